From an optimization exercise on the open Yosys and OpenROAD flow, aimed at small area, a short achievable clock period and few clock cycles; shortcuts taken in it are not production practice. RTL that was checked went through simulation tests only; none was proved equivalent to the original. Runs are listed by start time; runs that overlapped did not see each other's results, and the first one shown may already differ from the original design. Not every run is shown, and edits may drop behaviour that the tests do not exercise. Function not checked in runs 1 and 4: the RTL went through the layout flow alone. No activity file was given, so power comes from the tool's default toggle rates.

==> design/flow/design.v <==
module tickdeb_s2t (
    input  wire [31:0] q,
    input  wire [9:0]  r,
    input  wire        ovf,
    input  wire        b,
    input  wire [23:0] qh,
    input  wire [9:0]  rh,
    output wire [31:0] q_o,
    output wire [9:0]  r_o,
    output wire        ovf_o
);
    wire [10:0] t   = {r, 1'b0};
    wire        c1  = (t >= 11'd1000);
    wire [10:0] r1  = c1 ? (t - 11'd1000) : t;
    wire [31:0] q1  = {q[30:0], c1};
    wire        ov1 = ovf | q[31];
    wire [10:0] u   = r1 + {1'b0, rh};
    wire        c2  = (u >= 11'd1000);
    wire [10:0] r2  = c2 ? (u - 11'd1000) : u;
    wire [32:0] q2  = {1'b0, q1} + {9'd0, qh} + {32'd0, c2};
    assign q_o   = b ? q2[31:0] : q1;
    assign r_o   = b ? r2[9:0]  : r1[9:0];
    assign ovf_o = b ? (ov1 | q2[32]) : ov1;
endmodule
module tickdeb (
    input  wire         clk,
    input  wire         rst,              
    input  wire [31:0]  cfg_clk_hz,
    input  wire         cfg_policy,       
    input  wire         cfg_map,          
    input  wire         cfg_timer_model,  
    input  wire         cfg_preempt,      
    input  wire [4:0]   cfg_n,
    input  wire [3:0]   cfg_init_stage,
    input  wire [511:0] cfg_dur,          
    input  wire [31:0]  cfg_dur_rel,
    input  wire [31:0]  cfg_dur_held,
    input  wire         in_valid,
    input  wire [63:0]  in_word,
    output wire         in_ready,
    output reg          resp_valid,
    output reg  [1:0]   resp_status,      
    output reg  [31:0]  resp_data         
);
    localparam [1:0] ST_NEXT = 2'd0, ST_FAULT = 2'd1, ST_NOSTEP = 2'd2;
    localparam [2:0] PH_BOOT = 3'd0, PH_STABLE = 3'd1, PH_SETTLING = 3'd2,
                     PH_STALL = 3'd3, PH_RP_DISABLE = 3'd4, PH_RP_LOAD = 3'd5,
                     PH_RP_CLEAR = 3'd6, PH_RP_ENABLE = 3'd7;
    localparam [2:0] F_ILLEGAL_OP = 3'd1, F_SEQUENCE = 3'd2, F_PERIOD_RANGE = 3'd3,
                     F_SPURIOUS_IRQ = 3'd4, F_UNBOUND = 3'd5, F_TIMER_UNCFG = 3'd6,
                     F_CONFIG_INVALID = 3'd7;
    reg         rdy;
    reg         rst_q;
    reg         va;
    reg  [63:0] aw;
    assign in_ready = rdy;
    reg         map_q, pol_q, tm_q, pre_q, hznz_q;
    reg  [4:0]  n_q;
    reg  [3:0]  init_q;
    reg  [3:0]  cnt;
    reg  [31:0] xl;           
    reg  [31:0] y;            
    reg  [1:0]  newp_sel;     
    reg         en, mode, pending, ie, gie, hbound;
    reg  [31:0] tval;
    reg         conf, cand;
    reg  [2:0]  fgph;
    reg  [3:0]  bootix;
    reg  [3:0]  stage;
    reg  [15:0] ntrans;
    reg  [7:0]  dir0, pur0, dir1, pur1;
    reg  [2:0]  fault;
    reg  [7:0]  fopc;
    reg  [23:0] qh;
    reg  [9:0]  rh;
    reg  [3:0]  hcnt;
    reg  [9:0]  cr;
    reg         covf;
    reg         mb;
    reg  [4:0]  bcnt;
    reg  [1:0]  cj;           
    reg         qrdy;
    wire hvalid = (hcnt == 4'd0);
    wire cfg_valid = hznz_q &&
                     (map_q ? !pol_q
                            : (n_q >= 5'd1 && n_q <= 5'd16 && {1'b0, init_q} < n_q));
    wire [31:0] cfgid = {10'd0, 6'd32, 3'd0, (map_q ? 5'd0 : n_q),
                         pre_q, tm_q, map_q, pol_q, 1'b0, 3'd4};
    wire [7:0]  opc = aw[63:56];
    wire [7:0]  fa  = aw[55:48];
    wire [7:0]  fb  = aw[47:40];
    wire [7:0]  fc  = aw[39:32];
    wire [31:0] imm = aw[31:0];
    wire        raw = fa[0];
    wire no_b_c_imm = (fb == 8'd0) && (fc == 8'd0) && (imm == 32'd0);
    wire bare       = (fa == 8'd0) && no_b_c_imm;
    wire is_reset   = (opc == 8'h01) && bare;
    wire is_obs     = (opc == 8'h02) && (fa[7:4] == 4'd0) && no_b_c_imm;
    wire is_cfgp    = (opc == 8'h10) && bare;
    wire is_setrl   = (opc == 8'h11) && (fa == 8'd0) && (fb == 8'd0) && (fc == 8'd0);
    wire is_en      = (opc == 8'h12) && bare;
    wire is_dis     = (opc == 8'h13) && bare;
    wire is_clr     = (opc == 8'h14) && bare;
    wire is_reg     = (opc == 8'h15) && (fa == 8'd1) && no_b_c_imm;
    wire is_ies     = (opc == 8'h16) && bare;
    wire is_gie     = (opc == 8'h17) && bare;
    wire is_gout    = (opc == 8'h20) && (fa[7:1] == 7'd0) && (fc == 8'd0) && (imm == 32'd0);
    wire is_gin     = (opc == 8'h21) && (fa[7:1] == 7'd0) && (fc == 8'd0) && (imm == 32'd0);
    wire is_tick    = (opc == 8'h30) && bare;
    wire is_samp    = (opc == 8'h40) && (fa[7:1] == 7'd0) && no_b_c_imm;
    wire is_rchk    = (opc == 8'h41) && (fa[7:1] == 7'd0) && no_b_c_imm;
    wire is_exp     = (opc == 8'h50) && bare && !tm_q;
    wire is_tclk    = (opc == 8'h51) && bare &&  tm_q;
    wire is_fg  = is_cfgp | is_setrl | is_en | is_dis | is_clr | is_reg | is_ies |
                  is_gie | is_gout | is_gin | is_samp | is_rchk;
    wire is_env = is_exp | is_tclk;
    wire legal  = is_reset | is_obs | is_fg | is_tick | is_env;
    wire irq_req = pending & ie & gie;
    wire [4:0]  stage_inc = {1'b0, stage} + 5'd1;
    wire [3:0]  stage_nx  = (stage_inc == n_q) ? 4'd0 : stage_inc[3:0];
    reg [31:0] boot_hi;
    always @(*) begin
        case (bootix)
            4'd0: boot_hi = 32'h2000_0300;
            4'd1: boot_hi = 32'h2001_0300;
            4'd2: boot_hi = 32'h2101_1000;
            4'd3: boot_hi = 32'h1000_0000;
            4'd4: boot_hi = 32'h1100_0000;
            4'd5: boot_hi = 32'h1501_0000;
            4'd6: boot_hi = 32'h1600_0000;
            4'd7: boot_hi = 32'h1700_0000;
            4'd8: boot_hi = 32'h1200_0000;
            default: boot_hi = 32'hFFFF_FFFF;
        endcase
    end
    wire imm_eq_y = (imm == y);
    wire boot_ok  = (aw[63:32] == boot_hi) && ((bootix == 4'd4) ? imm_eq_y : (imm == 32'd0));
    reg fg_expected;
    always @(*) begin
        case (fgph)
            PH_BOOT:       fg_expected = boot_ok;
            PH_STABLE:     fg_expected = is_samp;
            PH_SETTLING:   fg_expected = is_rchk;
            PH_STALL:      fg_expected = is_samp;
            PH_RP_DISABLE: fg_expected = is_dis;
            PH_RP_LOAD:    fg_expected = is_setrl && imm_eq_y;
            PH_RP_CLEAR:   fg_expected = is_clr;
            default:       fg_expected = is_en;
        endcase
    end
    wire [31:0] xl_m1 = xl - 32'd1;
    reg  [31:0] obs_val;
    always @(*) begin
        case (fa[3:0])
            4'd0:  obs_val = {27'd0, hbound, gie, ie, mode, en};
            4'd1:  obs_val = xl_m1;
            4'd2:  obs_val = {31'd0, pending};
            4'd3:  obs_val = tval;
            4'd4:  obs_val = {28'd0, cnt};
            4'd5:  obs_val = {16'd0, stage, bootix, 1'b0, fgph, 2'b00, cand, conf};
            4'd6:  obs_val = newp_sel[1] ? y : (newp_sel[0] ? xl : 32'd0);
            4'd7:  obs_val = {16'd0, ntrans};
            4'd8:  obs_val = {24'd0, dir0};
            4'd9:  obs_val = {24'd0, pur0};
            4'd10: obs_val = {30'd0, cnt[1:0]};
            4'd11: obs_val = {24'd0, dir1};
            4'd12: obs_val = {24'd0, pur1};
            4'd13: obs_val = {30'd0, cnt[3:2]};
            4'd14: obs_val = {16'd0, fopc, 5'd0, fault};
            default: obs_val = cfgid;
        endcase
    end
    wire        tgt_init = (fgph == PH_BOOT) && (bootix <= 4'd4);
    wire [3:0]  tgt_ix   = tgt_init ? stage : stage_nx;
    wire [31:0] tgt_word = map_q ? (tgt_init ? cfg_dur_rel : cfg_dur_held)
                                 : cfg_dur[{tgt_ix, 5'd0} +: 32];
    wire [4:0]  fetch_ix = (cj == 2'd0) ? 5'd31 : (bcnt - 5'd1);
    wire        fetch_b  = tgt_word[fetch_ix];
    wire [31:0] st_q;
    wire [9:0]  st_r;
    wire        st_ovf;
    tickdeb_s2t u_s2t (.q(y), .r(cr), .ovf(covf), .b(mb), .qh(qh), .rh(rh),
                       .q_o(st_q), .r_o(st_r), .ovf_o(st_ovf));
    wire        y_small  = (y[31:1] == 31'd0);
    wire [31:0] y_clamp  = covf ? 32'hFFFF_FFFF :
                           y_small ? 32'd2 : y;
    reg [23:0] qh_n;
    reg [9:0]  rh_n;
    reg [10:0] ht;
    integer k;
    always @(*) begin
        qh_n = qh;
        rh_n = rh;
        for (k = 0; k < 2; k = k + 1) begin
            ht = {rh_n, qh_n[23]};
            if (ht >= 11'd1000) begin
                rh_n = ht - 11'd1000;
                qh_n = {qh_n[22:0], 1'b1};
            end else begin
                rh_n = ht[9:0];
                qh_n = {qh_n[22:0], 1'b0};
            end
        end
    end
    wire       do_reset = rst_q | (va & is_reset);
    wire [3:0] cnt_inc  = cnt + 4'd1;
    reg  [2:0] fgph_n;
    reg  [3:0] bootix_n;
    reg        conf_n, cand_n, qrdy_n;
    wire       ex_fg = va && (fault == 3'd0) && legal && is_fg &&
                       !(pre_q && irq_req) && fg_expected &&
                       !(is_setrl && imm < 32'd2) && !(is_en && !mode);
    always @(*) begin
        fgph_n   = fgph;
        bootix_n = bootix;
        conf_n   = conf;
        cand_n   = cand;
        qrdy_n   = qrdy;
        if (do_reset) begin
            fgph_n = PH_BOOT; bootix_n = 4'd0; conf_n = 1'b0; cand_n = 1'b0; qrdy_n = 1'b0;
        end else begin
            if (cj == 2'd2) qrdy_n = 1'b1;
            if (ex_fg) begin
                if (is_samp || is_rchk) begin
                    if (fgph == PH_STALL) begin
                        if (raw) begin conf_n = 1'b0; fgph_n = PH_STABLE; end
                    end else if (fgph == PH_STABLE) begin
                        if (!raw != conf) begin cand_n = !raw; fgph_n = PH_SETTLING; end
                    end else begin
                        if (!raw != cand) fgph_n = PH_STABLE;
                        else begin
                            conf_n = cand;
                            fgph_n = (map_q || cand) ? PH_RP_DISABLE : PH_STABLE;
                        end
                    end
                end else begin
                    case (fgph)
                        PH_BOOT: begin
                            bootix_n = bootix + 4'd1;
                            if (bootix == 4'd8) fgph_n = PH_STABLE;
                            if (bootix == 4'd4) qrdy_n = 1'b0;
                        end
                        PH_RP_DISABLE: fgph_n = PH_RP_LOAD;
                        PH_RP_LOAD: begin
                            fgph_n = PH_RP_CLEAR;
                            if (!map_q) qrdy_n = 1'b0;
                        end
                        PH_RP_CLEAR:   fgph_n = PH_RP_ENABLE;
                        PH_RP_ENABLE:  fgph_n = (pol_q && conf) ? PH_STALL : PH_STABLE;
                        default:       fgph_n = fgph;
                    endcase
                end
            end
        end
    end
    wire need_n  = ((fgph_n == PH_BOOT) && (bootix_n == 4'd4)) ||
                   ((fgph_n == PH_SETTLING) && (map_q || cand_n));
    wire reach_b = (fgph_n == PH_BOOT) && (bootix_n == 4'd3) && (in_word[63:60] == 4'h1);
    wire reach_s = (fgph_n == PH_STABLE) && (map_q || !conf_n) && (in_word[63:60] == 4'h4);
    wire block   = !qrdy_n && (need_n || (in_valid && rdy && (reach_b || reach_s)));
    always @(posedge clk) begin
        rst_q  <= rst;
        aw     <= in_word;
        va     <= in_valid & rdy & ~rst;
        rdy    <= rst | ~block;
        map_q  <= cfg_map;
        pol_q  <= cfg_policy;
        tm_q   <= cfg_timer_model;
        pre_q  <= cfg_preempt;
        n_q    <= cfg_n;
        init_q <= cfg_init_stage;
        hznz_q <= (cfg_clk_hz != 32'd0);
        resp_valid  <= va & ~rst;
        resp_status <= ST_NEXT;
        resp_data   <= 32'd0;
        fgph   <= fgph_n;
        bootix <= bootix_n;
        conf   <= conf_n;
        cand   <= cand_n;
        qrdy   <= qrdy_n;
        if (rst_q) begin
            qh   <= cfg_clk_hz[23:0];
            rh   <= {2'b00, cfg_clk_hz[31:24]};
            hcnt <= 4'd12;
        end else if (hcnt != 4'd0) begin
            qh   <= qh_n;
            rh   <= rh_n;
            hcnt <= hcnt - 4'd1;
        end
        if (do_reset) begin
            cj <= 2'd0;
        end else if (!qrdy) begin
            case (cj)
                2'd0: begin
                    y    <= 32'd0;
                    cr   <= 10'd0;
                    covf <= 1'b0;
                    mb   <= fetch_b;
                    bcnt <= 5'd31;
                    cj   <= 2'd1;
                end
                2'd1: begin
                    if (!mb || hvalid) begin
                        y    <= st_q;
                        cr   <= st_r;
                        covf <= st_ovf;
                        mb   <= fetch_b;
                        bcnt <= bcnt - 5'd1;
                        if (bcnt == 5'd0) cj <= 2'd2;
                    end
                end
                default: begin
                    y  <= y_clamp;
                    cj <= 2'd0;
                end
            endcase
        end
        if (do_reset) begin
            cnt      <= 4'd0;
            xl       <= 32'd1;
            newp_sel <= 2'd0;
            en       <= 1'b0;
            mode     <= 1'b0;
            pending  <= 1'b0;
            ie       <= 1'b0;
            gie      <= 1'b0;
            hbound   <= 1'b0;
            tval     <= 32'd0;
            stage    <= cfg_map ? 4'd0 : cfg_init_stage;
            ntrans   <= 16'd0;
            dir0     <= 8'd0;
            pur0     <= 8'd0;
            dir1     <= 8'd0;
            pur1     <= 8'd0;
            fault    <= cfg_valid ? 3'd0 : F_CONFIG_INVALID;
            fopc     <= cfg_valid ? 8'd0 : 8'h01;
        end else if (va) begin
            if (fault != 3'd0) begin
                if (is_obs)
                    resp_data <= obs_val;
                else
                    resp_status <= ST_NOSTEP;
            end else if (!legal) begin
                fault       <= F_ILLEGAL_OP;
                fopc        <= opc;
                resp_status <= ST_FAULT;
            end else if (is_obs) begin
                resp_data <= obs_val;
            end else if (is_fg) begin
                if (pre_q && irq_req) begin
                    resp_status <= ST_NOSTEP;
                end else if (!fg_expected) begin
                    fault       <= F_SEQUENCE;
                    fopc        <= opc;
                    resp_status <= ST_FAULT;
                end else if (is_setrl && imm < 32'd2) begin
                    fault       <= F_PERIOD_RANGE;
                    fopc        <= opc;
                    resp_status <= ST_FAULT;
                end else if (is_en && !mode) begin
                    fault       <= F_TIMER_UNCFG;
                    fopc        <= opc;
                    resp_status <= ST_FAULT;
                end else if (is_samp || is_rchk) begin
                    if (fgph == PH_SETTLING && !raw == cand) begin
                        ntrans <= ntrans + 16'd1;
                        if (map_q || cand) begin
                            newp_sel <= 2'd2;
                            if (!map_q) stage <= stage_nx;
                        end
                    end
                end else begin
                    if (is_cfgp)  mode   <= 1'b1;
                    if (is_setrl) begin
                        xl       <= y;
                        if (fgph == PH_RP_LOAD) begin
                            newp_sel <= 2'd1;
                            if (map_q) y <= xl;
                        end
                    end
                    if (is_en) begin
                        en <= 1'b1;
                        if (tm_q) tval <= xl_m1;
                    end
                    if (is_dis)   en      <= 1'b0;
                    if (is_clr)   pending <= 1'b0;
                    if (is_reg)   hbound  <= 1'b1;
                    if (is_ies)   ie      <= 1'b1;
                    if (is_gie)   gie     <= 1'b1;
                    if (is_gout) begin
                        if (fa[0]) begin
                            dir1 <= dir1 | fb;
                            pur1 <= pur1 & ~fb;
                        end else begin
                            dir0 <= dir0 | fb;
                            pur0 <= pur0 & ~fb;
                        end
                    end
                    if (is_gin) begin
                        if (fa[0]) begin
                            dir1 <= dir1 & ~fb;
                            pur1 <= pur1 | fb;
                        end else begin
                            dir0 <= dir0 & ~fb;
                            pur0 <= pur0 | fb;
                        end
                    end
                end
            end else if (is_tick) begin
                if (!irq_req) begin
                    fault       <= F_SPURIOUS_IRQ;
                    fopc        <= opc;
                    resp_status <= ST_FAULT;
                end else if (!hbound) begin
                    fault       <= F_UNBOUND;
                    fopc        <= opc;
                    resp_status <= ST_FAULT;
                end else begin
                    pending <= 1'b0;
                    cnt     <= cnt_inc;
                end
            end else begin
                if (!(en && mode)) begin
                    resp_status <= ST_NOSTEP;
                end else if (is_exp) begin
                    pending <= 1'b1;
                end else begin
                    if (tval == 32'd0) begin
                        pending <= 1'b1;
                        tval    <= xl_m1;
                    end else begin
                        tval <= tval - 32'd1;
                    end
                end
            end
        end
    end
endmodule
==> design/flow/run.sh <==
#!/bin/bash
# synth_recipe.tcl (not shown) runs the flow's synth.tcl, then flattens the netlist and writes it again
# the make line also repeats each setting of config.mk as NAME=value (left out here)
make -C /OpenROAD-flow-scripts/flow DESIGN_CONFIG=/design/flow/config.mk WORK_HOME=/design/flow/orfs CLKGATE_MAP_FILE= SYNTH_SCRIPT=/design/flow/synth_recipe.tcl finish
==> design/flow/config.mk <==
export PLATFORM = sky130hd
export DESIGN_NAME = tickdeb
export DESIGN_NICKNAME = tickdeb
export VERILOG_FILES = /design/flow/design.v
export SDC_FILE = /design/flow/constraint.sdc
export NUM_CORES = 4
export LEC_CHECK = 0
export CAP_MARGIN = 20
export CORE_MARGIN = 2
export CORE_UTILIZATION = 40
export SLEW_MARGIN = 20
==> design/flow/constraint.sdc <==
create_clock -name core_clock -period 80.0 [get_ports {clk}]
set_input_delay 16.0000 -clock core_clock [delete_from_list [all_inputs] [get_ports {clk}]]
set_output_delay 16.0000 -clock core_clock [all_outputs]
set_load 0.01 [all_outputs]
==> flow_metrics.tcl, run 1 <==
set metrics [dict create \
    crit_fanout 2 \
    io_pins 724 \
    first_pass_iters 7 \
    avgSynthCellArea_um2 7.89 \
    cts_made_buffers 41 \
    required_ps 80320 \
    crit_chain "clkdlybuf4s50_1, mux2i_1, a221o_1, o22ai_1, a311o_1, a22oi_1, o211ai_1, nand4_1, nor2_1" \
    drc 0 \
    die_h_um 260 \
    grt_pass1_wl_mm 206 \
    whs_path_depth 1 \
    core_area_um2 64500 \
    cts-htree-levels 2 \
    synth_warnings 1 \
    switching_share_pct 35.0 \
    switching_power_uw 215 \
    fill_cells 5971 \
    via_per_inst 6.29 \
    yosysMostFrequentCell "nand2_1" \
    r2r-start "cr[2]" \
    netlist_instances 3310 \
    antenna_found_initial 40 \
    grt_usage_pct 42.4 \
    cts_sinks 363 \
    fin_nets 4630 \
    dpl.hpwl_mm 117 \
    finalCriticalPeriod_ps 18140 \
    path_class "input pin to register" \
    dr.first_iter.drc_count 3965 \
    synth_area_leaders "dfxtp_1 (23%), mux2i_1 (8.0%), edfxtp_1 (7.4%)" \
    seq_area_frac_synth_pct 30.3 \
    clock_skew_ps 46.3 \
    arrival_ps 18460 \
    clock_latency_ps 610 \
    p_int_uw 399 \
    start_util_pct 40.5 \
    overflow 0 \
    avgRoutedWirePerCell_um 30.7 \
    crit_buf_inv 1 \
    hold_viol_final 0 \
    post_cts_resize_count 0 \
    min_from "dir1[2]" \
    root_buffer "clkbuf_16" \
    start_kind "input pin" \
    layout.core_utilization_pct 54.8 \
    reg2reg_to "y[23]" \
    grt_max_degree 136 \
    p_comb_share_pct 32.1 \
    slowest_stage "clkdlybuf4s50_1" \
    relSlewSlack_pct 19.2 \
    die_w_um 260 \
    hold_buffers 0 \
    syn-cell-area_um2 26100 \
    rsz0062_at_grt "no" \
    synth_top_cell_by_area "dfxtp_1" \
    crit_start "cfg_dur[42]" \
    cts_setup_buffers 0 \
    antenna_left 0 \
    critPathTopFamily "compound AO/OA/AOI/OAI gates" \
    whs_ps 457 \
    maxSlewViolCount 0 \
    cts_tree "built" \
    finalSetupViolCount 0 \
    ys_dominant_reg_cell "dfxtp_1" \
    seq_power_share_pct 35.3 \
    hold-path-endpoint "dir1[2]" \
    powerDensity_nw_per_um2 17.4 \
    slowest_delay_ps 810 \
    hp-class "register to register" \
    drive_gt1_share_pct 6.13 \
    drv_cap 0 \
    area_growth_pct 35.3 \
    synth_commonest_cells "nand2_1 (449), nor2_1 (312), dfxtp_1 (299)" \
    cts_buffer_depth 3 \
    std_cell_rows 93 \
    port_buffers 723 \
    vias 30200 \
    rr_worst_depth 28 \
    worstMarginPinSlew_ps 1180 \
    die_area_um2 67400 \
    r2r_slack_ps 72270 \
    setup_tns_ps 0 \
    clkTransAtPathRegs_ps 60 \
    ys_seq_elements 363 \
    gp_congestion 1.05 \
    leakage_uw 0.0135 \
    synth_edf_count 64 \
    clkPwrFrac_pct 32.5 \
    fmax_ghz 0.0551 \
    synth.top_cell.area_share_pct 22.9 \
    fin_crit_sh_pct 22.7 \
    cp-end-kind "register" \
    drt_wl_total_mm 148 \
    status "no timing/DRC/antenna violations" \
    async_flop_share_pct 0 \
    grt_pass1_vias 28300 \
    vdd_drop_max_mv 0.0166 \
    synth_nets 4060 \
    synthDistinctLibCells 105 \
]
-- worst reg2reg max path, delay by kind of cell, from the launching register on --
family	cells	cell delay, ps
buffers and inverters	1	100
DFF	1	480
and+or+nand+nor	6	810
xor gates and xnor gates	1	210
AOI/OAI and AO/OA	17	5180
adders and majority gates	3	830
-- sequential cells by signal, summed over array words and instances, names as in the netlist, 8 cells and up --
signal,flops
fopc,8
boot_hi,9
pur0,8
resp_data,32
dir1,8
pur1,8
dir0,8
tval,32
aw,64
qh,24
rh,10
y,32
ntrans,16
xl,32
cr,10
-- power by group through the flow --
stage                     sequential, uW  combinational, uW  clock, uW
after CTS                            216                191        201
after floorplan                      208                116          0
final                                217                197        200
after detailed placement             219                190          0
after global placement               219                187          0
after global routing                 217                210        208
-- worst max path at each step --
stage / endpoint / slack [ps] / cells after the start
3_3_place_gp: mb / 61560 / 9
5_1_grt: mb / 61880 / 9
6_report: mb / 61860 / 9
2_1_floorplan: mb / 62490 / 7
3_5_place_dp: mb / 61560 / 7
4_1_cts: mb / 62160 / 7
-- layout make-up --
class,instances,area [um2],area share [%]
multi-input combinational,2633,17000,48.0
sequential,363,7910,22.4
timing repair buffer,775,7640,21.6
clock buffer,49,1100,3.10
tap,855,1070,3.03
clock inverter,27,325,0.920
inverter,66,248,0.701
antenna,39,97.6,0.276
-- kinds of logic (layout without fill, tap and decap cells) --
group	after synthesis	in the layout	share of synthesized area (%)
simple gates	1350	1350	25.0
compound gates	827	827	21.3
flops	363	363	30.3
buf+inv	314	917	5.28
mux	260	260	10.6
xor+xnor	133	133	4.51
fa+ha+maj	63	63	3.09
other cells	0	39	0
-- stage by stage --
step           area (um2)  setup WS [ps]  total power, uW  instances
2_1_floorplan       26100          62490              324       3310
3_3_place_gp        33800          61560              406       4692
3_5_place_dp        33800          61560              409       4692
4_1_cts             35200          62160              608       4768
5_1_grt             35300          61880              635       4797
6_report            35300          61860              614       4807
-- cells in the final DEF (no fill, tap or decap), types with 82 or more instances in the layout --
| cell type | netlist | layout |
|---|---|---|
| clkdlybuf4s50_1 | 0 | 723 |
| nand2_1 | 449 | 449 |
| nor2_1 | 312 | 310 |
| dfxtp_1 | 299 | 298 |
| mux2i_1 | 210 | 208 |
| a21oi_1 | 189 | 188 |
| o21ai_0 | 166 | 165 |
| nand3_1 | 138 | 138 |
| xnor2_1 | 89 | 89 |
| nor3_1 | 93 | 89 |
| a22oi_1 | 82 | 82 |
-- per-layer routing --
layer	wire, um	global-route usage (%)
met1	55500	51.4
met2	65000	64.9
met3	14900	10.8
met4	12200	31.1
met5	11	0
==> run 2: changes to the inputs <==
--- a/design/flow/design.v
+++ b/design/flow/design.v
@@ -53,6 +53,9 @@
     reg         rst_q;
     reg         va;
-    reg  [63:0] aw;
-    assign in_ready = rdy;
+    reg  [7:0]  opc;
+    reg  [3:0]  fa;
+    reg         fahz, fcz;
+    reg  [7:0]  fb;
+    reg         imeq, imz1, im0;
     reg         map_q, pol_q, tm_q, pre_q, hznz_q;
     reg  [4:0]  n_q;
@@ -63,5 +66,5 @@
     reg  [1:0]  newp_sel;     
     reg         en, mode, pending, ie, gie, hbound;
-    reg  [31:0] tval;
+    reg  [31:0] tv;           
     reg         conf, cand;
     reg  [2:0]  fgph;
@@ -72,4 +75,5 @@
     reg  [2:0]  fault;
     reg  [7:0]  fopc;
+    reg         held;         
     reg  [23:0] qh;
     reg  [9:0]  rh;
@@ -78,7 +82,9 @@
     reg         covf;
     reg         mb;
-    reg  [4:0]  bcnt;
+    reg  [4:0]  bi;
     reg  [1:0]  cj;           
+    reg  [2:0]  zf;
     reg         qrdy;
+    assign in_ready = rdy;
     wire hvalid = (hcnt == 4'd0);
     wire cfg_valid = hznz_q &&
@@ -87,27 +93,26 @@
     wire [31:0] cfgid = {10'd0, 6'd32, 3'd0, (map_q ? 5'd0 : n_q),
                          pre_q, tm_q, map_q, pol_q, 1'b0, 3'd4};
-    wire [7:0]  opc = aw[63:56];
-    wire [7:0]  fa  = aw[55:48];
-    wire [7:0]  fb  = aw[47:40];
-    wire [7:0]  fc  = aw[39:32];
-    wire [31:0] imm = aw[31:0];
-    wire        raw = fa[0];
-    wire no_b_c_imm = (fb == 8'd0) && (fc == 8'd0) && (imm == 32'd0);
-    wire bare       = (fa == 8'd0) && no_b_c_imm;
+    wire raw    = fa[0];
+    wire fbz    = (fb == 8'd0);
+    wire immz   = imz1 & ~im0;
+    wire fa0z   = fahz & (fa == 4'd0);
+    wire fa01   = fahz & (fa[3:1] == 3'd0);
+    wire nobci  = fbz & fcz & immz;
+    wire bare   = fa0z & nobci;
     wire is_reset   = (opc == 8'h01) && bare;
-    wire is_obs     = (opc == 8'h02) && (fa[7:4] == 4'd0) && no_b_c_imm;
+    wire is_obs     = (opc == 8'h02) && fahz && nobci;
     wire is_cfgp    = (opc == 8'h10) && bare;
-    wire is_setrl   = (opc == 8'h11) && (fa == 8'd0) && (fb == 8'd0) && (fc == 8'd0);
+    wire is_setrl   = (opc == 8'h11) && fa0z && fbz && fcz;
     wire is_en      = (opc == 8'h12) && bare;
     wire is_dis     = (opc == 8'h13) && bare;
     wire is_clr     = (opc == 8'h14) && bare;
-    wire is_reg     = (opc == 8'h15) && (fa == 8'd1) && no_b_c_imm;
+    wire is_reg     = (opc == 8'h15) && fa01 && raw && nobci;
     wire is_ies     = (opc == 8'h16) && bare;
     wire is_gie     = (opc == 8'h17) && bare;
-    wire is_gout    = (opc == 8'h20) && (fa[7:1] == 7'd0) && (fc == 8'd0) && (imm == 32'd0);
-    wire is_gin     = (opc == 8'h21) && (fa[7:1] == 7'd0) && (fc == 8'd0) && (imm == 32'd0);
+    wire is_gout    = (opc == 8'h20) && fa01 && fcz && immz;
+    wire is_gin     = (opc == 8'h21) && fa01 && fcz && immz;
     wire is_tick    = (opc == 8'h30) && bare;
-    wire is_samp    = (opc == 8'h40) && (fa[7:1] == 7'd0) && no_b_c_imm;
-    wire is_rchk    = (opc == 8'h41) && (fa[7:1] == 7'd0) && no_b_c_imm;
+    wire is_samp    = (opc == 8'h40) && fa01 && nobci;
+    wire is_rchk    = (opc == 8'h41) && fa01 && nobci;
     wire is_exp     = (opc == 8'h50) && bare && !tm_q;
     wire is_tclk    = (opc == 8'h51) && bare &&  tm_q;
@@ -119,21 +124,19 @@
     wire [4:0]  stage_inc = {1'b0, stage} + 5'd1;
     wire [3:0]  stage_nx  = (stage_inc == n_q) ? 4'd0 : stage_inc[3:0];
-    reg [31:0] boot_hi;
+    reg boot_ok;
     always @(*) begin
         case (bootix)
-            4'd0: boot_hi = 32'h2000_0300;
-            4'd1: boot_hi = 32'h2001_0300;
-            4'd2: boot_hi = 32'h2101_1000;
-            4'd3: boot_hi = 32'h1000_0000;
-            4'd4: boot_hi = 32'h1100_0000;
-            4'd5: boot_hi = 32'h1501_0000;
-            4'd6: boot_hi = 32'h1600_0000;
-            4'd7: boot_hi = 32'h1700_0000;
-            4'd8: boot_hi = 32'h1200_0000;
-            default: boot_hi = 32'hFFFF_FFFF;
+            4'd0: boot_ok = (opc == 8'h20) && fa0z && (fb == 8'h03) && fcz && immz;
+            4'd1: boot_ok = (opc == 8'h20) && fa01 && raw && (fb == 8'h03) && fcz && immz;
+            4'd2: boot_ok = (opc == 8'h21) && fa01 && raw && (fb == 8'h10) && fcz && immz;
+            4'd3: boot_ok = is_cfgp;
+            4'd4: boot_ok = is_setrl && imeq;
+            4'd5: boot_ok = is_reg;
+            4'd6: boot_ok = is_ies;
+            4'd7: boot_ok = is_gie;
+            4'd8: boot_ok = is_en;
+            default: boot_ok = 1'b0;
         endcase
     end
-    wire imm_eq_y = (imm == y);
-    wire boot_ok  = (aw[63:32] == boot_hi) && ((bootix == 4'd4) ? imm_eq_y : (imm == 32'd0));
     reg fg_expected;
     always @(*) begin
@@ -144,17 +147,18 @@
             PH_STALL:      fg_expected = is_samp;
             PH_RP_DISABLE: fg_expected = is_dis;
-            PH_RP_LOAD:    fg_expected = is_setrl && imm_eq_y;
+            PH_RP_LOAD:    fg_expected = is_setrl && imeq;
             PH_RP_CLEAR:   fg_expected = is_clr;
             default:       fg_expected = is_en;
         endcase
     end
-    wire [31:0] xl_m1 = xl - 32'd1;
+    wire [31:0] dec_in = (fa == 4'd1) ? xl : tv;
+    wire [31:0] dec    = dec_in - 32'd1;
     reg  [31:0] obs_val;
     always @(*) begin
-        case (fa[3:0])
+        case (fa)
             4'd0:  obs_val = {27'd0, hbound, gie, ie, mode, en};
-            4'd1:  obs_val = xl_m1;
+            4'd1:  obs_val = dec;
             4'd2:  obs_val = {31'd0, pending};
-            4'd3:  obs_val = tval;
+            4'd3:  obs_val = dec;
             4'd4:  obs_val = {28'd0, cnt};
             4'd5:  obs_val = {16'd0, stage, bootix, 1'b0, fgph, 2'b00, cand, conf};
@@ -173,8 +177,17 @@
     wire        tgt_init = (fgph == PH_BOOT) && (bootix <= 4'd4);
     wire [3:0]  tgt_ix   = tgt_init ? stage : stage_nx;
-    wire [31:0] tgt_word = map_q ? (tgt_init ? cfg_dur_rel : cfg_dur_held)
-                                 : cfg_dur[{tgt_ix, 5'd0} +: 32];
-    wire [4:0]  fetch_ix = (cj == 2'd0) ? 5'd31 : (bcnt - 5'd1);
-    wire        fetch_b  = tgt_word[fetch_ix];
+    wire [17:0] row_sel  = map_q ? {!tgt_init, tgt_init, 16'd0} : ({2'b00, 16'd1} << tgt_ix);
+    reg  [31:0] tgt_word;
+    integer ri;
+    always @(*) begin
+        tgt_word = 32'd0;
+        for (ri = 0; ri < 16; ri = ri + 1)
+            tgt_word = tgt_word | (cfg_dur[32*ri +: 32] & {32{row_sel[ri]}});
+        tgt_word = tgt_word | (cfg_dur_rel & {32{row_sel[16]}}) | (cfg_dur_held & {32{row_sel[17]}});
+    end
+    wire [4:0]  start_ix = !zf[2] ? 5'd31 : !zf[1] ? 5'd23 : !zf[0] ? 5'd15 : 5'd7;
+    wire [4:0]  fetch_ix = (cj == 2'd1) ? start_ix : (bi - 5'd1);
+    wire [31:0] col_sel  = 32'd1 << fetch_ix;
+    wire        fetch_b  = |(tgt_word & col_sel);
     wire [31:0] st_q;
     wire [9:0]  st_r;
@@ -182,7 +195,9 @@
     tickdeb_s2t u_s2t (.q(y), .r(cr), .ovf(covf), .b(mb), .qh(qh), .rh(rh),
                        .q_o(st_q), .r_o(st_r), .ovf_o(st_ovf));
-    wire        y_small  = (y[31:1] == 31'd0);
-    wire [31:0] y_clamp  = covf ? 32'hFFFF_FFFF :
-                           y_small ? 32'd2 : y;
+    wire        st_small = (st_q[31:1] == 31'd0);
+    wire [31:0] st_clamp = st_ovf ? 32'hFFFF_FFFF :
+                           st_small ? 32'd2 : st_q;
+    wire        cv_step  = (cj == 2'd2) && (!mb || hvalid);
+    wire        cv_last  = cv_step && (bi == 5'd0);
     reg [23:0] qh_n;
     reg [9:0]  rh_n;
@@ -205,10 +220,15 @@
     wire       do_reset = rst_q | (va & is_reset);
     wire [3:0] cnt_inc  = cnt + 4'd1;
+    wire       fg_go    = va && (fault == 3'd0) && legal && is_fg && !(pre_q && irq_req);
+    wire       fg_ok    = fg_go && fg_expected &&
+                          !(is_setrl && imz1) && !(is_en && !mode);
+    wire       confirm  = fg_ok && is_rchk && (fgph == PH_SETTLING) &&
+                          (raw != cand) && (map_q || cand);
+    wire       wait_cv  = confirm && !qrdy;      
+    wire       held_go  = held && qrdy;
+    wire       do_conf  = (confirm && qrdy) || held_go;
     reg  [2:0] fgph_n;
     reg  [3:0] bootix_n;
-    reg        conf_n, cand_n, qrdy_n;
-    wire       ex_fg = va && (fault == 3'd0) && legal && is_fg &&
-                       !(pre_q && irq_req) && fg_expected &&
-                       !(is_setrl && imm < 32'd2) && !(is_en && !mode);
+    reg        conf_n, cand_n, qrdy_n, held_n;
     always @(*) begin
         fgph_n   = fgph;
@@ -217,9 +237,16 @@
         cand_n   = cand;
         qrdy_n   = qrdy;
+        held_n   = held;
         if (do_reset) begin
-            fgph_n = PH_BOOT; bootix_n = 4'd0; conf_n = 1'b0; cand_n = 1'b0; qrdy_n = 1'b0;
+            fgph_n = PH_BOOT; bootix_n = 4'd0; conf_n = 1'b0; cand_n = 1'b0;
+            qrdy_n = 1'b0; held_n = 1'b0;
         end else begin
-            if (cj == 2'd2) qrdy_n = 1'b1;
-            if (ex_fg) begin
+            if (cv_last) qrdy_n = 1'b1;
+            if (wait_cv) held_n = 1'b1;
+            if (do_conf) begin
+                held_n = 1'b0;
+                conf_n = cand;
+                fgph_n = PH_RP_DISABLE;
+            end else if (fg_ok && !wait_cv) begin
                 if (is_samp || is_rchk) begin
                     if (fgph == PH_STALL) begin
@@ -231,5 +258,5 @@
                         else begin
                             conf_n = cand;
-                            fgph_n = (map_q || cand) ? PH_RP_DISABLE : PH_STABLE;
+                            fgph_n = PH_STABLE;
                         end
                     end
@@ -254,14 +281,23 @@
         end
     end
-    wire need_n  = ((fgph_n == PH_BOOT) && (bootix_n == 4'd4)) ||
-                   ((fgph_n == PH_SETTLING) && (map_q || cand_n));
-    wire reach_b = (fgph_n == PH_BOOT) && (bootix_n == 4'd3) && (in_word[63:60] == 4'h1);
-    wire reach_s = (fgph_n == PH_STABLE) && (map_q || !conf_n) && (in_word[63:60] == 4'h4);
-    wire block   = !qrdy_n && (need_n || (in_valid && rdy && (reach_b || reach_s)));
+    wire in_take = in_valid && rdy;
+    wire blk_boot = ((fgph_n == PH_BOOT) && (bootix_n == 4'd4)) ||
+                    ((fgph_n == PH_BOOT) && (bootix_n == 4'd3) && in_take &&
+                     (in_word[63:56] == 8'h10));
+    wire blk_rchk = (fgph_n == PH_SETTLING) && (map_q || cand_n) && in_take &&
+                    (in_word[63:56] == 8'h41) && (in_word[48] != cand_n);
+    wire block    = !qrdy_n && (blk_boot || blk_rchk || held_n);
     always @(posedge clk) begin
         rst_q  <= rst;
-        aw     <= in_word;
-        va     <= in_valid & rdy & ~rst;
         rdy    <= rst | ~block;
+        va     <= in_take & ~rst;
+        opc    <= in_word[63:56];
+        fa     <= in_word[51:48];
+        fahz   <= (in_word[55:52] == 4'd0);
+        fb     <= in_word[47:40];
+        fcz    <= (in_word[39:32] == 8'd0);
+        imeq   <= (in_word[31:0] == y);
+        imz1   <= (in_word[31:1] == 31'd0);
+        im0    <= in_word[0];
         map_q  <= cfg_map;
         pol_q  <= cfg_policy;
@@ -271,5 +307,5 @@
         init_q <= cfg_init_stage;
         hznz_q <= (cfg_clk_hz != 32'd0);
-        resp_valid  <= va & ~rst;
+        resp_valid  <= ((va & ~wait_cv) | held_go) & ~rst;
         resp_status <= ST_NEXT;
         resp_data   <= 32'd0;
@@ -279,4 +315,5 @@
         cand   <= cand_n;
         qrdy   <= qrdy_n;
+        held   <= held_n;
         if (rst_q) begin
             qh   <= cfg_clk_hz[23:0];
@@ -296,21 +333,26 @@
                     cr   <= 10'd0;
                     covf <= 1'b0;
-                    mb   <= fetch_b;
-                    bcnt <= 5'd31;
+                    zf   <= {tgt_word[31:24] == 8'd0, tgt_word[23:16] == 8'd0,
+                             tgt_word[15:8] == 8'd0};
                     cj   <= 2'd1;
                 end
                 2'd1: begin
-                    if (!mb || hvalid) begin
-                        y    <= st_q;
-                        cr   <= st_r;
-                        covf <= st_ovf;
-                        mb   <= fetch_b;
-                        bcnt <= bcnt - 5'd1;
-                        if (bcnt == 5'd0) cj <= 2'd2;
-                    end
+                    mb   <= fetch_b;
+                    bi   <= start_ix;
+                    cj   <= 2'd2;
                 end
                 default: begin
-                    y  <= y_clamp;
-                    cj <= 2'd0;
+                    if (cv_step) begin
+                        mb <= fetch_b;
+                        bi <= bi - 5'd1;
+                        if (cv_last) begin
+                            y  <= st_clamp;
+                            cj <= 2'd0;
+                        end else begin
+                            y    <= st_q;
+                            cr   <= st_r;
+                            covf <= st_ovf;
+                        end
+                    end
                 end
             endcase
@@ -326,5 +368,5 @@
             gie      <= 1'b0;
             hbound   <= 1'b0;
-            tval     <= 32'd0;
+            tv       <= 32'd1;
             stage    <= cfg_map ? 4'd0 : cfg_init_stage;
             ntrans   <= 16'd0;
@@ -335,5 +377,9 @@
             fault    <= cfg_valid ? 3'd0 : F_CONFIG_INVALID;
             fopc     <= cfg_valid ? 8'd0 : 8'h01;
-        end else if (va) begin
+        end else if (do_conf) begin
+            ntrans   <= ntrans + 16'd1;
+            newp_sel <= 2'd2;
+            if (!map_q) stage <= stage_nx;
+        end else if (va && !wait_cv) begin
             if (fault != 3'd0) begin
                 if (is_obs)
@@ -354,5 +400,5 @@
                     fopc        <= opc;
                     resp_status <= ST_FAULT;
-                end else if (is_setrl && imm < 32'd2) begin
+                end else if (is_setrl && imz1) begin
                     fault       <= F_PERIOD_RANGE;
                     fopc        <= opc;
@@ -363,15 +409,9 @@
                     resp_status <= ST_FAULT;
                 end else if (is_samp || is_rchk) begin
-                    if (fgph == PH_SETTLING && !raw == cand) begin
-                        ntrans <= ntrans + 16'd1;
-                        if (map_q || cand) begin
-                            newp_sel <= 2'd2;
-                            if (!map_q) stage <= stage_nx;
-                        end
-                    end
+                    if (fgph == PH_SETTLING && raw != cand) ntrans <= ntrans + 16'd1;
                 end else begin
                     if (is_cfgp)  mode   <= 1'b1;
                     if (is_setrl) begin
-                        xl       <= y;
+                        xl <= y;
                         if (fgph == PH_RP_LOAD) begin
                             newp_sel <= 2'd1;
@@ -381,5 +421,5 @@
                     if (is_en) begin
                         en <= 1'b1;
-                        if (tm_q) tval <= xl_m1;
+                        if (tm_q) tv <= xl;
                     end
                     if (is_dis)   en      <= 1'b0;
@@ -389,5 +429,5 @@
                     if (is_gie)   gie     <= 1'b1;
                     if (is_gout) begin
-                        if (fa[0]) begin
+                        if (raw) begin
                             dir1 <= dir1 | fb;
                             pur1 <= pur1 & ~fb;
@@ -398,5 +438,5 @@
                     end
                     if (is_gin) begin
-                        if (fa[0]) begin
+                        if (raw) begin
                             dir1 <= dir1 & ~fb;
                             pur1 <= pur1 | fb;
@@ -426,9 +466,9 @@
                     pending <= 1'b1;
                 end else begin
-                    if (tval == 32'd0) begin
+                    if (tv == 32'd1) begin
                         pending <= 1'b1;
-                        tval    <= xl_m1;
+                        tv      <= xl;
                     end else begin
-                        tval <= tval - 32'd1;
+                        tv <= dec;
                     end
                 end
==> design/flow/flow/run.sh (new file) <==
#!/bin/bash
set -euo pipefail
export BUFFER_PORTS_ARGS="-buffer_cell sky130_fd_sc_hd__buf_1"
bash standard.sh finish > standard_flow.log 2>&1
==> design/flow/standard.sh (new file) <==
#!/bin/bash
# synth_recipe.tcl (not shown) runs the flow's synth.tcl, then flattens the netlist and writes it again
# the make line also repeats each setting of config.mk as NAME=value (left out here)
make -C /OpenROAD-flow-scripts/flow DESIGN_CONFIG=/design/flow/config.mk WORK_HOME=/design/flow/orfs CLKGATE_MAP_FILE= SYNTH_SCRIPT=/design/flow/synth_recipe.tcl "${@:-finish}"
--- a/design/flow/config.mk
+++ b/design/flow/config.mk
@@ -9,3 +9,4 @@
 export CORE_MARGIN = 2
 export CORE_UTILIZATION = 40
+export CTS_BUF_LIST = sky130_fd_sc_hd__clkbuf_4 sky130_fd_sc_hd__clkbuf_8
 export SLEW_MARGIN = 20
removed: design/flow/run.sh
==> run 2 against run 1 <==
Against the previous run:
- hold slack lost 8.6 ps
- highest routed layer unchanged
- synthesized cell count is 4.7% lower
- via count rose by 1.3%
- wire length is 10% higher
- fmax fell by 0.59%
- critical path depth rose by 2
- clock power shrank 11%
- total power fell by 13%
- register-to-register slack got worse by 180 ps
==> flow_metrics.tcl, run 2 <==
set metrics [dict create \
    clkTransAtPathRegs_ps 60 \
    vdd_drop_max_mv 0.0169 \
    maxSlewViolCount 0 \
    via_per_inst 6.60 \
    r2r_slack_ps 72090 \
    grt_pass1_wl_mm 219 \
    synth_edf_count 67 \
    synthDistinctLibCells 109 \
    setup_tns_ps 0 \
    synth_warnings 1 \
    finalCriticalPeriod_ps 18250 \
    clock_skew_ps 59.1 \
    first_pass_iters 9 \
    synth_top_cell_by_area "dfxtp_1" \
    dr.first_iter.drc_count 4560 \
    antenna_left 0 \
    synth_comb_area_leader "simple AND/OR/NAND/NOR gates" \
    relSlewSlack_pct 19.0 \
    root_buffer "clkbuf_8" \
    finalSetupViolCount 0 \
    rsz0062_at_grt "no" \
    grt_max_degree 80 \
    hold-path-endpoint "dir1[4]" \
    fin_nets 4497 \
    die_w_um 250 \
    path_class "input pin to register" \
    worstMarginPinSlew_ps 1210 \
    avgRoutedWirePerCell_um 35.1 \
    synth_mux_area_share_pct 5.48 \
    dpl.hpwl_mm 132 \
    synthSimpleGateAreaFrac_pct 26.3 \
    antenna_found_initial 80 \
    fin_cells 4637 \
    cp-end-kind "register" \
    io_pins 724 \
    clock_latency_ps 730 \
    yosysMostFrequentCell "nand2_1" \
    seq_power_share_pct 35.2 \
    rr_worst_depth 28 \
    start_kind "input pin" \
    switching_power_uw 197 \
    synth_fa_ha_area_share_pct 2.93 \
    netlist_instances 3153 \
    p_int_uw 335 \
    design_area_um2 28900 \
    vias 30600 \
    p_comb_share_pct 31.4 \
    drive_gt1_share_pct 6.87 \
    r2r-start "cr[2]" \
    die_h_um 250 \
    hold_buffers 0 \
    min_from "dir1[4]" \
    grt_use_met2_pct 74.0 \
    avgSynthCellArea_um2 7.70 \
    arrival_ps 18670 \
    multi_input_area_um2 16100 \
    cts_tree "built" \
    cts_buffer_depth 3 \
    required_ps 80420 \
    cts_sinks 319 \
    hp-class "register to register" \
    crit_fanout 2 \
    area_growth_pct 19.0 \
    drc 0 \
    seq_area_um2 7060 \
    syn-cell-area_um2 24300 \
    whs_path_depth 2 \
    crit_buf_inv 1 \
    start_util_pct 40.3 \
    overflow 0 \
    fill_cells 6308 \
    met3_usage_pct 16.3 \
    seq_area_frac_synth_pct 29.1 \
    placed_area_um2 27400 \
    switching_share_pct 37.1 \
    mostFrequentLayoutCell "buf_1" \
    status "no timing/DRC/antenna violations" \
    met1_usage_pct 59.6 \
    cpMostUsedCell "a221o_1" \
    powerDensity_nw_per_um2 18.4 \
    mostFrequentLayoutCells "buf_1 (723), nand2_1 (408), nor2_1 (284)" \
    fin_ws_ps 61750 \
    post_cts_resize_count 0 \
    std_cell_rows 90 \
    critPathTopFamily "compound AO/OA/AOI/OAI gates" \
    synth.top_cell.area_share_pct 20.8 \
    port_buffers 723 \
    ys_dominant_reg_cell "dfxtp_1" \
    cts_setup_buffers 0 \
    core_area_um2 60200 \
    leakage_uw 0.00987 \
    synth_commonest_cells "nand2_1 (410), nor2_1 (285), dfxtp_1 (252)" \
    hold_viol_final 0 \
    clkPwrFrac_pct 33.4 \
    die_area_um2 62700 \
    slowest_stage "a311oi_1" \
    place_ws_ps 61120 \
    grt_pass1_vias 27800 \
    synth_compound_area_share_pct 26.1 \
    synth_area_leaders "dfxtp_1 (21%), edfxtp_1 (8.3%), nand2_1 (6.3%)" \
    drt_wl_total_mm 163 \
    reg2reg_to "y[3]" \
    layout.core_utilization_pct 48.0 \
    cts_made_buffers 57 \
    gp_congestion 1.15 \
    synth_nets 3896 \
    slowest_delay_ps 510 \
    busiest_layer "met2" \
    fmax_ghz 0.0548 \
    fin_crit_sh_pct 22.8 \
    crit_chain "buf_1, mux2i_1, o22ai_1, a221o_1, a311oi_1, nand3_1, a221o_1, o311ai_0, a21oi_1, a2111oi_2, a22oi_1" \
    ys_seq_elements 319 \
    drv_cap 0 \
    dp_cells 4475 \
    cts-htree-levels 2 \
    grt_usage_pct 49.8 \
    synth_xor_area_share_pct 5.08 \
    async_flop_share_pct 0 \
]
==> run 2: worst max-delay path by stage <==
stage | slack (ps) | depth (start not counted) | end | from
6_report | 61750 | 11 | mb | cfg_dur_held[15]
4_1_cts | 61840 | 11 | mb | cfg_dur_held[15]
3_3_place_gp | 61210 | 11 | mb | cfg_dur_held[15]
3_5_place_dp | 61120 | 11 | mb | cfg_dur_held[15]
2_1_floorplan | 61990 | 10 | mb | cfg_dur_held[15]
5_1_grt | 61750 | 11 | mb | cfg_dur_held[15]
==> run 2: power by group through the flow <==
stage                     Sequential [uW]  Combinational (uW)  Clock [uW]
after floorplan                       184                 105           0
after global placement                190                 160           0
after detailed placement              190                 160           0
after CTS                             187                 161         178
after global routing                  188                 179         184
final                                 187                 167         178
==> run 2: area by class of cell <==
| cell class | count | share of cell area (%) |
|---|---|---|
| diodes | 56 | 0.485 |
| inverters | 61 | 0.792 |
| clock inverters | 21 | 0.840 |
| flip-flops and latches | 319 | 24.4 |
| multi-input cells | 2545 | 55.8 |
| well taps | 782 | 3.38 |
| repair buffers | 770 | 10.6 |
| clock buffers | 83 | 3.69 |
==> run 2: through the flow <==
step           power, uW  hold slack (ps)
5_1_grt              552              462
6_report             533              448
4_1_cts              525              443
3_3_place_gp         350              431
2_1_floorplan        290              412
3_5_place_dp         350              433
==> run 2: tightest hold or removal path: cells and delay by family (launching register included) <==
family	cells	cell delay, ps
AO/OA/AOI/OAI	1	30
flip-flops	1	320
AND/OR/NAND/NOR	1	60
==> run 2: cells by family (layout without fill, tap and decap cells) <==
| family | after synthesis | count (layout) |
|---|---|---|
| AOI/OAI and AO/OA | 922 | 922 |
| xor gates and xnor gates | 140 | 140 |
| adders and majority gates | 55 | 55 |
| buffers and inverters | 289 | 935 |
| DFF | 319 | 319 |
| muxes | 127 | 127 |
| other | 0 | 56 |
| and+or+nand+nor | 1301 | 1301 |
==> run 2: per-layer routing <==
| layer | vias to the layer above | part of all wire, % |
|---|---|---|
| met4 | 24 | 9.0 |
| met3 | 541 | 12 |
| met2 | 2269 | 42 |
| li1 | 13100 | - |
| met5 | - | 0.090 |
| met1 | 14700 | 37 |
Testbench counts for the RTL of run 2, summed over its fixed seeds: cycles 49,229.
==> run 3: changes to the inputs <==
--- a/design/flow/config.mk
+++ b/design/flow/config.mk
@@ -9,4 +9,3 @@
 export CORE_MARGIN = 2
 export CORE_UTILIZATION = 40
-export CTS_BUF_LIST = sky130_fd_sc_hd__clkbuf_4 sky130_fd_sc_hd__clkbuf_8
 export SLEW_MARGIN = 20
==> run 3 against run 2 <==
Against the previous run:
- count of clock-buffer cells in the layout fell by 33
- critical endpoint unchanged
- first-iteration DRC count fell by 2.2%
- largest cell class unchanged
- sequential power barely moved
==> flow_metrics.tcl, run 3 <==
set metrics [dict create \
    yosysMostFrequentCell "nand2_1" \
    p_int_uw 348 \
    vdd_drop_max_mv 0.0155 \
    leakage_uw 0.00986 \
    maxSlewViolCount 0 \
    clkTransAtPathRegs_ps 60 \
    ys_seq_elements 319 \
    avgSynthCellArea_um2 7.70 \
    finalCriticalPeriod_ps 18450 \
    switching_share_pct 36.2 \
    setup_tns_ps 0 \
    fin_nets 4479 \
    synthDistinctLibCells 109 \
    dr.first_iter.drc_count 4461 \
    crit_fanout 2 \
    start_util_pct 40.3 \
    synth_warnings 1 \
    cp-end-kind "register" \
    synth_nets 3896 \
    fmax_ghz 0.0542 \
    p_comb_share_pct 30.7 \
    hp-class "register to register" \
    seq_power_share_pct 34.3 \
    status "no timing/DRC/antenna violations" \
    avgRoutedWirePerCell_um 35.3 \
    grt_pass1_vias 27500 \
    start_kind "input pin" \
    met3_usage_pct 17.0 \
    drv_cap 0 \
    drc 0 \
    via_per_inst 6.63 \
    placed_area_um2 27400 \
    rsz0062_at_grt "no" \
    antenna_found_initial 83 \
    met1_usage_pct 59.5 \
    vias 30500 \
    grt_max_degree 80 \
    fin_crit_sh_pct 23.1 \
    synth_edf_count 67 \
    cts_tree "built" \
    root_buffer "clkbuf_16" \
    synth_area_leaders "dfxtp_1 (21%), edfxtp_1 (8.3%), nand2_1 (6.3%)" \
    switching_power_uw 198 \
    io_pins 724 \
    multi_input_area_um2 16100 \
    std_cell_rows 90 \
    synth_commonest_cells "nand2_1 (410), nor2_1 (285), dfxtp_1 (252)" \
    cts-htree-levels 2 \
    gp_congestion 1.15 \
    r2r_slack_ps 72030 \
    powerDensity_nw_per_um2 18.8 \
    ys_dominant_reg_cell "dfxtp_1" \
    core_area_um2 60200 \
    area_growth_pct 19.3 \
    mostFrequentLayoutCell "buf_1" \
    clock_latency_ps 580 \
    drt_wl_total_mm 162 \
    grt_use_met2_pct 74.4 \
    port_buffers 723 \
    relSlewSlack_pct 13.8 \
    clkPwrFrac_pct 35.0 \
    first_pass_iters 7 \
    finalSetupViolCount 0 \
    fill_cells 6279 \
    cts_setup_buffers 0 \
    grt_usage_pct 50.0 \
    overflow 0 \
    cts_buffer_depth 3 \
    async_flop_share_pct 0 \
    die_w_um 250 \
    synth_top_cell_by_area "dfxtp_1" \
    busiest_layer "met2" \
    drive_gt1_share_pct 6.05 \
    dpl.hpwl_mm 132 \
    post_cts_resize_count 0 \
    hold_viol_final 0 \
    synth.top_cell.area_share_pct 20.8 \
    arrival_ps 18760 \
    syn-cell-area_um2 24300 \
    netlist_instances 3153 \
    seq_area_um2 7060 \
    die_area_um2 62700 \
    mostFrequentLayoutCells "buf_1 (723), nand2_1 (408), nor2_1 (284)" \
    worstMarginPinSlew_ps 1290 \
    die_h_um 250 \
    grt_pass1_wl_mm 219 \
    cts_made_buffers 39 \
    required_ps 80310 \
    antenna_left 0 \
    seq_area_frac_synth_pct 29.1 \
    clock_skew_ps 12.8 \
    cts_sinks 319 \
    hold_buffers 0 \
    path_class "input pin to register" \
    design_area_um2 29000 \
]
[run 3: changes by cell type in the layout (fill, tap and decap cells not counted), moves of 2 or more]
cell	previous run	this run
clkbuf_1	0	2
clkinvlp_4	0	2
clkinv_1	3	1
clkbuf_16	0	40
clkbuf_4	13	1
clkbuf_8	71	8
[run 3: worst paths after layout]
path	depth (start not counted)	start	endpoint
max	10	cfg_dur_held[20]	mb
max reg2reg	27	cr[2]	y[8]
min reg2reg	2	dir1[4]	dir1[4]
min	2	dir1[4]	dir1[4]
[run 3: cell families (layout without fill, tap and decap cells)]
kind of cell | count (synthesis) | after routing | share of synthesized area [%]
flops | 319 | 319 | 29.1
other cells | 0 | 57 | 0
buf+inv | 289 | 902 | 5.02
mux | 127 | 127 | 5.48
fa+ha+maj | 55 | 55 | 2.93
xor+xnor | 140 | 140 | 5.08
compound gates | 922 | 922 | 26.1
simple gates | 1301 | 1301 | 26.3
[run 3: cell type report]
| type | instances | area share [%] |
|---|---|---|
| multi-input combinational | 2545 | 55.7 |
| sequential | 319 | 24.4 |
| timing repair buffer | 770 | 10.6 |
| clock buffer | 50 | 3.86 |
| tap | 782 | 3.38 |
| clock inverter | 21 | 0.885 |
| inverter | 61 | 0.790 |
| antenna | 57 | 0.492 |
[run 3: stage by stage]
step / hold WS [ps] / total power [uW] / std cells / utilization [%] / setup WS (ps)
floorplan: 412 / 290 / 3153 / - / 61990
CTS: 442 / 539 / 4546 / 47.8 / 61730
global route: 462 / 564 / 4581 / 48.0 / 61450
finish: 451 / 546 / 4605 / 48.1 / 61550
global placement: 431 / 350 / 4475 / 45.5 / 61210
detailed placement: 433 / 350 / 4475 / 45.5 / 61120
[run 3: layer usage]
metal  part of all wire (%)  up-vias
li1                       -    13000
met1                     37    14700
met2                     43     2251
met3                     11      531
met4                    8.6       22
met5                   0.10        -
[run 3: power groups by stage]
| stage | clock network [uW] | logic, uW | registers, uW |
|---|---|---|---|
| floorplan | 0 | 105 | 184 |
| global placement | 0 | 160 | 190 |
| detailed placement | 0 | 160 | 190 |
| CTS | 191 | 161 | 187 |
| global route | 197 | 179 | 188 |
| finish | 191 | 168 | 187 |
[run 3: worst max-delay path: stages]
cell and delay, ps:
buf_1 90, mux2i_2 710, o2bb2ai_1 150, a221oi_1 390
nand4_1 140, a2111oi_1 640, o22ai_1 140, a32oi_1 210
and4bb_1 210, a22oi_1 60
==> run 4: changes to the inputs <==
--- a/design/flow/design.v
+++ b/design/flow/design.v
@@ -81,8 +81,7 @@
     reg  [9:0]  cr;
     reg         covf;
-    reg         mb;
+    reg  [31:0] dsel;         
     reg  [4:0]  bi;
     reg  [1:0]  cj;           
-    reg  [2:0]  zf;
     reg         qrdy;
     assign in_ready = rdy;
@@ -186,8 +185,8 @@
         tgt_word = tgt_word | (cfg_dur_rel & {32{row_sel[16]}}) | (cfg_dur_held & {32{row_sel[17]}});
     end
-    wire [4:0]  start_ix = !zf[2] ? 5'd31 : !zf[1] ? 5'd23 : !zf[0] ? 5'd15 : 5'd7;
-    wire [4:0]  fetch_ix = (cj == 2'd1) ? start_ix : (bi - 5'd1);
-    wire [31:0] col_sel  = 32'd1 << fetch_ix;
-    wire        fetch_b  = |(tgt_word & col_sel);
+    wire [4:0]  start_ix = (dsel[31:24] != 8'd0) ? 5'd31 :
+                           (dsel[23:16] != 8'd0) ? 5'd23 :
+                           (dsel[15:8]  != 8'd0) ? 5'd15 : 5'd7;
+    wire        mb       = dsel[bi];
     wire [31:0] st_q;
     wire [9:0]  st_r;
@@ -325,4 +324,5 @@
             hcnt <= hcnt - 4'd1;
         end
+        dsel <= tgt_word;
         if (do_reset) begin
             cj <= 2'd0;
@@ -333,10 +333,7 @@
                     cr   <= 10'd0;
                     covf <= 1'b0;
-                    zf   <= {tgt_word[31:24] == 8'd0, tgt_word[23:16] == 8'd0,
-                             tgt_word[15:8] == 8'd0};
                     cj   <= 2'd1;
                 end
                 2'd1: begin
-                    mb   <= fetch_b;
                     bi   <= start_ix;
                     cj   <= 2'd2;
@@ -344,5 +341,4 @@
                 default: begin
                     if (cv_step) begin
-                        mb <= fetch_b;
                         bi <= bi - 5'd1;
                         if (cv_last) begin
==> run 4 against run 3 <==
Against the previous run:
- synthesized cell count down 2.3%
- synthesized area up 0.23%
- count of clock-buffer cells in the layout up 8
- critical endpoint is now in_ready
- clock skew up 14 ps
- highest routed layer unchanged
- combinational power down 5%
- worst setup slack better by 1100 ps
- sequential cell count up 28
- via count down 1.7%
==> flow_metrics.tcl, run 4 <==
set metrics [dict create \
    status "no timing/DRC/antenna violations" \
    wl_met2_mm 62.7 \
    required_ps 64000 \
    rsz0062_at_grt "no" \
    async_flop_share_pct 0 \
    die_h_um 251 \
    slowest_stage "dfxtp_1" \
    seq_area_frac_synth_pct 31.1 \
    seq_power_share_pct 36.9 \
    cp-end-kind "output port" \
    wl_met3_mm 24.0 \
    placed_area_um2 27600 \
    p_comb_share_pct 28.2 \
    hp-class "register to register" \
    crit_buf_inv 1 \
    core_area_um2 60200 \
    antenna_left 0 \
    setup_tns_ps 0 \
    switching_power_uw 199 \
    rr_worst_depth 26 \
    drive_gt1_share_pct 5.84 \
    clock_skew_ps 26.4 \
    crit_fanout 2 \
    syn-cell-area_um2 24300 \
    m1WireLength_mm 57.7 \
    synth_warnings 1 \
    avgSynthCellArea_um2 7.90 \
    design_area_um2 29200 \
    path_depth 1 \
    powerDensity_nw_per_um2 19.3 \
    leakage_uw 0.00999 \
    synthDistinctLibCells 105 \
    netlist_instances 3080 \
    top_layer "met5" \
    path_class "register to output port" \
    grt_usage_pct 48.4 \
    root_buffer "clkbuf_16" \
    yosysMostFrequentCell "nand2_1" \
    fin_ws_ps 62700 \
    synth_edf_count 63 \
    std_cell_rows 90 \
    synth_top_cell_by_area "dfxtp_1" \
    crit_start "rdy" \
    dr.first_iter.drc_count 4452 \
    antenna_found_initial 84 \
    overflow 0 \
    whs_path_depth 2 \
    switching_share_pct 35.3 \
    relSlewSlack_pct 19.1 \
    grt_max_degree 89 \
    cts_sinks 347 \
    hold-path-endpoint "dir1[4]" \
    gp_congestion 1.09 \
    synth_commonest_cells "nand2_1 (445), nor2_1 (288), dfxtp_1 (284)" \
    fin_nets 4413 \
    slowest_delay_ps 510 \
    vias 30000 \
    via_per_inst 6.60 \
    synth_nets 3823 \
    critPathTopFamily "flip-flops" \
    ys_dominant_reg_cell "dfxtp_1" \
    worstMarginPinSlew_ps 1210 \
    start_util_pct 40.4 \
    arrival_ps 1300 \
    p_int_uw 364 \
    avgRoutedWirePerCell_um 34.5 \
    ys_seq_elements 347 \
    cts_made_buffers 41 \
    drv_cap 0 \
    clkPwrFrac_pct 34.9 \
    drc 0 \
    mostFrequentLayoutCell "buf_1" \
    grt_pass1_vias 26700 \
    r2r-start "cr[2]" \
    drt_wl_total_mm 157 \
    clkTransAtPathRegs_ps 70 \
    cts_tree "built" \
    reg2reg_to "y[1]" \
    dpl.hpwl_mm 126 \
    die_area_um2 62900 \
    port_buffers 723 \
    start_kind "register" \
    mostFrequentLayoutCells "buf_1 (723), nand2_1 (445), dfxtp_1 (282)" \
    min_from "dir1[4]" \
    cts_setup_buffers 0 \
    first_pass_iters 11 \
    maxSlewViolCount 0 \
    grt_pass1_wl_mm 212 \
    io_pins 724 \
    area_growth_pct 19.9 \
    hold_viol_final 0 \
    cts_buffer_depth 3 \
    clock_latency_ps 610 \
    r2r_slack_ps 72060 \
    fin_crit_sh_pct 21.6 \
    finalSetupViolCount 0 \
    crit_chain "buf_1" \
    synth_area_leaders "dfxtp_1 (23%), edfxtp_1 (7.8%), nand2_1 (6.9%)" \
    die_w_um 251 \
    fmax_ghz 0.0578 \
    hold_buffers 0 \
    finalCriticalPeriod_ps 17300 \
    place_ws_ps 62300 \
    vdd_drop_max_mv 0.0136 \
    cts-htree-levels 2 \
    synth.top_cell.area_share_pct 23.4 \
    whs_ps 440 \
    post_cts_resize_count 0 \
]
[run 4: cell count changes after synthesis, sizes merged, moves of 23 or more]
| cell | delta |
|---|---|
| a221oi | +30 |
| nand3 | -33 |
| a22o | +23 |
| dfxtp | +32 |
| nand2 | +36 |
| a21oi | -47 |
[run 4: how the worst max path moves through the flow]
stage | endpoint | slack [ps]
4_1_cts | in_ready | 62700
3_3_place_gp | rdy | 62340
6_report | in_ready | 62700
2_1_floorplan | rdy | 62660
5_1_grt | in_ready | 62700
3_5_place_dp | rdy | 62300
[run 4: area by class of cell]
class | count | area, um2
diodes | 71 | 178
flip-flops and latches | 347 | 7580
inverters | 61 | 229
fillers | 6291 | 31100
clock inverters | 15 | 159
multi-input cells | 2451 | 15800
repair buffers | 768 | 3050
well taps | 782 | 978
clock buffers | 58 | 1220
[run 4: through the flow]
step                cells  util (%)  power, uW
CTS                  4481      48.1        555
detailed placement   4408      45.9        362
global route         4512      48.3        580
floorplan            3080         -        303
finish               4553      48.5        563
global placement     4408      45.9        361
[run 4: cells by family after synthesis]
family / after synthesis / synth area share, %
buf+inv: 282 / 4.61
flops: 347 / 31.1
simple gates: 1264 / 25.4
fa+ha+maj: 55 / 2.92
compound gates: 880 / 25.9
xor+xnor: 146 / 5.25
mux: 106 / 4.77
[run 4: metal layers]
layer / vias to the layer above / global-route usage, %
met1: 14500 / 59.6
met5: - / 0.927
met3: 416 / 22.2
met4: 28 / 33.1
li1: 12800 / -
met2: 2302 / 66.6
[run 4: power groups by stage]
stage	sequential (uW)	combinational [uW]	clock (uW)
after detailed placement	210	151	0
after floorplan	201	102	0
after CTS	207	152	196
final	208	159	196
after global placement	211	150	0
after global routing	208	169	203
==> run 5: changes to the inputs <==
--- a/design/flow/design.v
+++ b/design/flow/design.v
@@ -57,8 +57,7 @@
     reg         fahz, fcz;
     reg  [7:0]  fb;
-    reg         imeq, imz1, im0;
+    reg         imeq, imzh, imzl, im0;
     reg         map_q, pol_q, tm_q, pre_q, hznz_q;
     reg  [4:0]  n_q;
-    reg  [3:0]  init_q;
     reg  [3:0]  cnt;
     reg  [31:0] xl;           
@@ -89,9 +88,10 @@
     wire cfg_valid = hznz_q &&
                      (map_q ? !pol_q
-                            : (n_q >= 5'd1 && n_q <= 5'd16 && {1'b0, init_q} < n_q));
+                            : (n_q >= 5'd1 && n_q <= 5'd16 && {1'b0, cfg_init_stage} < n_q));
     wire [31:0] cfgid = {10'd0, 6'd32, 3'd0, (map_q ? 5'd0 : n_q),
                          pre_q, tm_q, map_q, pol_q, 1'b0, 3'd4};
     wire raw    = fa[0];
     wire fbz    = (fb == 8'd0);
+    wire imz1   = imzh & imzl;
     wire immz   = imz1 & ~im0;
     wire fa0z   = fahz & (fa == 4'd0);
@@ -281,9 +281,10 @@
     end
     wire in_take = in_valid && rdy;
+    wire op_cfgp  = !in_word[62] && !in_word[61] && in_word[60] && !in_word[56];
+    wire op_rchk  = in_word[62] && !in_word[60] && in_word[56];
     wire blk_boot = ((fgph_n == PH_BOOT) && (bootix_n == 4'd4)) ||
-                    ((fgph_n == PH_BOOT) && (bootix_n == 4'd3) && in_take &&
-                     (in_word[63:56] == 8'h10));
+                    ((fgph_n == PH_BOOT) && (bootix_n == 4'd3) && in_take && op_cfgp);
     wire blk_rchk = (fgph_n == PH_SETTLING) && (map_q || cand_n) && in_take &&
-                    (in_word[63:56] == 8'h41) && (in_word[48] != cand_n);
+                    op_rchk && (in_word[48] != cand_n);
     wire block    = !qrdy_n && (blk_boot || blk_rchk || held_n);
     always @(posedge clk) begin
@@ -297,5 +298,6 @@
         fcz    <= (in_word[39:32] == 8'd0);
         imeq   <= (in_word[31:0] == y);
-        imz1   <= (in_word[31:1] == 31'd0);
+        imzh   <= (in_word[31:16] == 16'd0);
+        imzl   <= (in_word[15:1] == 15'd0);
         im0    <= in_word[0];
         map_q  <= cfg_map;
@@ -304,5 +306,4 @@
         pre_q  <= cfg_preempt;
         n_q    <= cfg_n;
-        init_q <= cfg_init_stage;
         hznz_q <= (cfg_clk_hz != 32'd0);
         resp_valid  <= ((va & ~wait_cv) | held_go) & ~rst;
==> run 5 against run 4 <==
Against the previous run:
- still clean on timing, DRC and antenna
- final cell count decreased by 2.7%
- total power decreased by 2.1%
- hold slack improved by 21 ps
- synthesized cell count decreased by 3.9%
- non-clock buffer count increased by 9
- final area decreased by 2.2%
- register-to-register slack got worse by 220 ps
==> flow_metrics.tcl, run 5 <==
set metrics [dict create \
    rsz0062_at_grt "no" \
    ys_dominant_reg_cell "dfxtp_1" \
    place_ws_ps 62190 \
    hp-class "register to register" \
    syn-cell-area_um2 23600 \
    clkTransAtPathRegs_ps 60 \
    placed_area_um2 27000 \
    start_kind "input pin" \
    cts_tree "built" \
    cts_made_buffers 40 \
    rr_worst_depth 27 \
    cts_buffer_depth 3 \
    slowest_stage "a222oi_1" \
    first_pass_iters 11 \
    gp_congestion 1.05 \
    std_cell_rows 89 \
    leakage_uw 0.00978 \
    slowest_delay_ps 970 \
    synth_top_cell_by_area "dfxtp_1" \
    p_int_uw 359 \
    synth_edf_count 63 \
    whs_path_depth 1 \
    hold_buffers 0 \
    area_growth_pct 21.1 \
    grt_pass1_vias 26100 \
    post_cts_resize_count 0 \
    synth_nets 3704 \
    drv_cap 0 \
    async_flop_share_pct 0 \
    cts_sinks 344 \
    path_class "input pin to register" \
    synth_area_leaders "dfxtp_1 (24%), edfxtp_1 (8.0%), nand2_1 (6.4%)" \
    finalSetupViolCount 0 \
    vias 29000 \
    whs_ps 461 \
    power_uw 551 \
    cpMostUsedCell "nand2_1" \
    hold_viol_final 0 \
    fmax_ghz 0.0575 \
    arrival_ps 17810 \
    start_util_pct 40.2 \
    fin_ws_ps 62610 \
    r2r_slack_ps 71840 \
    required_ps 80420 \
    maxSlewViolCount 0 \
    drc 0 \
    yosysMostFrequentCell "nand2_1" \
    io_pins 724 \
    netlist_instances 2961 \
    seq_power_share_pct 36.9 \
    port_buffers 723 \
    ys_seq_elements 344 \
    drt_wl_total_mm 148 \
    switching_power_uw 192 \
    dr.first_iter.drc_count 4426 \
    antenna_left 0 \
    clock_skew_ps 24.6 \
    p_comb_share_pct 27.8 \
    synth.top_cell.area_share_pct 23.9 \
    overflow 0 \
    worstMarginPinSlew_ps 1270 \
    cts-htree-levels 2 \
    vdd_drop_max_mv 0.0192 \
    synthDistinctLibCells 95 \
    avgSynthCellArea_um2 7.97 \
    clock_latency_ps 590 \
    r2r-start "cr[2]" \
    min_from "dir1[2]" \
    setup_tns_ps 0 \
    synth_warnings 1 \
    antenna_found_initial 81 \
    fin_nets 4312 \
    grt_pass1_wl_mm 200 \
    status "no timing/DRC/antenna violations" \
    relSlewSlack_pct 15.6 \
    powerDensity_nw_per_um2 19.3 \
    design_area_um2 28600 \
    root_buffer "clkbuf_16" \
    die_w_um 247 \
    crit_fanout 2 \
    via_per_inst 6.54 \
    switching_share_pct 34.8 \
    mostFrequentLayoutCell "buf_1" \
    grt_usage_pct 47.1 \
    dpl.hpwl_mm 120 \
    reg2reg_to "y[0]" \
    crit_chain "buf_1, nand2_1, nand2_1, a222oi_1, and3_1, nand4_1" \
    hold-path-endpoint "dir1[2]" \
    core_area_um2 58700 \
    grt_max_degree 69 \
    mostFrequentLayoutCells "buf_1 (723), nand2_1 (404), dfxtp_1 (279)" \
    seq_area_frac_synth_pct 31.9 \
    die_area_um2 60900 \
    synth_commonest_cells "nand2_1 (404), nor2_1 (287), dfxtp_1 (281)" \
    drive_gt1_share_pct 6.11 \
    finalCriticalPeriod_ps 17390 \
    avgRoutedWirePerCell_um 33.4 \
    fill_cells 6109 \
    die_h_um 247 \
    cp-end-kind "register" \
    clkPwrFrac_pct 35.3 \
    fin_crit_sh_pct 21.7 \
    cts_setup_buffers 0 \
]
## run 5: cell types whose count changed in the layout (fill, tap and decap cells not counted), moves of 9 or more
| cell | previous run | this run |
|---|---|---|
| a21oi_1 | 187 | 208 |
| a222oi_1 | 38 | 98 |
| a311oi_1 | 22 | 7 |
| nand2_1 | 445 | 404 |
| and2_1 | 39 | 49 |
| nand2b_1 | 16 | 25 |
| a22oi_1 | 155 | 101 |
| diode_2 | 71 | 58 |
| nor3_1 | 78 | 67 |
| mux2i_1 | 71 | 86 |
| nand3_1 | 72 | 51 |
| a221oi_1 | 74 | 43 |
| a22o_1 | 54 | 42 |
| xor2_1 | 82 | 72 |
## run 5: per-stage QoR
step | cells | utilization (%)
after floorplan | 2961 | -
after global placement | 4296 | 46.0
after detailed placement | 4297 | 46.0
after CTS | 4370 | 48.4
after global routing | 4398 | 48.5
final | 4431 | 48.7
## run 5: power groups by stage
stage / registers, uW / clock network [uW] / logic, uW
CTS: 203 / 195 / 147
floorplan: 199 / 0 / 97.2
global route: 204 / 202 / 164
global placement: 206 / 0 / 146
detailed placement: 206 / 0 / 146
finish: 203 / 195 / 153
## run 5: final cells by class
type / count / area [um2] / share of cell area (%)
well taps: 773 / 967 / 3.39
clock buffers: 57 / 1270 / 4.44
inverters: 53 / 199 / 0.697
clock inverters: 16 / 115 / 0.403
repair buffers: 777 / 3120 / 10.9
flip-flops and latches: 344 / 7520 / 26.3
multi-input cells: 2353 / 15200 / 53.3
diodes: 58 / 145 / 0.508
## run 5: logic make-up (layout without fill, tap and decap cells)
kind of cell    Yosys count  count (layout)  synth area share [%]
compound gates          824             824                  24.4
xor+xnor                145             145                  5.44
fa+ha+maj                55              55                  3.01
buf+inv                 264             903                  4.37
flops                   344             344                  31.9
mux                     129             129                  6.13
other cells               0              58                     0
simple gates           1200            1200                  24.7
## run 5: worst max-delay path by stage
| stage | start | endpoint | slack (ps) | depth (start not counted) |
|---|---|---|---|---|
| global placement | cfg_dur_held[22] | dsel[22] | 62230 | 6 |
| CTS | rdy | in_ready | 62690 | 1 |
| finish | cfg_dur_held[22] | dsel[22] | 62610 | 6 |
| detailed placement | cfg_dur_held[22] | dsel[22] | 62190 | 6 |
| floorplan | cfg_init_stage[1] | fault[0] | 62760 | 9 |
| global route | cfg_dur_held[22] | dsel[22] | 62640 | 6 |
## run 5: layer usage
metal	track usage (%)	vias to the layer above	share of wire, %
li1	-	12400	-
met1	55.5	13900	36
met4	32.2	28	7.8
met5	0	-	0.12
met2	67.0	2196	41
met3	22.9	463	15
## run 5: worst max-delay path, delay by kind of cell
| family | cells | cell delay (ps) |
|---|---|---|
| AO/OA/AOI/OAI | 1 | 970 |
| buffers and inverters | 1 | 70 |
| AND/OR/NAND/NOR | 4 | 760 |
Testbench counts for the RTL of run 5, summed over its fixed seeds: cycles 49,229.
==> run 6: changes to the inputs <==
--- a/design/flow/config.mk
+++ b/design/flow/config.mk
@@ -8,4 +8,4 @@
 export CAP_MARGIN = 20
 export CORE_MARGIN = 2
-export CORE_UTILIZATION = 40
+export CORE_UTILIZATION = 30
 export SLEW_MARGIN = 20
==> run 6 against run 5 <==
Against the previous run:
- fmax is 0.35% higher
- critical path depth grew 4
- wire length is 2.6% higher
- die area increased by 33%
- synthesized cell count stayed put
- clock power rose by 12%
- clock skew is 0.72 ps lower
- synthesized area is the same
- utilization fell by 11 points
- sequential share of layout area is 0.44 points lower
- register-to-register slack improved by 540 ps
- final cell count rose by 5.7%
==> flow_metrics.tcl, run 6 <==
set metrics [dict create \
    status "no timing/DRC/antenna violations" \
    dpl.hpwl_mm 124 \
    drive_gt1_share_pct 6.18 \
    finalSetupViolCount 0 \
    synth_edf_count 63 \
    seq_area_frac_synth_pct 31.9 \
    crit_buf_inv 1 \
    m1WireLength_mm 55.8 \
    r2r-start "cr[2]" \
    via_per_inst 6.00 \
    critPathTopFamily "compound AO/OA/AOI/OAI gates" \
    clkPwrFrac_pct 37.9 \
    seq_area_um2 7520 \
    multi_input_area_um2 15200 \
    die_w_um 284 \
    cts_tree "built" \
    drt_wl_total_mm 152 \
    synth_area_leaders "dfxtp_1 (24%), edfxtp_1 (8.0%), nand2_1 (6.4%)" \
    setup_tns_ps 0 \
    area_growth_pct 23.1 \
    drv_cap 0 \
    clock_skew_ps 23.9 \
    fin_nets 4315 \
    required_ps 80300 \
    ys_seq_elements 344 \
    synth_comb_area_leader "simple AND/OR/NAND/NOR gates" \
    cp-end-kind "register" \
    min_from "dir1[6]" \
    mostFrequentLayoutCells "buf_1 (723), nand2_1 (404), dfxtp_1 (279)" \
    synth_nets 3704 \
    async_flop_share_pct 0 \
    slowest_delay_ps 300 \
    finalCriticalPeriod_ps 17330 \
    port_buffers 723 \
    core_area_um2 77600 \
    yosysMostFrequentCell "nand2_1" \
    vdd_drop_max_mv 0.0137 \
    rsz0062_at_grt "no" \
    synth_compound_area_share_pct 24.4 \
    vias 28100 \
    start_util_pct 30.4 \
    p_int_uw 381 \
    fin_cells 4685 \
    drc 0 \
    switching_power_uw 195 \
    path_class "input pin to register" \
    cts_setup_buffers 0 \
    synthDistinctLibCells 95 \
    hold_buffers 0 \
    leakage_uw 0.00988 \
    fmax_ghz 0.0577 \
    ys_dominant_reg_cell "dfxtp_1" \
    synth_xor_area_share_pct 5.44 \
    grt_pass1_vias 26500 \
    first_pass_iters 9 \
    worstMarginPinSlew_ps 1210 \
    std_cell_rows 102 \
    synth_warnings 1 \
    crit_fanout 4 \
    powerDensity_nw_per_um2 19.8 \
    wl_met2_mm 71.0 \
    netlist_instances 2961 \
    overflow 0 \
    synth_fa_ha_area_share_pct 3.01 \
    cts_made_buffers 43 \
    synth.top_cell.area_share_pct 23.9 \
    clkTransAtPathRegs_ps 60 \
    synth_mux_area_share_pct 6.13 \
    top_layer "met5" \
    mostFrequentLayoutCell "buf_1" \
    cts-htree-levels 2 \
    avgSynthCellArea_um2 7.97 \
    dp_cells 4566 \
    clock_latency_ps 590 \
    crit_chain "buf_1, ha_1, a21oi_1, nor2b_1, o21ai_0, a221oi_1, a21oi_1, nand2_1, nand2_1, o21ai_0" \
    grt_max_degree 69 \
    r2r_slack_ps 72380 \
    antenna_left 0 \
    antenna_found_initial 80 \
    start_kind "input pin" \
    cts_buffer_depth 3 \
    p_comb_share_pct 26.6 \
    arrival_ps 17630 \
    grt_pass1_wl_mm 206 \
    synth_top_cell_by_area "dfxtp_1" \
    dr.first_iter.drc_count 3874 \
    avgRoutedWirePerCell_um 32.4 \
    maxSlewViolCount 0 \
    hold_viol_final 0 \
    fill_cells 8387 \
    syn-cell-area_um2 23600 \
    post_cts_resize_count 0 \
    hp-class "register to register" \
    cts_sinks 344 \
    seq_power_share_pct 35.5 \
    slowest_stage "ha_1" \
    die_area_um2 80900 \
    root_buffer "clkbuf_16" \
    gp_congestion 1.01 \
    relSlewSlack_pct 19.6 \
    synth_commonest_cells "nand2_1 (404), nor2_1 (287), dfxtp_1 (281)" \
    wl_met3_mm 15.2 \
    grt_usage_pct 36.1 \
    crit_start "cfg_init_stage[1]" \
    fin_crit_sh_pct 21.7 \
    die_h_um 284 \
    switching_share_pct 33.8 \
    synthSimpleGateAreaFrac_pct 24.7 \
    io_pins 724 \
]
-- run 6: final timing paths --
check | end | cells past startpoint
hold / removal | dir1[6] | 1
setup reg to reg | y[0] | 28
hold reg to reg | dir1[6] | 1
setup / recovery | fault[1] | 10
-- run 6: worst register-to-register path: cells and delay by family, from the launching register on --
kind / cells / cell delay (ps)
buf+inv: 2 / 300
flops: 1 / 490
xor+xnor: 2 / 390
compound gates: 15 / 4380
simple gates: 5 / 880
fa+ha+maj: 4 / 1050
-- run 6: area by class of cell --
class,instances,area share [%]
tap,1040,4.48
sequential,344,25.9
antenna,38,0.327
inverter,53,0.685
clock buffer,59,4.27
multi-input combinational,2353,52.4
timing repair buffer,777,10.8
clock inverter,21,1.10
-- run 6: power groups by stage --
| stage | registers (uW) | clock network [uW] | logic (uW) |
|---|---|---|---|
| after global routing | 205 | 226 | 165 |
| after detailed placement | 207 | 0 | 149 |
| after global placement | 207 | 0 | 148 |
| after CTS | 204 | 220 | 150 |
| final | 204 | 218 | 153 |
| after floorplan | 199 | 0 | 97.2 |
-- run 6: metal layers --
metal | vias up | track usage, %
li1 | 12400 | -
met1 | 13600 | 42.8
met2 | 1716 | 58.4
met3 | 331 | 8.78
met4 | 26 | 23.0
met5 | - | 0
-- run 6: kinds of logic after synthesis --
kind of cell / after synthesis
simple gates: 1200
xor+xnor: 145
flops: 344
mux: 129
compound gates: 824
fa+ha+maj: 55
buf+inv: 264
-- run 6: through the flow --
step	utilization [%]	instance area, um2	worst slack (ps)	hold slack (ps)	power, uW
3_3_place_gp	35.2	27300	62110	438	355
2_1_floorplan	-	23600	62760	412	296
5_1_grt	37.4	29000	62560	467	596
3_5_place_dp	35.3	27400	62180	442	356
6_report	37.4	29000	62670	459	575
4_1_cts	37.3	28900	62760	458	573
==> run 7: changes to the inputs <==
--- a/design/flow/config.mk
+++ b/design/flow/config.mk
@@ -8,4 +8,5 @@
 export CAP_MARGIN = 20
 export CORE_MARGIN = 2
-export CORE_UTILIZATION = 30
+export CORE_UTILIZATION = 40
+export CTS_BUF_LIST = sky130_fd_sc_hd__clkbuf_4
 export SLEW_MARGIN = 20
==> run 7 against run 6 <==
Against the previous run:
- still clean
- clock skew up 92 ps
- final cell count is 3.3% lower
- utilization increased by 11 points
- clock power fell by 24%
- sequential power barely moved
- critical path depth fell by 9
- first-iteration DRC count is 13% higher
- final area down 2.2%
- synthesized area is the same
- combinational power about the same
- critical endpoint is now in_ready
- largest cell class unchanged
==> flow_metrics.tcl, run 7 <==
set metrics [dict create \
    start_kind "register" \
    die_h_um 247 \
    setup_tns_ps 0 \
    clock_latency_ps 910 \
    required_ps 64000 \
    ys_seq_elements 344 \
    worstMarginPinSlew_ps 1280 \
    grt_max_degree 69 \
    netlist_instances 2961 \
    min_from "dir0[3]" \
    slowest_stage "dfxtp_1" \
    cts_buffer_depth 3 \
    dr.first_iter.drc_count 4378 \
    fin_crit_sh_pct 22.0 \
    ys_dominant_reg_cell "dfxtp_1" \
    drt_wl_total_mm 148 \
    mostFrequentLayoutCells "buf_1 (723), nand2_1 (404), dfxtp_1 (279)" \
    finalSetupViolCount 0 \
    cts-htree-levels 3 \
    syn-cell-area_um2 23600 \
    clkTransAtPathRegs_ps 70 \
    crit_buf_inv 1 \
    mostFrequentLayoutCell "buf_1" \
    drc 0 \
    fmax_ghz 0.0569 \
    synth_nets 3704 \
    yosysMostFrequentCell "nand2_1" \
    via_per_inst 6.43 \
    gp_congestion 1.05 \
    leakage_uw 0.00984 \
    first_pass_iters 10 \
    port_buffers 723 \
    antenna_found_initial 85 \
    cts_sinks 344 \
    fin_nets 4370 \
    p_comb_share_pct 29.3 \
    switching_power_uw 190 \
    cts_tree "built" \
    hp-class "register to register" \
    vias 29100 \
    maxSlewViolCount 0 \
    rsz0062_at_grt "no" \
    synth_top_cell_by_area "dfxtp_1" \
    whs_ps 461 \
    grt_usage_pct 47.2 \
    seq_power_share_pct 39.1 \
    post_cts_resize_count 0 \
    slowest_delay_ps 470 \
    drv_cap 0 \
    fin_ws_ps 62410 \
    seq_area_frac_synth_pct 31.9 \
    clock_skew_ps 116 \
    cts_setup_buffers 0 \
    cp-end-kind "output port" \
    area_growth_pct 20.4 \
    std_cell_rows 89 \
    synth_commonest_cells "nand2_1 (404), nor2_1 (287), dfxtp_1 (281)" \
    crit_chain "buf_1" \
    avgRoutedWirePerCell_um 32.8 \
    avgSynthCellArea_um2 7.97 \
    p_int_uw 330 \
    die_w_um 247 \
    core_area_um2 58700 \
    hold_buffers 0 \
    vdd_drop_max_mv 0.0126 \
    path_class "register to output port" \
    switching_share_pct 36.5 \
    synth_edf_count 63 \
    grt_pass1_wl_mm 200 \
    synthDistinctLibCells 95 \
    io_pins 724 \
    finalCriticalPeriod_ps 17590 \
    die_area_um2 60900 \
    async_flop_share_pct 0 \
    arrival_ps 1590 \
    antenna_left 0 \
    critPathTopFamily "flip-flops" \
    root_buffer "clkbuf_4" \
    clkPwrFrac_pct 31.6 \
    start_util_pct 40.2 \
    status "no timing/DRC/antenna violations" \
    crit_fanout 2 \
    hold_viol_final 0 \
    relSlewSlack_pct 14.9 \
    powerDensity_nw_per_um2 18.3 \
    layout.core_utilization_pct 48.4 \
    cts_made_buffers 97 \
    synth_warnings 1 \
    dpl.hpwl_mm 120 \
    drive_gt1_share_pct 8.38 \
    synth.top_cell.area_share_pct 23.9 \
    place_ws_ps 62190 \
    r2r-start "cr[3]" \
    crit_start "rdy" \
    grt_pass1_vias 26600 \
    synth_area_leaders "dfxtp_1 (24%), edfxtp_1 (8.0%), nand2_1 (6.4%)" \
    overflow 0 \
]
run 7: cell types whose count changed in the layout (fill, tap and decap cells not counted), sizes merged:
| cell | before | now |
|---|---|---|
| bufinv | 7 | 0 |
| clkinv | 7 | 25 |
| clkbuf | 59 | 145 |
| inv | 58 | 54 |
| buf | 777 | 778 |
| diode | 38 | 57 |
run 7: cell families (layout without fill, tap and decap cells):
group | after synthesis | after routing | share of synthesized area, %
other | 0 | 57 | 0
adders and majority gates | 55 | 55 | 3.01
AOI/OAI and AO/OA | 824 | 824 | 24.4
xor gates and xnor gates | 145 | 145 | 5.44
and+or+nand+nor | 1200 | 1200 | 24.7
buffers and inverters | 264 | 1004 | 4.37
DFF | 344 | 344 | 31.9
muxes | 129 | 129 | 6.13
run 7: final timing paths:
kind	end	slack [ps]	cells past startpoint
worst max-delay path	in_ready	62410	1
worst min-delay path	dir0[3]	460	1
worst max register to register	y[0]	71920	28
worst min register to register	dir0[3]	460	1
run 7: power groups by stage:
stage	combinational, uW	sequential [uW]	clock, uW
after floorplan	97.2	199	0
after global placement	146	206	0
after detailed placement	146	206	0
after CTS	147	202	166
after global routing	164	204	176
final	152	203	165
run 7: layout make-up:
type / instances / area, um2
clock inverters: 28 / 131
inverters: 53 / 199
clock buffers: 145 / 1090
fillers: 6163 / 30300
repair buffers: 778 / 3120
flip-flops and latches: 344 / 7520
diodes: 57 / 143
multi-input cells: 2353 / 15200
well taps: 773 / 967
run 7: metrics by stage:
| stage | cells | cell area (um2) | total power [uW] |
|---|---|---|---|
| floorplan | 2961 | 23600 | 296 |
| global placement | 4296 | 27000 | 352 |
| detailed placement | 4297 | 27000 | 353 |
| CTS | 4470 | 28200 | 516 |
| global route | 4502 | 28300 | 544 |
| finish | 4531 | 28400 | 520 |
run 7: metal layers:
metal / part of all wire, % / GRT usage (%) / vias up
li1: - / - / 12600
met1: 36 / 55.4 / 13900
met2: 41 / 67.5 / 2134
met3: 15 / 22.4 / 413
met4: 7.4 / 32.7 / 42
met5: 0.20 / 0 / -
==> run 8: changes to the inputs <==
--- a/design/flow/design.v
+++ b/design/flow/design.v
@@ -198,5 +198,5 @@
                            st_small ? 32'd2 : st_q;
     wire        cv_step  = (cj == 2'd2) && (!mb || hvalid);
-    wire        cv_last  = cv_step && (bi == 5'd0);
+    wire        cv_last  = cv_step && ((bi == 5'd0) || st_ovf);
     reg [23:0] qh_n;
     reg [9:0]  rh_n;
--- a/design/flow/config.mk
+++ b/design/flow/config.mk
@@ -9,4 +9,3 @@
 export CORE_MARGIN = 2
 export CORE_UTILIZATION = 40
-export CTS_BUF_LIST = sky130_fd_sc_hd__clkbuf_4
 export SLEW_MARGIN = 20
==> run 8 against run 7 <==
Against the previous run:
- clock power rose by 21%
- synthesized cell count rose by 0.47%
- fmax rose by 2.7%
- worst setup slack improved by 470 ps
- clock skew fell by 99 ps
- via count fell by 3.0%
- first-iteration DRC count fell by 6.3%
- highest routed layer unchanged
==> flow_metrics.tcl, run 8 <==
set metrics [dict create \
    async_flop_share_pct 0 \
    std_cell_rows 89 \
    dpl.hpwl_mm 114 \
    seq_area_frac_synth_pct 31.6 \
    avgRoutedWirePerCell_um 32.2 \
    area_growth_pct 20.4 \
    synth_fa_ha_area_share_pct 2.99 \
    gp_congestion 1.09 \
    power_uw 712 \
    synth_commonest_cells "nand2_1 (357), nor2_1 (303), dfxtp_1 (281)" \
    core_area_um2 58900 \
    slowest_delay_ps 380 \
    cts_buffer_depth 3 \
    ys_seq_elements 344 \
    synth_warnings 1 \
    fmax_ghz 0.0584 \
    cts-htree-levels 2 \
    die_h_um 248 \
    rsz0062_at_grt "no" \
    crit_chain "buf_1" \
    drc 0 \
    io_pins 724 \
    slowest_stage "dfxtp_1" \
    start_kind "register" \
    clkTransAtPathRegs_ps 60 \
    mostFrequentLayoutCell "buf_1" \
    ys_dominant_reg_cell "dfxtp_1" \
    powerDensity_nw_per_um2 24.8 \
    fin_ws_ps 62880 \
    die_area_um2 61500 \
    arrival_ps 1120 \
    hp-class "register to register" \
    dr.first_iter.drc_count 4100 \
    vdd_drop_max_mv 0.0206 \
    yosysMostFrequentCell "nand2_1" \
    antenna_found_initial 81 \
    synth_comb_area_leader "compound AO/OA/AOI/OAI gates" \
    critPathTopFamily "flip-flops" \
    crit_fanout 3 \
    antenna_left 0 \
    design_area_um2 28600 \
    overflow 0 \
    maxSlewViolCount 0 \
    synth_mux_area_share_pct 5.60 \
    drv_cap 0 \
    synth_xor_area_share_pct 5.50 \
    synth_nets 3718 \
    place_ws_ps 62350 \
    first_pass_iters 14 \
    mostFrequentLayoutCells "buf_1 (723), nand2_1 (357), nor2_1 (290)" \
    cts_sinks 344 \
    cts_tree "built" \
    start_util_pct 40.4 \
    hold_viol_final 0 \
    port_buffers 723 \
    synthDistinctLibCells 99 \
    crit_buf_inv 1 \
    worstMarginPinSlew_ps 1280 \
    synthSimpleGateAreaFrac_pct 24.8 \
    avgSynthCellArea_um2 8.00 \
    fin_nets 4307 \
    relSlewSlack_pct 12.5 \
    synth_edf_count 63 \
    fin_crit_sh_pct 21.4 \
    post_cts_resize_count 0 \
    synth_compound_area_share_pct 25.0 \
    grt_max_degree 68 \
    status "no timing/DRC/antenna violations" \
    grt_pass1_vias 25400 \
    grt_usage_pct 44.5 \
    syn-cell-area_um2 23800 \
    required_ps 64000 \
    synth.top_cell.area_share_pct 23.6 \
    cts_setup_buffers 0 \
    cp-end-kind "output port" \
    fill_cells 6182 \
    finalSetupViolCount 0 \
    path_class "register to output port" \
    finalCriticalPeriod_ps 17120 \
    netlist_instances 2975 \
    vias 28300 \
    via_per_inst 6.38 \
    placed_area_um2 27100 \
    synth_top_cell_by_area "dfxtp_1" \
    root_buffer "clkbuf_16" \
    grt_pass1_wl_mm 193 \
    clock_latency_ps 580 \
    cts_made_buffers 41 \
    leakage_uw 0.0100 \
    synth_area_leaders "dfxtp_1 (24%), edfxtp_1 (7.9%), nand2_1 (5.6%)" \
    setup_tns_ps 0 \
    drive_gt1_share_pct 6.01 \
    hold_buffers 0 \
    drt_wl_total_mm 142 \
    clock_skew_ps 16.8 \
    whs_ps 446 \
    die_w_um 248 \
]
==> run 8: cell types whose count changed after synthesis, sizes merged, moves of 13 or more <==
cell    previous run  this run
nor2             287       303
nand2            404       357
nand3             51        64
buf               27        53
o21ai            136       100
a21oi            210       245
xor2              72        85
clkbuf           184       166
==> run 8: per-stage QoR <==
stage	instances	util [%]
3_3_place_gp	4293	46.0
2_1_floorplan	2975	-
6_report	4428	48.6
3_5_place_dp	4293	46.0
4_1_cts	4366	48.3
5_1_grt	4413	48.6
==> run 8: kinds of logic after synthesis <==
| group | after synthesis |
|---|---|
| AND/OR/NAND/NOR | 1189 |
| XOR/XNOR | 148 |
| AO/OA/AOI/OAI | 841 |
| adder cells (fa/ha/maj) | 55 |
| flip-flops | 344 |
| multiplexers | 129 |
| buffers and inverters | 269 |
==> run 8: worst paths after layout <==
kind | depth (start not counted) | to | from | slack (ps)
worst max-delay path | 1 | in_ready | rdy | 62880
worst min register to register | 2 | dir1[4] | dir1[4] | 450
worst min-delay path | 2 | dir1[4] | dir1[4] | 450
worst max register to register | 25 | y[0] | cr[2] | 71170
==> run 8: worst min-delay path: stages (launching register included) <==
cell,delay (ps)
dfxtp_1,310
nand2_1,60
nor2_1,40
==> run 8: cell type report <==
| type | count | area (um2) | share of cell area (%) |
|---|---|---|---|
| multi-input cells | 2362 | 15400 | 53.7 |
| flip-flops and latches | 344 | 7520 | 26.3 |
| repair buffers | 765 | 3030 | 10.6 |
| clock buffers | 51 | 1130 | 3.96 |
| well taps | 773 | 967 | 3.38 |
| clock inverters | 22 | 262 | 0.913 |
| inverters | 50 | 188 | 0.655 |
| diodes | 61 | 153 | 0.533 |
==> run 8: routing by layer <==
layer,wire length [um],GRT usage [%],share of wire [%],vias to the layer above
met5,218,1.03,0.15,-
met4,12200,33.8,8.6,34
met3,17400,17.0,12,417
met2,59600,64.8,42,1800
met1,53100,52.5,37,13500
li1,-,-,-,12500
==> run 8: power breakdown <==
group          switching (uW)  internal, uW  total [uW]  leakage [uW]
Combinational             161           107         268       0.00638
Sequential               45.5           200         245       0.00294
Clock                    81.4           117         199      0.000685
Total                     288           424         712        0.0100
Testbench counts for the RTL of run 8, summed over its fixed seeds: cycles 48,653.
==> run 9: changes to the inputs <==
--- a/design/flow/config.mk
+++ b/design/flow/config.mk
@@ -9,3 +9,5 @@
 export CORE_MARGIN = 2
 export CORE_UTILIZATION = 40
+export CTS_CLUSTER_DIAMETER = 100
+export CTS_CLUSTER_SIZE = 20
 export SLEW_MARGIN = 20
==> run 9 against run 8 <==
Against the previous run:
- critical path depth is the same
- utilization decreased by 1.1 points
- largest cell class unchanged
- hold slack better by 4.4 ps
- die area unchanged
- final area is 2.3% lower
- synthesized area unchanged
- count of clock-buffer cells in the layout down 19
==> flow_metrics.tcl, run 9 <==
set metrics [dict create \
    post_cts_resize_count 0 \
    seq_area_um2 7520 \
    first_pass_iters 13 \
    cts_tree "built" \
    p_comb_share_pct 42.0 \
    netlist_instances 2975 \
    layout.core_utilization_pct 47.5 \
    clkTransAtPathRegs_ps 80 \
    rr_worst_depth 25 \
    clock_latency_ps 580 \
    antenna_found_initial 87 \
    port_buffers 723 \
    maxSlewViolCount 0 \
    drt_wl_total_mm 141 \
    fin_crit_sh_pct 21.4 \
    mostFrequentLayoutCells "buf_1 (723), nand2_1 (357), nor2_1 (290)" \
    async_flop_share_pct 0 \
    crit_start "rdy" \
    ys_dominant_reg_cell "dfxtp_1" \
    grt_max_degree 68 \
    finalSetupViolCount 0 \
    critPathTopFamily "flip-flops" \
    synth.top_cell.area_share_pct 23.6 \
    start_kind "register" \
    gp_congestion 1.09 \
    synth_area_leaders "dfxtp_1 (24%), edfxtp_1 (7.9%), nand2_1 (5.6%)" \
    dpl.hpwl_mm 114 \
    area_growth_pct 17.6 \
    synth_warnings 1 \
    leakage_uw 0.00967 \
    io_pins 724 \
    crit_chain "buf_1" \
    mostFrequentLayoutCell "buf_1" \
    r2r-start "cr[2]" \
    hold_viol_final 0 \
    r2r_slack_ps 71120 \
    required_ps 64000 \
    cts-htree-levels 1 \
    synth_commonest_cells "nand2_1 (357), nor2_1 (303), dfxtp_1 (281)" \
    slowest_delay_ps 390 \
    crit_fanout 3 \
    seq_area_frac_synth_pct 31.6 \
    worstSetupEndpoint "in_ready" \
    synth_edf_count 63 \
    syn-cell-area_um2 23800 \
    p_int_uw 366 \
    powerDensity_nw_per_um2 22.8 \
    avgSynthCellArea_um2 8.00 \
    synth_nets 3718 \
    ys_seq_elements 344 \
    clock_skew_ps 36.3 \
    path_depth 1 \
    core_area_um2 58900 \
    std_cell_rows 89 \
    grt_usage_pct 44.0 \
    switching_power_uw 271 \
    vias 27800 \
    antenna_left 0 \
    switching_share_pct 42.6 \
    setup_tns_ps 0 \
    die_area_um2 61500 \
    via_per_inst 6.33 \
    cts_buffer_depth 3 \
    finalCriticalPeriod_ps 17110 \
    path_class "register to output port" \
    drive_gt1_share_pct 5.03 \
    multi_input_area_um2 15400 \
    start_util_pct 40.4 \
    drv_cap 0 \
    hold_buffers 0 \
    cts_sinks 344 \
    vdd_drop_max_mv 0.0205 \
    status "no timing/DRC/antenna violations" \
    yosysMostFrequentCell "nand2_1" \
    arrival_ps 1110 \
    worstMarginPinSlew_ps 1310 \
    rsz0062_at_grt "no" \
    cp-end-kind "output port" \
    cts_setup_buffers 0 \
    synthDistinctLibCells 99 \
    clkPwrFrac_pct 19.6 \
    crit_buf_inv 1 \
    die_w_um 248 \
    root_buffer "clkbuf_16" \
    synth_top_cell_by_area "dfxtp_1" \
    hp-class "register to register" \
    fin_nets 4288 \
    fmax_ghz 0.0584 \
    die_h_um 248 \
    seq_power_share_pct 38.4 \
    slowest_stage "dfxtp_1" \
    relSlewSlack_pct 10.2 \
    drc 0 \
    dr.first_iter.drc_count 3881 \
    avgRoutedWirePerCell_um 32.0 \
    reg2reg_to "y[0]" \
    grt_pass1_vias 25300 \
    overflow 0 \
    fill_cells 6250 \
    cts_made_buffers 22 \
    grt_pass1_wl_mm 192 \
]
-- run 9: cell count changes in the layout (fill, tap and decap cells not counted), moves of 3 or more --
cell        change
diode_2         +9
clkinv_2        -6
clkinvlp_4      -3
bufinv_16       -4
clkbuf_16      -18
-- run 9: final cells by class --
cell class,count,share of cell area (%)
diodes,70,0.626
inverters,50,0.671
repair buffers,765,10.9
clock inverters,5,0.219
flip-flops and latches,344,26.9
well taps,773,3.46
clock buffers,32,2.28
multi-input cells,2362,55.0
-- run 9: cells by family (layout without fill, tap and decap cells) --
| logic type | count (synthesis) | count (layout) | synth area share [%] |
|---|---|---|---|
| DFF | 344 | 344 | 31.6 |
| AOI/OAI and AO/OA | 841 | 841 | 25.0 |
| buffers and inverters | 269 | 852 | 4.50 |
| xor gates and xnor gates | 148 | 148 | 5.50 |
| muxes | 129 | 129 | 5.60 |
| other | 0 | 70 | 0 |
| adders and majority gates | 55 | 55 | 2.99 |
| and+or+nand+nor | 1189 | 1189 | 24.8 |
-- run 9: routing by layer --
layer / routed length (um) / vias to the layer above / GRT usage [%]
met4: 12800 / 30 / 34.6
met3: 16800 / 420 / 16.8
met1: 52300 / 13200 / 51.9
met5: 236 / - / 1.43
met2: 58900 / 1747 / 63.8
li1: - / 12400 / -
-- run 9: worst min-delay path by stage --
stage	startpoint	end	slack, ps	cells after the start
2_1_floorplan	dir1[4]	dir1[4]	410	2
3_3_place_gp	dir1[4]	dir1[4]	430	2
3_5_place_dp	dir1[4]	dir1[4]	440	2
4_1_cts	dir1[4]	dir1[4]	450	2
5_1_grt	pur0[3]	pur0[3]	480	1
6_report	dir1[4]	dir1[4]	450	2
-- run 9: power groups by stage --
stage	Combinational, uW	Clock (uW)	Sequential (uW)
finish	267	125	245
global route	294	133	245
CTS	263	127	242
detailed placement	261	0	246
global placement	259	0	246
floorplan	199	0	218
-- run 9: stage by stage --
step | hold WS, ps | instance area [um2] | setup WS, ps | std cells | power (uW)
2_1_floorplan | 415 | 23800 | 62720 | 2975 | 417
6_report | 450 | 28000 | 62890 | 4401 | 637
3_3_place_gp | 425 | 27100 | 62410 | 4293 | 505
5_1_grt | 479 | 27900 | 62730 | 4377 | 673
3_5_place_dp | 436 | 27100 | 62350 | 4293 | 507
4_1_cts | 448 | 27800 | 62870 | 4330 | 631
==> run 10: changes to the inputs <==
--- a/design/flow/config.mk
+++ b/design/flow/config.mk
@@ -9,5 +9,5 @@
 export CORE_MARGIN = 2
 export CORE_UTILIZATION = 40
-export CTS_CLUSTER_DIAMETER = 100
-export CTS_CLUSTER_SIZE = 20
+export CTS_CLUSTER_DIAMETER = 110
+export CTS_CLUSTER_SIZE = 28
 export SLEW_MARGIN = 20
==> run 10 against run 9 <==
Against the previous run:
- still clean on timing, DRC and antenna
- sequential share of layout area is 0.17 points higher
- via count is 0.66% higher
- fmax hardly changed
- die area stayed put
- sequential power hardly changed
- hold slack better by 3.5 ps
- final cell count is 0.32% lower
- combinational power hardly changed
- final area is 0.62% lower
- largest power group unchanged
- highest routed layer unchanged
==> flow_metrics.tcl, run 10 <==
set metrics [dict create \
    status "no timing/DRC/antenna violations" \
    grt_pass1_wl_mm 192 \
    core_area_um2 58900 \
    hold-path-endpoint "dir1[4]" \
    clock_skew_ps 19.7 \
    r2r_slack_ps 71230 \
    start_util_pct 40.4 \
    placed_area_um2 27100 \
    whs_path_depth 2 \
    synth_area_leaders "dfxtp_1 (24%), edfxtp_1 (7.9%), nand2_1 (5.6%)" \
    synth_edf_count 63 \
    synthSimpleGateAreaFrac_pct 24.8 \
    setup_tns_ps 0 \
    grt_usage_pct 44.1 \
    die_w_um 248 \
    post_cts_resize_count 0 \
    relSlewSlack_pct 13.2 \
    leakage_uw 0.00959 \
    overflow 0 \
    seq_power_share_pct 39.4 \
    min_from "dir1[4]" \
    design_area_um2 27800 \
    root_buffer "clkbuf_16" \
    antenna_found_initial 83 \
    clkPwrFrac_pct 17.6 \
    finalCriticalPeriod_ps 17110 \
    rr_worst_depth 25 \
    powerDensity_nw_per_um2 22.4 \
    gp_congestion 1.09 \
    synth_mux_area_share_pct 5.60 \
    die_h_um 248 \
    crit_buf_inv 1 \
    p_int_uw 351 \
    grt_max_degree 68 \
    drc 0 \
    synth_xor_area_share_pct 5.50 \
    hold_viol_final 0 \
    worstMarginPinSlew_ps 1270 \
    syn-cell-area_um2 23800 \
    mostFrequentLayoutCells "buf_1 (723), nand2_1 (357), nor2_1 (290)" \
    crit_fanout 3 \
    fmax_ghz 0.0585 \
    grt_pass1_vias 25200 \
    switching_power_uw 271 \
    fin_nets 4283 \
    synth_comb_area_leader "compound AO/OA/AOI/OAI gates" \
    maxSlewViolCount 0 \
    drive_gt1_share_pct 4.85 \
    async_flop_share_pct 0 \
    cts_setup_buffers 0 \
    ys_seq_elements 344 \
    p_comb_share_pct 43.0 \
    r2r-start "cr[2]" \
    area_growth_pct 16.9 \
    cts_tree "built" \
    fin_crit_sh_pct 21.4 \
    synth_fa_ha_area_share_pct 2.99 \
    synth_compound_area_share_pct 25.0 \
    vdd_drop_max_mv 0.0174 \
    antenna_left 0 \
    reg2reg_to "y[0]" \
    critPathTopFamily "flip-flops" \
    cp-end-kind "output port" \
    clkTransAtPathRegs_ps 110 \
    mostFrequentLayoutCell "buf_1" \
    via_per_inst 6.39 \
    arrival_ps 1110 \
    netlist_instances 2975 \
    dpl.hpwl_mm 114 \
    hold_buffers 0 \
    first_pass_iters 12 \
    path_class "register to output port" \
    synth_commonest_cells "nand2_1 (357), nor2_1 (303), dfxtp_1 (281)" \
    fill_cells 6263 \
    synthDistinctLibCells 99 \
    whs_ps 454 \
    required_ps 64000 \
    synth.top_cell.area_share_pct 23.6 \
    rsz0062_at_grt "no" \
    yosysMostFrequentCell "nand2_1" \
    cts-htree-levels 1 \
    port_buffers 723 \
    cts_made_buffers 17 \
    finalSetupViolCount 0 \
    std_cell_rows 89 \
    cts_buffer_depth 3 \
    seq_area_frac_synth_pct 31.6 \
    slowest_stage "dfxtp_1" \
    vias 28000 \
    ys_dominant_reg_cell "dfxtp_1" \
    avgSynthCellArea_um2 8.00 \
    crit_chain "buf_1" \
    drt_wl_total_mm 142 \
    avgRoutedWirePerCell_um 32.3 \
    cts_sinks 344 \
    start_kind "register" \
    switching_share_pct 43.5 \
    synth_top_cell_by_area "dfxtp_1" \
    die_area_um2 61500 \
    slowest_delay_ps 390 \
    synth_warnings 1 \
    drv_cap 0 \
    clock_latency_ps 560 \
    dr.first_iter.drc_count 4130 \
    synth_nets 3718 \
    io_pins 724 \
    hp-class "register to register" \
]
run 10: metal layers:
metal | track usage, % | wire, um | vias up
li1 | - | - | 12400
met1 | 52.3 | 52900 | 13500
met2 | 64.2 | 59000 | 1749
met3 | 16.9 | 17000 | 394
met4 | 33.2 | 12600 | 38
met5 | 1.43 | 287 | -
run 10: area by class of cell:
| class | instances | area (um2) | share of cell area (%) |
|---|---|---|---|
| Timing Repair Buffer | 765 | 3050 | 11.0 |
| Clock inverter | 4 | 45.0 | 0.162 |
| Multi-Input combinational cell | 2362 | 15400 | 55.3 |
| Inverter | 50 | 188 | 0.675 |
| Sequential cell | 344 | 7520 | 27.0 |
| Tap cell | 773 | 967 | 3.48 |
| Clock buffer | 24 | 493 | 1.77 |
| Antenna cell | 65 | 163 | 0.585 |
run 10: tightest hold or removal path: cells and delay by family, from the launching register on:
family / cells / cell delay [ps]
flops: 1 / 330
simple gates: 2 / 100
run 10: cells by family after synthesis:
family / after synthesis
AOI/OAI and AO/OA: 841
xor gates and xnor gates: 148
adders and majority gates: 55
buffers and inverters: 269
DFF: 344
muxes: 129
and+or+nand+nor: 1189
run 10: per-stage QoR:
step	setup slack, ps	instances	utilization (%)	power [uW]
floorplan	62720	2975	-	417
global placement	62410	4293	46.0	505
detailed placement	62350	4293	46.0	507
CTS	62880	4321	46.9	615
global route	62720	4368	47.1	656
finish	62890	4387	47.2	622
run 10: how the worst max path moves through the flow:
stage	from	endpoint	cells past startpoint
floorplan	in_word[61]	rdy	8
global placement	in_word[56]	rdy	9
detailed placement	in_word[56]	rdy	9
CTS	rdy	in_ready	1
global route	in_word[56]	rdy	9
finish	rdy	in_ready	1
run 10: power groups by stage:
stage	sequential [uW]	combinational [uW]	clock, uW
5_1_grt	245	294	116
3_5_place_dp	246	261	0
3_3_place_gp	246	259	0
6_report	245	268	109
4_1_cts	242	263	110
2_1_floorplan	218	199	0

-- afterwards: timing with drivers on the ports --
In the flow no input, the clock included, has a driving cell. The finished layouts below were timed again as built, in two steps.
Step 1 sets driving cells, clkbuf_16 on the clock port and buf_2 on the other inputs (assumed; they add their load-dependent delay and slew).
Step 2 times the ports against the registers' clock, not the clock port: input delays grow and output delays shrink by t, the midpoint of the rising clock arrivals with the driver on.
Slacks: ideal / step 1 / step 2; pairs: ideal / step 1.
| run | t (ns) | setup WS [ns] | worst register clock-pin slew, ns |
|---|---|---|---|
| run 1 | 0.651 | 61.859 / 61.897 / 61.246 | 0.07 / 0.07 |
| run 2 | 0.746 | 61.751 / 61.779 / 61.033 | 0.07 / 0.07 |
| run 3 | 0.619 | 61.555 / 61.583 / 60.963 | 0.07 / 0.07 |
| run 4 | 0.654 | 62.704 / 62.642 / 62.197 | 0.07 / 0.07 |
| run 5 | 0.643 | 62.610 / 62.631 / 62.009 | 0.07 / 0.07 |
| run 6 | 0.645 | 62.671 / 62.711 / 62.065 | 0.07 / 0.07 |
| run 7 | 0.912 | 62.411 / 62.351 / 62.165 | 0.08 / 0.08 |
| run 8 | 0.635 | 62.881 / 62.820 / 62.359 | 0.07 / 0.07 |
| run 9 | 0.623 | 62.891 / 62.833 / 62.361 | 0.09 / 0.09 |
| run 10 | 0.611 | 62.894 / 62.836 / 62.350 | 0.12 / 0.12 |
After both steps every run listed still meets setup and hold. For run 2, which loses most, drivers alone change the setup slack by +0.028 ns; drivers and shift together by -0.718 ns.
